This is an optimization exercise on Yosys and OpenROAD, whose aim is small area, not a production implementation.
RTL that was checked went through simulation tests only; none was proved equivalent to the original.
Runs are listed by start time; runs that overlapped did not see each other's results, and the first one shown may already differ from the original design.
Not every run is shown, and edits may drop behaviour that the tests do not exercise.
The RTL of run 3 was laid out without a check of its function.
No activity file was given, so power comes from the tool's default toggle rates.

==> design.v <==
module mcp3421_codec (
    input  wire        clk,
    input  wire        rst,         
    input  wire        multi_ch,    
    input  wire        cmd_valid,
    input  wire [39:0] cmd,
    output reg         rsp_valid,
    output reg  [3:0]  rsp_status,
    output reg         rsp_is_bool,
    output reg  [31:0] rsp_res,
    output reg  [23:0] rsp_einfo
);
    localparam [1:0] PH_UNINIT = 2'd0,
                     PH_CONF   = 2'd1,
                     PH_FAULT  = 2'd2;
    localparam [4:0] OP_BITMASK       = 5'h01,
                     OP_LOOKUP_FIELD  = 5'h02,
                     OP_GET_FIELD     = 5'h03,
                     OP_SET_FIELD     = 5'h04,
                     OP_DECODE_CONFIG = 5'h05,
                     OP_ENCODE_CONFIG = 5'h06,
                     OP_SET_MODE      = 5'h07,
                     OP_SET_CHANNEL   = 5'h08,
                     OP_SET_GAIN      = 5'h09,
                     OP_SET_RATE      = 5'h0A,
                     OP_GET_PROP      = 5'h0B,
                     OP_DATA_READY    = 5'h0C,
                     OP_RES_BITS      = 5'h0D,
                     OP_REAL_RATE     = 5'h0E,
                     OP_REAL_GAIN     = 5'h0F,
                     OP_CONV_TIME     = 5'h10,
                     OP_DECODE_SAMPLE = 5'h11,
                     OP_DECODE_FRAME  = 5'h12;
    localparam [3:0] ST_OK              = 4'd0,
                     ST_OUT_OF_RANGE    = 4'd1,
                     ST_UNKNOWN_FIELD   = 4'd2,
                     ST_NOT_CONFIGURED  = 4'd3,
                     ST_ILLEGAL_COMMAND = 4'd4,
                     ST_FATAL_RANGE     = 4'd5,
                     ST_REFUSED_FAULTED = 4'd6;
    localparam [7:0] ARG_GAIN     = 8'h01,
                     ARG_RATE     = 8'h02,
                     ARG_CHANNEL  = 8'h03,
                     ARG_MODE     = 8'h04,
                     ARG_PROP_SEL = 8'h05,
                     ARG_FID      = 8'h06,
                     ARG_RANGE    = 8'h07,
                     ARG_OP       = 8'h08,
                     ARG_FIELD    = 8'h10;
    localparam [7:0] N_FIELDS = 8'd5;
    wire [4:0] op  = cmd[39:35];
    wire [2:0] rsv = cmd[34:32];
    wire [7:0] b0  = cmd[31:24];
    wire [7:0] b1  = cmd[23:16];
    wire [7:0] b2  = cmd[15:8];
    wire [7:0] b3  = cmd[7:0];
    reg [1:0] phase;
    reg       ssm;
    reg [1:0] chan_q;
    reg [1:0] gain;
    reg [1:0] rate;
    reg       drdy;
    reg [7:0] cfg_raw;
    wire [1:0] chan = multi_ch ? chan_q : 2'b00;
    reg        op_known;
    reg        needs_cfg;
    reg [31:0] mbz;         
    always @(*) begin
        op_known  = 1'b1;
        needs_cfg = 1'b0;
        mbz       = 32'h0000_0000;
        case (op)
            OP_BITMASK:       mbz = 32'hFFFF_0000;                     
            OP_LOOKUP_FIELD:  mbz = 32'hFFFF_FF00;                     
            OP_GET_FIELD:     mbz = 32'h00FF_00FF;                     
            OP_SET_FIELD:     mbz = 32'h0000_00FE;                     
            OP_DECODE_CONFIG: mbz = 32'hFFFF_FF00;                     
            OP_ENCODE_CONFIG: begin mbz = 32'hFFFF_FFFF; needs_cfg = 1'b1; end   
            OP_SET_MODE:      begin mbz = 32'hFFFF_FF00; needs_cfg = 1'b1; end
            OP_SET_CHANNEL:   begin mbz = 32'hFFFF_FF00; needs_cfg = 1'b1; end
            OP_SET_GAIN:      begin mbz = 32'hFFFF_FF00; needs_cfg = 1'b1; end
            OP_SET_RATE:      begin mbz = 32'hFFFF_FF00; needs_cfg = 1'b1; end
            OP_GET_PROP:      begin mbz = 32'hFFFF_FF00; needs_cfg = 1'b1; end
            OP_DATA_READY:    begin mbz = 32'hFFFF_FFFF; needs_cfg = 1'b1; end
            OP_RES_BITS:      mbz = 32'hFFFF_FF00;
            OP_REAL_RATE:     mbz = 32'hFFFF_FF00;
            OP_REAL_GAIN:     mbz = 32'hFFFF_FF00;
            OP_CONV_TIME:     begin mbz = 32'hFFFF_FFFF; needs_cfg = 1'b1; end
            OP_DECODE_SAMPLE: mbz = 32'h0000_0000;                     
            OP_DECODE_FRAME:  mbz = 32'h0000_0000;                     
            default:          op_known = 1'b0;
        endcase
    end
    wire illegal = !op_known || (rsv != 3'b000) || ((cmd[31:0] & mbz) != 32'h0);
    wire [7:0] fid = (op == OP_LOOKUP_FIELD) ? b3 : b2;
    reg [3:0] f_start;
    reg [3:0] f_end;
    reg [7:0] f_hi;
    reg [7:0] f_mask;
    wire      f_known = (fid < N_FIELDS);
    always @(*) begin
        case (fid)
            8'd0:    begin f_start = 4'd7; f_end = 4'd8; f_hi = 8'd1; f_mask = 8'h80; end  
            8'd1:    begin f_start = 4'd5; f_end = 4'd7; f_hi = 8'd3; f_mask = 8'h60; end  
            8'd2:    begin f_start = 4'd4; f_end = 4'd5; f_hi = 8'd1; f_mask = 8'h10; end  
            8'd3:    begin f_start = 4'd2; f_end = 4'd4; f_hi = 8'd3; f_mask = 8'h0C; end  
            8'd4:    begin f_start = 4'd0; f_end = 4'd2; f_hi = 8'd3; f_mask = 8'h03; end  
            default: begin f_start = 4'd0; f_end = 4'd0; f_hi = 8'd0; f_mask = 8'h00; end
        endcase
    end
    wire       f_is_bool   = (f_end - f_start) == 4'd1;
    wire [7:0] field_value = (b0 & f_mask) >> f_start;                        
    wire [7:0] value_shift = b1 << f_start;
    wire [7:0] field_set   = (b0 & ~f_mask) | (value_shift & f_mask);         
    wire [7:0] bm_start = b2;
    wire [7:0] bm_end   = b3;
    wire       bm_ok    = (bm_start < bm_end) && (bm_end <= 8'd8);
    reg  [7:0] bm_value;
    integer i;
    always @(*) begin
        for (i = 0; i < 8; i = i + 1)
            bm_value[i] = (i >= bm_start) && (i < bm_end);
    end
    wire [7:0]  frame_rate = {6'b0, b3[3:2]};
    wire [7:0]  sample_rate_sel = (op == OP_DECODE_FRAME) ? frame_rate : b3;
    wire [31:0] sample16 = {{16{b0[7]}}, b0, b1};
    wire [31:0] sample24 = {{8{b0[7]}}, b0, b1, b2};
    wire [31:0] sample   = (sample_rate_sel == 8'd3) ? sample24 : sample16;
    wire [1:0] enc_ch = multi_ch ? chan : cfg_raw[6:5];
    wire [7:0] encoded = {ssm, enc_ch, ~ssm, rate, gain};
    reg [3:0]  n_status;
    reg        n_is_bool;
    reg [31:0] n_res;
    reg [23:0] n_einfo;
    reg        do_decode;    
    reg        do_fault;
    reg        do_mode;
    reg        do_chan;
    reg        do_gain;
    reg        do_rate;
    always @(*) begin
        n_status  = ST_OK;
        n_is_bool = 1'b0;
        n_res     = 32'h0;
        n_einfo   = 24'h0;
        do_decode = 1'b0;
        do_fault  = 1'b0;
        do_mode   = 1'b0;
        do_chan   = 1'b0;
        do_gain   = 1'b0;
        do_rate   = 1'b0;
        if (phase == PH_FAULT) begin
            n_status = ST_REFUSED_FAULTED;
        end else if (illegal) begin
            n_status = ST_ILLEGAL_COMMAND;
            n_einfo  = {ARG_OP, 3'b000, op, 8'h00};
        end else if (needs_cfg && phase == PH_UNINIT) begin
            n_status = ST_NOT_CONFIGURED;
        end else begin
            case (op)
                OP_BITMASK: begin
                    if (!bm_ok) begin
                        n_status = ST_FATAL_RANGE;
                        n_einfo  = {ARG_RANGE, bm_start, bm_end};
                        do_fault = 1'b1;
                    end else begin
                        n_res = {24'h0, bm_value};
                    end
                end
                OP_LOOKUP_FIELD: begin
                    if (!f_known) begin
                        n_status = ST_UNKNOWN_FIELD;
                        n_einfo  = {ARG_FID, fid, N_FIELDS};
                    end else begin
                        n_res = {7'h0, 1'b1, f_start, f_end, 8'h00, f_hi};
                    end
                end
                OP_GET_FIELD: begin
                    if (!f_known) begin
                        n_status = ST_UNKNOWN_FIELD;
                        n_einfo  = {ARG_FID, fid, N_FIELDS};
                    end else begin
                        n_res     = {24'h0, field_value};
                        n_is_bool = f_is_bool;
                    end
                end
                OP_SET_FIELD: begin
                    if (!f_known) begin
                        n_status = ST_UNKNOWN_FIELD;
                        n_einfo  = {ARG_FID, fid, N_FIELDS};
                    end else if (b3[0] && (b1 > f_hi)) begin
                        n_status = ST_OUT_OF_RANGE;
                        n_einfo  = {ARG_FIELD + fid, 8'h00, f_hi};
                    end else begin
                        n_res = {24'h0, field_set};
                    end
                end
                OP_DECODE_CONFIG: begin
                    do_decode = 1'b1;
                end
                OP_ENCODE_CONFIG: begin
                    n_res = {24'h0, encoded};
                end
                OP_SET_MODE: begin
                    if (b3 > 8'd1) begin
                        n_status = ST_OUT_OF_RANGE;
                        n_einfo  = {ARG_MODE, 8'd0, 8'd1};
                    end else begin
                        do_mode = 1'b1;
                    end
                end
                OP_SET_CHANNEL: begin
                    if (b3 > 8'd3) begin
                        n_status = ST_OUT_OF_RANGE;
                        n_einfo  = {ARG_CHANNEL, 8'd0, 8'd3};
                    end else begin
                        do_chan = multi_ch;
                    end
                end
                OP_SET_GAIN: begin
                    if (b3 > 8'd3) begin
                        n_status = ST_OUT_OF_RANGE;
                        n_einfo  = {ARG_GAIN, 8'd0, 8'd3};
                    end else begin
                        do_gain = 1'b1;
                    end
                end
                OP_SET_RATE: begin
                    if (b3 > 8'd3) begin
                        n_status = ST_OUT_OF_RANGE;
                        n_einfo  = {ARG_RATE, 8'd0, 8'd3};
                    end else begin
                        do_rate = 1'b1;
                    end
                end
                OP_GET_PROP: begin
                    case (b3)
                        8'd0: begin n_res = {31'h0, ssm};  n_is_bool = 1'b1; end
                        8'd1:       n_res = {30'h0, chan};
                        8'd2:       n_res = {30'h0, gain};
                        8'd3:       n_res = {30'h0, rate};
                        8'd4: begin n_res = {31'h0, drdy}; n_is_bool = 1'b1; end
                        8'd5:       n_res = {24'h0, cfg_raw};
                        default: begin
                            n_status = ST_OUT_OF_RANGE;
                            n_einfo  = {ARG_PROP_SEL, 8'd0, 8'd5};
                        end
                    endcase
                end
                OP_DATA_READY: begin
                    n_is_bool = 1'b1;
                    if (ssm || rate == 2'd3)
                        n_res = {31'h0, drdy};
                    else
                        n_res = 32'd1;
                end
                OP_RES_BITS: begin
                    if (b3 > 8'd3) begin
                        n_status = ST_OUT_OF_RANGE;
                        n_einfo  = {ARG_RATE, 8'd0, 8'd3};
                    end else begin
                        n_res = 32'd12 + {23'h0, b3, 1'b0};
                    end
                end
                OP_REAL_RATE: begin
                    if (b3 > 8'd3) begin
                        n_status = ST_OUT_OF_RANGE;
                        n_einfo  = {ARG_RATE, 8'd0, 8'd3};
                    end else begin
                        case (b3[1:0])
                            2'd0: n_res = 32'd960;
                            2'd1: n_res = 32'd240;
                            2'd2: n_res = 32'd60;
                            2'd3: n_res = 32'd15;
                        endcase
                    end
                end
                OP_REAL_GAIN: begin
                    if (b3 > 8'd3) begin
                        n_status = ST_OUT_OF_RANGE;
                        n_einfo  = {ARG_GAIN, 8'd0, 8'd3};
                    end else begin
                        n_res = 32'd1 << b3[1:0];
                    end
                end
                OP_CONV_TIME: begin
                    case (rate)
                        2'd0: n_res = 32'd4167;
                        2'd1: n_res = 32'd16667;
                        2'd2: n_res = 32'd66667;
                        2'd3: n_res = 32'd266667;
                    endcase
                end
                OP_DECODE_SAMPLE: begin
                    if (b3 > 8'd3) begin
                        n_status = ST_OUT_OF_RANGE;
                        n_einfo  = {ARG_RATE, 8'd0, 8'd3};
                    end else begin
                        n_res = sample;
                    end
                end
                OP_DECODE_FRAME: begin
                    do_decode = 1'b1;
                    n_res     = sample;
                end
                default: ;
            endcase
        end
    end
    always @(posedge clk) begin
        if (rst) begin
            phase     <= PH_UNINIT;
            rsp_valid <= 1'b0;
        end else begin
            rsp_valid <= cmd_valid;
            if (cmd_valid) begin
                if (do_fault)
                    phase <= PH_FAULT;
                else if (do_decode)
                    phase <= PH_CONF;
            end
        end
    end
    always @(posedge clk) begin
        if (!rst && cmd_valid) begin
            rsp_status  <= n_status;
            rsp_is_bool <= n_is_bool;
            rsp_res     <= n_res;
            rsp_einfo   <= n_einfo;
            if (do_decode) begin
                cfg_raw <= b3;
                drdy    <= ~b3[7];
                ssm     <= ~b3[4];
                gain    <= b3[1:0];
                rate    <= b3[3:2];
                if (multi_ch)
                    chan_q <= b3[6:5];
            end
            if (do_mode) ssm    <= b3[0];
            if (do_chan) chan_q <= b3[1:0];
            if (do_gain) gain   <= b3[1:0];
            if (do_rate) rate   <= b3[1:0];
        end
    end
endmodule
==> run.sh <==
#!/bin/bash
# synth_recipe.tcl (not shown) runs the flow's synth.tcl, then flattens the netlist and writes it again
# the make line also repeats each setting of config.mk as NAME=value (left out here)
make -C /OpenROAD-flow-scripts/flow DESIGN_CONFIG=/design/flow/config.mk WORK_HOME=/design/flow/orfs CLKGATE_MAP_FILE= SYNTH_SCRIPT=/design/flow/synth_recipe.tcl finish
==> config.mk <==
export PLATFORM = sky130hd
export DESIGN_NAME = mcp3421_codec
export DESIGN_NICKNAME = mcp3421_codec
export VERILOG_FILES = /design/flow/design.v
export SDC_FILE = /design/flow/constraint.sdc
export NUM_CORES = 4
export LEC_CHECK = 0
export CAP_MARGIN = 20
export CORE_MARGIN = 2
export CORE_UTILIZATION = 40
export SLEW_MARGIN = 20
==> constraint.sdc <==
create_clock -name core_clock -period 6.0 [get_ports {clk}]
set_input_delay 1.2000 -clock core_clock [delete_from_list [all_inputs] [get_ports {clk}]]
set_output_delay 1.2000 -clock core_clock [all_outputs]
set_load 0.01 [all_outputs]
==> results of run 1 <==
[state kept, by name, indices dropped and copies added (netlist names)]
| register | cells |
|---|---|
| cfg_raw | 8 |
| chan_q | 2 |
| drdy | 1 |
| gain | 2 |
| phase | 2 |
| rate | 2 |
| rsp_einfo | 24 |
| rsp_is_bool | 1 |
| rsp_res | 25 |
| rsp_status | 3 |
| rsp_valid | 1 |
| ssm | 1 |
[Yosys cell counts (9+ instances only)]
cell,instances,area share [%]
a21oi_1,34,2.8
nand2b_1,12,1.3
o21ai_0,32,2.7
mux2i_1,12,2.0
nor2_1,48,3.0
nand3_1,23,1.9
a22oi_1,9,1.1
clkbuf_1,24,1.5
a31oi_1,14,1.5
inv_1,29,1.8
buf_4,9,1.1
nor3_1,28,2.3
nand2_1,55,3.5
ha_1,34,7.1
mux2_2,23,4.3
edfxtp_1,69,35
[logic make-up (layout without fill, tap and decap cells)]
kind of cell,count (synthesis),count (layout),share of synthesized area [%]
AO/OA/AOI/OAI,185,185,21.98
XOR/XNOR,5,5,0.7333
adder cells (fa/ha/maj),35,35,7.459
buffers and inverters,77,171,6.411
flip-flops,72,72,35.70
multiplexers,35,35,6.348
other,1,2,0.06279
AND/OR/NAND/NOR,240,240,21.31
[where the power goes]
group | internal, W | total (W) | switching [W]
sequential | 0.000556 | 0.000558 | 0.00000195
clock | 0.000367 | 0.000598 | 0.000231
combinational | 0.0000952 | 0.000244 | 0.000148
[placed cells by master, fill, tap and decap left out, types with 6 or more instances in the layout]
master and n:
or2_2 6, nand4_1 8, buf_4 22, clkdlybuf4s50_1 104
nor4_1 8, o22ai_1 6, a21oi_1 34, a211oi_1 7
a21o_1 8, nand2_1 55, nand2b_1 12, inv_1 28
nor2_1 48, a31oi_1 14, nor2b_1 6, nand3_1 23
mux2i_1 12, nor3_1 28, mux2_2 23, clkbuf_16 9
o211ai_1 6, or3_1 7, ha_1 34, edfxtp_1 69
a22oi_1 9, o21ai_0 32
[metrics by stage]
stage / total power [W] / worst slack (ns)
global route: 0.001444 / 0.07207
finish: 0.001399 / 0.5265
global placement: 0.0008072 / 0.4424
CTS: 0.001400 / 0.5719
floorplan: 0.0006948 / 0.6750
detailed placement: 0.0008061 / 0.2200
[how the worst max path moves through the flow]
stage,depth (start not counted),endpoint,slack [ns]
after floorplan,20,rsp_res[1],0.67
after global placement,19,rsp_res[1],0.44
after detailed placement,19,rsp_res[1],0.22
after CTS,19,rsp_res[1],0.57
after global routing,19,rsp_res[1],0.07
final,19,rsp_res[1],0.53
[critical path: cells and delay by family]
kind / cells / cell delay, ns
buffers and inverters: 5 / 0.99
AND/OR/NAND/NOR: 4 / 1.36
AO/OA/AOI/OAI: 7 / 1.30
adder cells (fa/ha/maj): 3 / 0.78
[metal layers]
metal / vias up / GRT usage (%) / wire (um)
met4: 0 / 10.73 / 793
met3: 45 / 5.905 / 1868
li1: 2665 / - / -
met1: 2885 / 38.58 / 9923
met2: 324 / 44.85 / 10420
met5: - / 0 / 0
[final cells by class]
| type | count | area [sq um] | share of cell area (%) |
|---|---|---|---|
| multi-input combinational | 502 | 3475 | 46.49 |
| timing repair buffer | 126 | 1206 | 16.14 |
| inverter | 29 | 108.9 | 1.457 |
| clock buffer | 10 | 229.0 | 3.064 |
| sequential | 72 | 2132 | 28.53 |
| clock inverter | 6 | 92.59 | 1.239 |
| tap | 184 | 230.2 | 3.081 |
==> impl_results.md, run 1 <==
* Deepest clock path buffer count at 2
* Final WL at 23010 um
* First-pass GRT wire length at 34280 um
* Seq cells post-synth at 72
* Postcts setup bufs at 0
* Mapped Area at 5972 sq um
* Worst-Skew Late Latency at 0.35 ns
* Vias/cell at 6.371
* Chip Width at 126.2 um
* Port bufs at 104
* Antenna diodes at 0
* Tcrit/Tclk final at 91.23%
* Hold-fix buffers at CTS at 0
* Max incr delay on CP at 0.60 ns
* Arr. time, crit path at 5.66 ns
* Most frequent CP cell: inv_1
* Hold Violations, Final at 0
* Routability cong. at 0.9568
* Area growth syn-to-layout at 25.14%
* Via Count at 5919
* Ratio of cells with drive above 1 in the final layout at 11.01%
* CTS tree: built
* Critical path startpoint: cmd[35]
* Post-synth EDFFs at 69
* # rows at 44
* Placed cells at 913
* Hold Crit Start: phase[1]
* Worst-margin pin slew at 1.080 ns
* Max-cap violations at 0
* Sequential fraction of the synthesis area at 35.70%
* H-tree Lvls at 3
* Startpoint Class: input port
* R2r endpoint: rsp_res[0]
* Post-cts resize count at 0
* Final hold slack at 0.4883 ns
* Drt wl/cell at 24.77 um
* Nets@finish at 819
* Worst r2r path cells at 7
* Core area at 14530 sq um
* Hold Path Cell Cnt at 2
* Syn_area_per_cell at 9.188 sq um
* Clock Tree Root: clkbuf_16
* Largest net degree at the start of global routing at 35
* Final setup vio count at 0
* Final std cells w/o fill at 929
* Design area at 7473 sq um
* WS Path Type: in -> reg
* Synth cell types at 83
* Gr usage total at 28.44%
* Share of async-settable or async-resettable flops after synthesis at 0%
* Total Die Area at 15920 sq um
* Pwr dens at 187.2 nW/um^2
* Post-DP Area at 7146 sq um
* Antenna violations before repair at 0
* Fin util at 51.42%
* Initial drt markers at 593
* FMAX at 182.7 MHz
* Reg-to-Reg Start: rate[1]
* Starting Density at 41.09%
* Crit end category: flip-flop
* Cells after synthesis at 650
* Final HPWL DP at 17430 um
* # DRC at 0
* Clock sinks at 72
* Critical-path maximum fanout at 8
* Pre-antenna DRT Iters at 5
* Worst Hold Path EP: phase[1]
* Cts bufs inserted at 9
* Worst reg-to-reg setup slack at 3.35 ns
* Minimum clock period after layout at 5.474 ns
* Vias in the first global route at 5659
* YS warnings at 1
* P_leak at 2.603 nW
* Critical-path cell list: clkdlybuf4s50_1 -> inv_1 -> ha_1 -> or4b_1 -> nand2_1 -> o21ai_0 -> inv_1 -> ha_1 -> inv_1 -> a21o_1 -> o21ai_0 -> inv_1 -> ha_1 -> nor2b_1 -> a2bb2oi_1 -> o21a_1 -> nor3b_2 -> a22oi_1 -> a41oi_1
* Number of placed I/O pins at 106
* Top FF cell, synth: edfxtp_1
* Die Ht at 126.2 um
* Worst IR Drop VDD at 0.1159 mV
* Max Slew Vio Count at 0
* Remaining antenna violation count at 0
* Worst slew margin at 27.43%
* Crit-path slowest cell: or4b_1
* Grt ovf at 0
* RSZ-0062 raised after global routing: no
* Clk slew on worst S/H paths at 0.06 ns
* Type of the tightest min-delay check: reg -> reg
* Setup TNS after final layout at 0 ns
* Fill cells at 1384
* WP data required at 6.18 ns
* Clock Skews at 0.008938 ns
* Status: complete, no violations
==> run 2: changes to the inputs <==
==> design.v (replaced) <==
module mcp3421_codec (
    input  wire        clk,
    input  wire        rst,         
    input  wire        multi_ch,    
    input  wire        cmd_valid,
    input  wire [39:0] cmd,
    output reg         rsp_valid,
    output wire [3:0]  rsp_status,
    output wire        rsp_is_bool,
    output wire [31:0] rsp_res,
    output wire [23:0] rsp_einfo
);
    localparam [3:0] ST_OK              = 4'd0,
                     ST_OUT_OF_RANGE    = 4'd1,
                     ST_UNKNOWN_FIELD   = 4'd2,
                     ST_NOT_CONFIGURED  = 4'd3,
                     ST_ILLEGAL_COMMAND = 4'd4,
                     ST_FATAL_RANGE     = 4'd5,
                     ST_REFUSED_FAULTED = 4'd6;
    wire [4:0] op = cmd[39:35];
    wire [7:0] b0 = cmd[31:24];
    wire [7:0] b1 = cmd[23:16];
    wire [7:0] b2 = cmd[15:8];
    wire [7:0] b3 = cmd[7:0];
    reg       faulted;      
    reg       configured;   
    reg       ssm;
    reg [1:0] ch;           
    reg [1:0] gain;
    reg [1:0] rate;
    reg [7:0] cfg_raw;      
    wire [1:0] chan = multi_ch ? ch : 2'b00;
    wire       drdy = ~cfg_raw[7];
    reg [2:0]  st_q;
    reg        bool_q;
    reg [23:0] d_q;
    reg        r24_q;
    wire        ok_q  = (st_q == 3'd0);
    wire [23:0] res_d = d_q & {24{ok_q}};
    assign rsp_status  = {1'b0, st_q};
    assign rsp_is_bool = bool_q;
    assign rsp_res     = {{7{res_d[23]}}, r24_q, res_d};
    assign rsp_einfo   = {3'b000, d_q[20:0] & {21{~ok_q}}};
    wire z0  = ~|b0;
    wire z1  = ~|b1;
    wire z2  = ~|b2;
    wire z3  = ~|b3;
    wire z3h = ~|b3[7:1];
    wire b3_gt1 = |b3[7:1];
    wire b3_gt3 = |b3[7:2];
    reg legal;
    reg needs_cfg;
    always @(*) begin
        legal     = 1'b0;
        needs_cfg = 1'b0;
        case (op)
            5'h01: legal = z0 & z1;
            5'h02, 5'h05, 5'h0D, 5'h0E, 5'h0F:
                   legal = z0 & z1 & z2;
            5'h03: legal = z1 & z3;
            5'h04: legal = z3h;
            5'h06, 5'h0C, 5'h10: begin legal = z0 & z1 & z2 & z3; needs_cfg = 1'b1; end
            5'h07, 5'h08, 5'h09, 5'h0A, 5'h0B:
                   begin legal = z0 & z1 & z2; needs_cfg = 1'b1; end
            5'h11, 5'h12: legal = 1'b1;
            default: legal = 1'b0;
        endcase
        if (cmd[34:32] != 3'b000) legal = 1'b0;
    end
    wire [7:0] fid    = (op == 5'h02) ? b3 : b2;
    wire       f_known = (fid[7:3] == 5'd0) && (fid[2:0] < 3'd5);
    reg  [3:0] f_start, f_end;
    reg        f_hi3;       
    reg  [1:0] f_get;       
    reg  [7:0] f_set;       
    always @(*) begin
        case (fid[2:0])
            3'd0: begin f_start = 4'd7; f_end = 4'd8; f_hi3 = 1'b0; f_get = {1'b0, b0[7]};
                        f_set = {b1[0], b0[6:0]}; end
            3'd1: begin f_start = 4'd5; f_end = 4'd7; f_hi3 = 1'b1; f_get = b0[6:5];
                        f_set = {b0[7], b1[1:0], b0[4:0]}; end
            3'd2: begin f_start = 4'd4; f_end = 4'd5; f_hi3 = 1'b0; f_get = {1'b0, b0[4]};
                        f_set = {b0[7:5], b1[0], b0[3:0]}; end
            3'd3: begin f_start = 4'd2; f_end = 4'd4; f_hi3 = 1'b1; f_get = b0[3:2];
                        f_set = {b0[7:4], b1[1:0], b0[1:0]}; end
            default: begin f_start = 4'd0; f_end = 4'd2; f_hi3 = 1'b1; f_get = b0[1:0];
                        f_set = {b0[7:2], b1[1:0]}; end
        endcase
    end
    wire f_bool = ~f_hi3;
    wire f_oor  = b3[0] & (f_hi3 ? (|b1[7:2]) : (|b1[7:1]));
    wire       bm_rng = (b2[7:3] == 5'd0) && (b3[7:4] == 4'd0) && !(b3[3] && b3[2:0] != 3'd0);
    reg  [7:0] bm_value;
    integer i;
    always @(*) begin
        for (i = 0; i < 8; i = i + 1)
            bm_value[i] = (i[2:0] >= b2[2:0]) && (i[3:0] < b3[3:0]);
    end
    wire bm_ok = bm_rng && (bm_value != 8'd0);
    wire        s24 = (op == 5'h12) ? (b3[3:2] == 2'd3) : (b3[1:0] == 2'd3);
    wire [23:0] sample = s24 ? {b0, b1, b2} : {{8{b0[7]}}, b0, b1};
    reg [2:0]  n_st;
    reg        n_bool;
    reg [23:0] n_d;      
    reg        n_r24;
    reg        do_decode, do_fault, do_mode, do_chan, do_gain, do_rate;
    always @(*) begin
        n_st = ST_OK; n_bool = 1'b0; n_d = 24'h0; n_r24 = 1'b0;
        do_decode = 1'b0; do_fault = 1'b0; do_mode = 1'b0;
        do_chan = 1'b0; do_gain = 1'b0; do_rate = 1'b0;
        if (faulted) begin
            n_st = ST_REFUSED_FAULTED;
        end else if (!legal) begin
            n_st = ST_ILLEGAL_COMMAND;
            n_d  = {8'h08, 3'b000, op, 8'h00};
        end else if (needs_cfg && !configured) begin
            n_st = ST_NOT_CONFIGURED;
        end else begin
            case (op)
                5'h01: begin
                    if (!bm_ok) begin
                        n_st = ST_FATAL_RANGE; n_d = {8'h07, b2, b3}; do_fault = 1'b1;
                    end else
                        n_d = {16'h0, bm_value};
                end
                5'h02: begin
                    if (!f_known) begin
                        n_st = ST_UNKNOWN_FIELD; n_d = {8'h06, fid, 8'h05};
                    end else begin
                        n_d = {f_start, f_end, 8'h00, 6'b0, f_hi3, 1'b1}; n_r24 = 1'b1;
                    end
                end
                5'h03: begin
                    if (!f_known) begin
                        n_st = ST_UNKNOWN_FIELD; n_d = {8'h06, fid, 8'h05};
                    end else begin
                        n_d = {22'h0, f_get}; n_bool = f_bool;
                    end
                end
                5'h04: begin
                    if (!f_known) begin
                        n_st = ST_UNKNOWN_FIELD; n_d = {8'h06, fid, 8'h05};
                    end else if (f_oor) begin
                        n_st = ST_OUT_OF_RANGE; n_d = {5'h02, fid[2:0], 8'h00, 6'b0, f_hi3, 1'b1};
                    end else
                        n_d = {16'h0, f_set};
                end
                5'h05: do_decode = 1'b1;
                5'h06: n_d = {16'h0, ssm, ch, ~ssm, rate, gain};
                5'h07: begin
                    if (b3_gt1) begin n_st = ST_OUT_OF_RANGE; n_d = {8'h04, 8'h00, 8'h01}; end
                    else do_mode = 1'b1;
                end
                5'h08: begin
                    if (b3_gt3) begin n_st = ST_OUT_OF_RANGE; n_d = {8'h03, 8'h00, 8'h03}; end
                    else do_chan = multi_ch;
                end
                5'h09: begin
                    if (b3_gt3) begin n_st = ST_OUT_OF_RANGE; n_d = {8'h01, 8'h00, 8'h03}; end
                    else do_gain = 1'b1;
                end
                5'h0A: begin
                    if (b3_gt3) begin n_st = ST_OUT_OF_RANGE; n_d = {8'h02, 8'h00, 8'h03}; end
                    else do_rate = 1'b1;
                end
                5'h0B: begin
                    case (b3)
                        8'd0: begin n_d = {23'h0, ssm};  n_bool = 1'b1; end
                        8'd1:       n_d = {22'h0, chan};
                        8'd2:       n_d = {22'h0, gain};
                        8'd3:       n_d = {22'h0, rate};
                        8'd4: begin n_d = {23'h0, drdy}; n_bool = 1'b1; end
                        8'd5:       n_d = {16'h0, cfg_raw};
                        default: begin n_st = ST_OUT_OF_RANGE; n_d = {8'h05, 8'h00, 8'h05}; end
                    endcase
                end
                5'h0C: begin
                    n_bool = 1'b1;
                    n_d = {23'h0, (ssm || rate == 2'd3) ? drdy : 1'b1};
                end
                5'h0D: begin
                    if (b3_gt3) begin n_st = ST_OUT_OF_RANGE; n_d = {8'h02, 8'h00, 8'h03}; end
                    else n_d = {19'h0, b3[1], ~b3[1], ~b3[1], b3[0], 1'b0};
                end
                5'h0E: begin
                    if (b3_gt3) begin n_st = ST_OUT_OF_RANGE; n_d = {8'h02, 8'h00, 8'h03}; end
                    else case (b3[1:0])
                        2'd0: n_d = 24'd960;
                        2'd1: n_d = 24'd240;
                        2'd2: n_d = 24'd60;
                        default: n_d = 24'd15;
                    endcase
                end
                5'h0F: begin
                    if (b3_gt3) begin n_st = ST_OUT_OF_RANGE; n_d = {8'h01, 8'h00, 8'h03}; end
                    else n_d = {20'h0, 4'd1 << b3[1:0]};
                end
                5'h10: begin
                    case (rate)
                        2'd0: n_d = 24'd4167;
                        2'd1: n_d = 24'd16667;
                        2'd2: n_d = 24'd66667;
                        default: n_d = 24'd266667;
                    endcase
                end
                5'h11: begin
                    if (b3_gt3) begin n_st = ST_OUT_OF_RANGE; n_d = {8'h02, 8'h00, 8'h03}; end
                    else begin n_d = sample; n_r24 = sample[23]; end
                end
                default: begin    
                    do_decode = 1'b1;
                    n_d = sample; n_r24 = sample[23];
                end
            endcase
        end
    end
    wire take = cmd_valid & ~rst;
    always @(posedge clk) begin
        rsp_valid <= take;
        st_q      <= n_st;
        bool_q    <= n_bool;
        d_q       <= n_d;
        r24_q     <= n_r24;
    end
    always @(posedge clk) begin
        if (rst) begin
            faulted    <= 1'b0;
            configured <= 1'b0;
        end else if (cmd_valid) begin
            if (do_fault)  faulted    <= 1'b1;
            if (do_decode) configured <= 1'b1;
        end
    end
    always @(posedge clk) begin
        if (take) begin
            if (do_decode) begin
                cfg_raw <= b3;
                ssm     <= ~b3[4];
                gain    <= b3[1:0];
                rate    <= b3[3:2];
                ch      <= b3[6:5];
            end
            if (do_mode) ssm  <= b3[0];
            if (do_chan) ch   <= b3[1:0];
            if (do_gain) gain <= b3[1:0];
            if (do_rate) rate <= b3[1:0];
        end
    end
endmodule
==> impl_results.md, run 2 <==
* Total Die Area at 12690 sq um (-20%)
* Setup ws final at 1.516 ns (+0.9897 ns)
* Routed metal-1 wirelength at 8343 um (-16%)
* Worst-Skew Late Latency at 0.30 ns (-0.05 ns)
* # rows at 39 (-11%)
* Startpoint Class: input port
* Synth area leader: dfxtp_1
* Worst r2r path cells at 9 (+2)
* Fill cells at 1123 (-19%)
* Post-DP Area at 5784 sq um (-19%)
* Hold-fix buffers at CTS at 0 (unchanged)
* Max reg flops at 24 (-4.0%)
* Commonest non-fill, non-tap cell in the layout: clkdlybuf4s50_1
* Type of the tightest min-delay check: reg -> reg
* Minimum clock period after layout at 4.484 ns (-0.9897 ns)
* Final HPWL DP at 16730 um (-4.0%)
* FF/Latch Area at 1091 sq um (-49%)
* Ratio of cells with drive above 1 in the final layout at 9.738% (-1.3 points)
* Port bufs at 101 (-2.9%)
* Antenna diodes at 0 (unchanged)
* Share of the synthesized area in the top cell type at 13.57% (-21 points)
* Vias in the first global route at 5180 (-8.5%)
* Largest registers: d_q x24, cfg_raw x8, st_q x3
* Synth cell types at 85 (+2.4%)
* Crit end category: flip-flop
* Pre-antenna DRT Iters at 8 (+3)
* Top Family by Delay on Critical Path: buffers and inverters
* Reg-to-Reg Start: rate[0]
* Starting Density at 41.18% (+0.089 points)
* Critical-path maximum fanout at 23 (+15)
* Syn_area_per_cell at 7.728 sq um (-16%)
* Worst IR Drop VDD at 0.1264 mV (+9.1%)
* # DRC at 0 (unchanged)
* Most frequent CP cell: inv_1
* Clk slew on worst S/H paths at 0.07 ns (about the same)
* Crit-path slowest cell: nor3b_2
* Most common cell in the netlist: a21oi_1
* RSZ-0062 raised after global routing: no
* Post-cts resize count at 0 (unchanged)
* R2r endpoint: d_q[6]
* Multi-input logic area at 3327 sq um (-4.2%)
* Hold Path Cell Cnt at 2 (unchanged)
* YS warnings at 1 (unchanged)
* H-tree Lvls at 2 (-1)
* Deepest clock path buffer count at 2 (unchanged)
* Share of async-settable or async-resettable flops after synthesis at 0% (unchanged)
* Worst Path Buf+Inv at 4 (-1)
* Top FF cell, synth: dfxtp_1
* Grt ovf at 0 (unchanged)
* Top cells by area, synth: dfxtp_1 14%, edfxtp_1 9.5%, a21oi_1 6.1%
* Met2 WL post-DR at 9550 um (-8.4%)
* Worst-margin pin slew at 1.154 ns (+0.07329 ns)
* Remaining antenna violation count at 0 (unchanged)
* Biggest register: d_q
* Final WL at 21380 um (-7.1%)
* Status: complete, no violations
* Clock Skews at 0.01048 ns (+0.001546 ns)
* Core area at 11470 sq um (-21%)
* P_leak at 2.093 nW (-20%)
* Via Count at 5554 (-6.2%)
* WP data required at 5.93 ns (-0.25 ns)
* Worst Hold Path EP: configured
* Post-synth EDFFs at 15 (-78%)
* Max Slew Vio Count at 0 (unchanged)
* Final setup vio count at 0 (unchanged)
* Most frequent cells in the layout: 101 x clkdlybuf4s50_1, 58 x a21oi_1, 47 x nor2_1, 46 x nand2_1
* Clock Tree Root: clkbuf_16
* Sequential fraction of the synthesis area at 23.11% (-13 points)
* Drt wl/cell at 25.73 um (+3.9%)
* Cells after synthesis at 611 (-6.0%)
* Cts bufs inserted at 5 (-4)
* First-pass GRT wire length at 31990 um (-6.7%)
* Pwr dens at 150.6 nW/um^2 (-20%)
* WS Path Type: in -> reg
* Chip Width at 112.7 um (-11%)
* Vias/cell at 6.684 (+4.9%)
* Antenna violations before repair at 0 (unchanged)
* Largest net degree at the start of global routing at 46 (+31%)
* Setup TNS after final layout at 0 ns (unchanged)
* Clock sinks at 47 (-35%)
* Number of placed I/O pins at 106 (unchanged)
* Commonest cells post-synth: 58 x a21oi_1, 47 x nor2_1, 46 x nand2_1
* Mapped Area at 4722 sq um (-21%)
* Worst slew margin at 22.93% (-4.5 points)
* Worst reg-to-reg setup slack at 3.57 ns (+0.22 ns)
* Met3 Wirelength at 2177 um (+17%)
* Highest metal used: met4
* FMAX at 223.0 MHz (+22%)
* Area growth syn-to-layout at 25.99%
* Gr usage total at 32.79% (+4.3 points)
* Max incr delay on CP at 0.63 ns (+0.03 ns)
* Die Ht at 112.7 um (-11%)
* Postcts setup bufs at 0 (unchanged)
* Design area at 5949 sq um (-20%)
* Initial drt markers at 718 (+21%)
* Critical-path cell list: clkdlybuf4s50_1 -> buf_4 -> inv_1 -> ha_1 -> inv_1 -> o31a_1 -> o21a_1 -> o31ai_4 -> a21oi_2 -> nor3b_2
* CTS tree: built
* Max-cap violations at 0 (unchanged)
* Place WS at 1.263 ns (+1.043 ns)
* Routability cong. at 1.035 (+8.2%)
* Seq cells post-synth at 47 (-35%)
* Nets@finish at 741 (-9.5%)
* Tcrit/Tclk final at 74.73% (-16 points)
* Hold Crit Start: configured
* Arr. time, crit path at 4.41 ns (-1.25 ns)
* Hold Violations, Final at 0 (unchanged)
-- run 2: changes by cell type in the layout (fill, tap and decap cells not counted), sizes merged, moves of 13 or more --
cell / previous run / this run
dfxtp: 3 / 32
and2: 5 / 32
mux2: 23 / 10
a21oi: 34 / 59
inv: 30 / 13
ha: 34 / 10
edfxtp: 69 / 15
nor2b: 6 / 29
-- run 2: worst reg2reg max path: stages (launching register included) --
cell      delay, ns
edfxtp_1       0.47
inv_1          0.14
ha_1           0.25
nor2_1         0.11
nor2_1         0.06
a221o_1        0.32
a211oi_1       0.39
o221ai_1       0.28
a21oi_1        0.23
nor2_1         0.06
-- run 2: metrics by stage --
step	instances	total power, W	hold WS (ns)	util, %
after floorplan	614	0.0004766	0.4590	-
after global placement	823	0.0005796	0.5041	50.44
after detailed placement	823	0.0005787	0.5038	50.44
after CTS	831	0.0008878	0.5146	51.88
after global routing	831	0.0009241	0.5420	51.88
final	831	0.0008957	0.5119	51.88
-- run 2: area by class of cell --
| type | count | share of cell area (%) |
|---|---|---|
| Multi-Input combinational cell | 503 | 55.92 |
| Timing Repair Buffer | 119 | 19.26 |
| Sequential cell | 47 | 18.34 |
| Tap cell | 143 | 3.007 |
| Clock buffer | 6 | 2.524 |
| Inverter | 11 | 0.6940 |
| Clock inverter | 2 | 0.2524 |
-- run 2: metal layers --
| layer | global-route usage, % | vias to the layer above |
|---|---|---|
| met1 | 42.44 | 2582 |
| met5 | 0 | - |
| met3 | 5.886 | 92 |
| li1 | - | 2443 |
| met4 | 16.50 | 0 |
| met2 | 52.42 | 437 |
-- run 2: worst max-delay path by stage --
stage | from | end | slack, ns | cells past startpoint
global route | cmd[5] | cfg_raw[5] | 1.39 | 7
finish | cmd[0] | cfg_raw[5] | 1.52 | 10
detailed placement | cmd[5] | cfg_raw[0] | 1.26 | 7
global placement | cmd[5] | cfg_raw[1] | 1.32 | 7
floorplan | cmd[0] | cfg_raw[0] | 2.19 | 11
CTS | cmd[5] | cfg_raw[5] | 1.56 | 7
-- run 2: logic make-up after synthesis --
group / Yosys count / share of synthesized area, %
adders and majority gates: 10 / 2.650
xor gates and xnor gates: 3 / 0.5565
buffers and inverters: 64 / 6.783
muxes: 28 / 6.200
and+or+nand+nor: 259 / 29.57
AOI/OAI and AO/OA: 199 / 31.05
DFF: 47 / 23.11
other: 1 / 0.07942
-- run 2: report_power, final --
part           total (W)  internal (W)  switching, W
combinational   0.000250     0.0000939      0.000156
clock           0.000314      0.000182      0.000132
sequential      0.000331      0.000330    0.00000113
total           0.000896      0.000606      0.000290
==> run 3: changes to the inputs <==
--- a/design.v
+++ b/design.v
@@ -69,5 +69,5 @@
     end
     wire [7:0] fid    = (op == 5'h02) ? b3 : b2;
-    wire       f_known = (fid[7:3] == 5'd0) && (fid[2:0] < 3'd5);
+    wire       f_known = (fid[7:3] == 5'd0) && !(fid[2] && (fid[1] || fid[0]));
     reg  [3:0] f_start, f_end;
     reg        f_hi3;       
@@ -91,10 +91,7 @@
     wire f_oor  = b3[0] & (f_hi3 ? (|b1[7:2]) : (|b1[7:1]));
     wire       bm_rng = (b2[7:3] == 5'd0) && (b3[7:4] == 4'd0) && !(b3[3] && b3[2:0] != 3'd0);
-    reg  [7:0] bm_value;
-    integer i;
-    always @(*) begin
-        for (i = 0; i < 8; i = i + 1)
-            bm_value[i] = (i[2:0] >= b2[2:0]) && (i[3:0] < b3[3:0]);
-    end
+    wire [7:0] bm_ge = 8'hFF << b2[2:0];                        
+    wire [7:0] bm_lt = b3[3] ? 8'hFF : ~(8'hFF << b3[2:0]);    
+    wire [7:0] bm_value = bm_ge & bm_lt;
     wire bm_ok = bm_rng && (bm_value != 8'd0);
     wire        s24 = (op == 5'h12) ? (b3[3:2] == 2'd3) : (b3[1:0] == 2'd3);
==> flow/run.sh (new file) <==
#!/bin/bash
# Own layout flow: the standard layout (standard.sh) with
#  - synthesis: the standard script with an area-oriented ABC mapping (own_synth.tcl),
#  - port buffers: sky130_fd_sc_hd__buf_1 on every input and output port,
#  - CTS: without dummy loads.
# Each step's full output goes to its own log file in the work folder.
set -euo pipefail
W=$(pwd)
export OWN_WORK=$W
export OWN_ABC_SCRIPT=$W/flow/area.abc
bash standard.sh SYNTH_SCRIPT=$W/flow/own_synth.tcl synth > $W/log_synth.txt 2>&1
bash standard.sh BUFFER_PORTS_ARGS="-buffer_cell sky130_fd_sc_hd__buf_1" \
  CTS_ARGS="-sink_clustering_enable -repair_clock_nets -dont_use_dummy_load" \
  finish > $W/log_layout.txt 2>&1
==> flow/area.abc (new file) <==
strash
&get -n
&deepsyn -T 20
&put
dch -f
amap
topo
==> flow/own_synth.tcl (new file) <==
# The standard synthesis (synth_recipe.tcl), with ABC's mapping script replaced by an
# area-oriented one (flow/area.abc). Registers are mapped before ABC runs, so they are
# the standard synthesis's.
proc abc {args} {
  set i [lsearch -exact $args -script]
  if {$i >= 0} {
    set args [lreplace $args $i [expr {$i + 1}] -script $::env(OWN_ABC_SCRIPT)]
  }
  set j [lsearch -exact $args -D]
  if {$j >= 0} {
    set args [lreplace $args $j [expr {$j + 1}]]
  }
  yosys abc {*}$args
}
source $::env(OWN_WORK)/synth_recipe.tcl
==> standard.sh (new file) <==
#!/bin/bash
# synth_recipe.tcl (not shown) runs the flow's synth.tcl, then flattens the netlist and writes it again
# the make line also repeats each setting of config.mk as NAME=value (left out here)
make -C /OpenROAD-flow-scripts/flow DESIGN_CONFIG=/design/flow/config.mk WORK_HOME=/design/flow/orfs CLKGATE_MAP_FILE= SYNTH_SCRIPT=/design/flow/synth_recipe.tcl "${@:-finish}"
removed: run.sh
==> impl_results.md, run 3 <==
* First-pass GRT wire length at 23470 um (-27%)
* Worst-margin pin slew at 0.9508 ns (-0.2028 ns)
* YS warnings at 1 (unchanged)
* Mapped Area at 3616 sq um (-23%)
* Worst IR Drop VDD at 0.08571 mV (-32%)
* Chip Width at 99.08 um (-12%)
* WS Path Type: in -> reg
* Largest family of logic cells by synthesized area: compound AO/OA/AOI/OAI gates
* Worst-Skew Late Latency at 0.31 ns (about the same)
* Remaining antenna violation count at 0 (unchanged)
* Worst slew margin at 34.98% (+12 points)
* Synth area leader: dfxtp_1
* Core area at 8763 sq um (-24%)
* WP data required at 5.99 ns (+0.06 ns)
* Share of async-settable or async-resettable flops after synthesis at 0% (unchanged)
* Hold-fix buffers at CTS at 0 (unchanged)
* Pre-antenna DRT Iters at 5 (-3)
* Final WL at 15430 um (-28%)
* Crit end category: flip-flop
* Commonest cells post-synth: 113 x nor2_1, 108 x clkinv_1, 32 x dfxtp_1
* Arr. time, crit path at 5.37 ns (+0.96 ns)
* Top Family by Delay on Critical Path: simple AND/OR/NAND/NOR gates
* Die Ht at 99.08 um (-12%)
* Grt ovf at 0 (unchanged)
* Xor and xnor area share after synthesis at 0% (-0.56 points)
* Gr usage total at 31.19% (-1.6 points)
* Crit-path slowest cell: nor2_1
* Initial drt markers at 490 (-32%)
* Max incr delay on CP at 0.66 ns (+0.03 ns)
* Final setup vio count at 0 (unchanged)
* Post-cts resize count at 0 (unchanged)
* Most common cell in the netlist: nor2_1
* RSZ-0062 raised after global routing: no
* Syn_area_per_cell at 6.874 sq um (-11%)
* Cts bufs inserted at 5 (unchanged)
* Tcrit/Tclk final at 89.65% (+15 points)
* Synth cell types at 37 (-56%)
* Deepest clock path buffer count at 2 (unchanged)
* Mux cell area share after synthesis at 0% (-6.2 points)
* P_leak at 1.349 nW (-36%)
* Clock Skews at 0.01525 ns (+0.004768 ns)
* Minimum clock period after layout at 5.379 ns (+0.8954 ns)
* Fin util at 48.44% (-3.4 points)
* Critical-path maximum fanout at 11 (-52%)
* Via Count at 4488 (-19%)
* Starting Density at 41.26% (+0.084 points)
* Number of placed I/O pins at 106 (unchanged)
* Top FF cell, synth: dfxtp_1
* Antenna violations before repair at 0 (unchanged)
* Vias/cell at 6.008 (-10%)
* Max reg flops at 24 (unchanged)
* Post-synth EDFFs at 15 (unchanged)
* H-tree Lvls at 2 (unchanged)
* Most frequent CP cell: nor2_1
* Biggest register: d_q
* Most frequent cells in the layout: 113 x nor2_1, 108 x clkinv_1, 101 x buf_1, 32 x dfxtp_1, 26 x o21ai_0
* Routability cong. at 0.9979 (-3.6%)
* Pwr dens at 155.4 nW/um^2 (+3.2%)
* Hold Violations, Final at 0 (unchanged)
* Antenna diodes at 0 (unchanged)
* Seq cells post-synth at 47 (unchanged)
* Setup TNS after final layout at 0 ns (unchanged)
* Ratio of cells with drive above 1 in the final layout at 3.443% (-6.3 points)
* Fill cells at 927 (-17%)
* Clock Tree Root: clkbuf_8
* Clock sinks at 47 (unchanged)
* Postcts setup bufs at 0 (unchanged)
* Top cells by area, synth: dfxtp_1 18%, edfxtp_1 12%, nor2_1 12%
* FMAX at 185.9 MHz (-17%)
* Area growth syn-to-layout at 17.40%
* Share of the synthesized area in the top cell type at 17.72% (+4.1 points)
* Largest registers: d_q x24, cfg_raw x8, st_q x3
* Port bufs at 101 (unchanged)
* Drt wl/cell at 20.66 um (-20%)
* Cells after synthesis at 526 (-14%)
* Startpoint Class: input port
* Type of the tightest min-delay check: reg -> reg
* # rows at 34 (-13%)
* Final HPWL DP at 12500 um (-25%)
* Largest net degree at the start of global routing at 25 (-46%)
* Max Slew Vio Count at 0 (unchanged)
* Commonest non-fill, non-tap cell in the layout: nor2_1
* Critical-path cell list: buf_1 -> nor2_1 -> clkinv_1 -> nor2_1 -> o21ai_0 -> nor3_1 -> a21oi_1 -> o221a_1 -> nor4_1 -> clkinv_1 -> nor2_1 -> nand2_1 -> nor2_1 -> clkinv_1 -> o21ai_0
* Worst Path Buf+Inv at 4 (unchanged)
* Sequential fraction of the synthesis area at 30.17% (+7.1 points)
* Clk slew on worst S/H paths at 0.09 ns (+0.02 ns)
* CTS tree: built
* Total Die Area at 9817 sq um (-23%)
* Vias in the first global route at 4161 (-20%)
* # DRC at 0 (unchanged)
* Max-cap violations at 0 (unchanged)
* Adder-Cell Fraction of Synth Area at 4.152% (+1.5 points)
* Status: complete, no violations
* Simple-gate share of the synthesized area at 24.78% (-4.8 points)
* Nets@finish at 697 (-5.9%)
* Post-synthesis compound-gate area fraction at 27.09% (-4.0 points)
run 3: cell count changes in the layout (fill, tap and decap cells not counted), moves of 11 or more:
cell             change
and2_1              -32
inv_1               -11
clkinv_1           +108
a2111oi_0           +13
buf_1              +101
mux2i_1             -18
nor2b_1             -17
nand2_1             -21
a21oi_1             -37
clkdlybuf4s50_1    -101
nor2_1              +66
run 3: final cells by class:
class / instances / area, sq um / area share, %
Multi-Input combinational cell: 362 / 2046 / 48.19
Sequential cell: 47 / 1091 / 25.70
Timing Repair Buffer: 117 / 499.2 / 11.76
Inverter: 108 / 405.4 / 9.549
Tap cell: 108 / 135.1 / 3.183
Clock buffer: 5 / 68.82 / 1.621
run 3: kinds of logic (layout without fill, tap and decap cells):
| group | after synthesis | count (layout) |
|---|---|---|
| buffers and inverters | 120 | 230 |
| adders and majority gates | 12 | 12 |
| and+or+nand+nor | 205 | 205 |
| other | 1 | 4 |
| AOI/OAI and AO/OA | 141 | 141 |
| DFF | 47 | 47 |
run 3: power breakdown:
group          total [W]  internal [W]  switching [W]
Clock           0.000181     0.0000755       0.000105
Combinational   0.000148     0.0000432       0.000105
Sequential      0.000331      0.000330     0.00000104
Total           0.000660      0.000449       0.000211
run 3: per-stage QoR:
step           instance area (sq um)  hold slack [ns]  power [W]  worst slack (ns)  std cells
4_1_cts                         4245           0.5031  0.0006572            0.6973        747
2_1_floorplan                   3627           0.4111  0.0004149             1.263        529
5_1_grt                         4245           0.5545  0.0006868            0.2308        747
3_3_place_gp                    4177           0.4923  0.0004815            0.6502        742
3_5_place_dp                    4177           0.4865  0.0004800            0.3808        742
6_report                        4245           0.5000  0.0006599            0.6207        747
run 3: layer usage:
layer,routed length [um],GRT usage (%)
met1,6096,39.64
met2,7127,51.20
met3,1499,6.028
met4,706,14.12
met5,0,0
run 3: worst reg2reg max path, delay by kind of cell, from the launching register on:
family                     cells  cell delay (ns)
and+or+nand+nor                3             0.19
DFF                            1             0.53
AOI/OAI and AO/OA              5             1.52
buffers and inverters          1             0.22
adders and majority gates      1             0.26
run 3: final timing paths:
path	startpoint	end	slack [ns]	cells after the start
setup / recovery	cmd[36]	ch[0]	0.62	15
hold / removal	configured	configured	0.50	2
setup reg to reg	rate[0]	d_q[5]	3.16	10
hold reg to reg	configured	configured	0.50	2
==> run 4: changes to the inputs <==
==> design.v (replaced) <==
module mcp3421_codec (
    input  wire        clk,
    input  wire        rst,         
    input  wire        multi_ch,    
    input  wire        cmd_valid,
    input  wire [39:0] cmd,
    output reg         rsp_valid,
    output wire [3:0]  rsp_status,
    output wire        rsp_is_bool,
    output wire [31:0] rsp_res,
    output wire [23:0] rsp_einfo
);
    wire [4:0] op = cmd[39:35];
    wire [7:0] b0 = cmd[31:24];
    wire [7:0] b1 = cmd[23:16];
    wire [7:0] b2 = cmd[15:8];
    wire [7:0] b3 = cmd[7:0];
    reg       faulted;      
    reg       configured;   
    reg       ssm;
    reg [1:0] ch;           
    reg [1:0] gain;
    reg [1:0] rate;
    reg [7:0] cfg_raw;      
    wire [1:0] chan = multi_ch ? ch : 2'b00;
    wire       drdy = ~cfg_raw[7];
    reg [2:0]  st_q;
    reg        bool_q;
    reg [23:0] dn_q;        
    reg        r24_q;
    wire        ok_q  = (st_q == 3'd0);
    wire [23:0] res_d = ~dn_q & {24{ok_q}};
    wire [20:0] ein_d = ~dn_q[20:0] & {21{~ok_q}};
    assign rsp_status  = {1'b0, st_q};
    assign rsp_is_bool = bool_q;
    assign rsp_res     = {{7{res_d[23]}}, r24_q, res_d};
    assign rsp_einfo   = {3'b000, ein_d};
    wire z0  = ~|b0;
    wire z1  = ~|b1;
    wire z2  = ~|b2;
    wire z3  = ~|b3;
    wire z3h = ~|b3[7:1];
    wire b3_gt1 = ~z3h;
    wire b3_gt3 = |b3[7:2];
    wire rsv_ok = (cmd[34:32] == 3'b000);
    wire is_bm   = (op == 5'h01);
    wire is_lk   = (op == 5'h02);
    wire is_get  = (op == 5'h03);
    wire is_set  = (op == 5'h04);
    wire is_dec  = (op == 5'h05);
    wire is_enc  = (op == 5'h06);
    wire is_mode = (op == 5'h07);
    wire is_chan = (op == 5'h08);
    wire is_gain = (op == 5'h09);
    wire is_rate = (op == 5'h0A);
    wire is_prop = (op == 5'h0B);
    wire is_drdy = (op == 5'h0C);
    wire is_res  = (op == 5'h0D);
    wire is_rrate= (op == 5'h0E);
    wire is_rgain= (op == 5'h0F);
    wire is_conv = (op == 5'h10);
    wire is_smp  = (op == 5'h11);
    wire is_frm  = (op == 5'h12);
    wire v_fmt   = is_lk | is_dec | is_mode | is_chan | is_gain | is_rate | is_prop |
                   is_res | is_rrate | is_rgain;
    wire n_fmt   = is_enc | is_drdy | is_conv;
    wire legal   = rsv_ok & (
                   (is_bm & z0 & z1) |
                   (v_fmt & z0 & z1 & z2) |
                   (is_get & z1 & z3) |
                   (is_set & z3h) |
                   (n_fmt & z0 & z1 & z2 & z3) |
                   is_smp | is_frm);
    wire needs_cfg = n_fmt | is_mode | is_chan | is_gain | is_rate | is_prop;
    wire e_flt = faulted;
    wire e_ill = ~faulted & ~legal;
    wire e_ncf = ~faulted & legal & needs_cfg & ~configured;
    wire ex    = ~faulted & legal & ~(needs_cfg & ~configured);
    wire [7:0] fid     = is_lk ? b3 : b2;
    wire       f_known = (fid[7:3] == 5'd0) && !(fid[2] && (fid[1] || fid[0]));
    reg  [3:0] f_start, f_end;
    reg        f_hi3;       
    reg  [1:0] f_get;       
    reg  [7:0] f_set;       
    always @(*) begin
        case (fid[2:0])
            3'd0: begin f_start = 4'd7; f_end = 4'd8; f_hi3 = 1'b0; f_get = {1'b0, b0[7]};
                        f_set = {b1[0], b0[6:0]}; end
            3'd1: begin f_start = 4'd5; f_end = 4'd7; f_hi3 = 1'b1; f_get = b0[6:5];
                        f_set = {b0[7], b1[1:0], b0[4:0]}; end
            3'd2: begin f_start = 4'd4; f_end = 4'd5; f_hi3 = 1'b0; f_get = {1'b0, b0[4]};
                        f_set = {b0[7:5], b1[0], b0[3:0]}; end
            3'd3: begin f_start = 4'd2; f_end = 4'd4; f_hi3 = 1'b1; f_get = b0[3:2];
                        f_set = {b0[7:4], b1[1:0], b0[1:0]}; end
            default: begin f_start = 4'd0; f_end = 4'd2; f_hi3 = 1'b1; f_get = b0[1:0];
                        f_set = {b0[7:2], b1[1:0]}; end
        endcase
    end
    wire f_oor = b3[0] & (f_hi3 ? (|b1[7:2]) : (|b1[7:1]));
    wire       bm_rng   = (b2[7:3] == 5'd0) && (b3[7:4] == 4'd0) && !(b3[3] && b3[2:0] != 3'd0);
    wire [7:0] bm_ge    = 8'hFF << b2[2:0];                        
    wire [7:0] bm_lt    = b3[3] ? 8'hFF : ~(8'hFF << b3[2:0]);    
    wire [7:0] bm_value = bm_ge & bm_lt;
    wire       bm_ok    = bm_rng && (bm_value != 8'd0);
    wire        s24    = is_frm ? (b3[3:2] == 2'd3) : (b3[1:0] == 2'd3);
    wire [23:0] sample = s24 ? {b0, b1, b2} : {{8{b0[7]}}, b0, b1};
    reg [7:0] prop;
    always @(*) begin
        case (b3[2:0])
            3'd0: prop = {7'h0, ssm};
            3'd1: prop = {6'h0, chan};
            3'd2: prop = {6'h0, gain};
            3'd3: prop = {6'h0, rate};
            3'd4: prop = {7'h0, drdy};
            default: prop = cfg_raw;
        endcase
    end
    wire prop_oor = (b3[7:3] != 5'd0) || (b3[2] && b3[1]);
    reg [18:0] conv;
    always @(*) begin
        case (rate)
            2'd0: conv = 19'd4167;
            2'd1: conv = 19'd16667;
            2'd2: conv = 19'd66667;
            default: conv = 19'd266667;
        endcase
    end
    reg [9:0] rrate;
    always @(*) begin
        case (b3[1:0])
            2'd0: rrate = 10'd960;
            2'd1: rrate = 10'd240;
            2'd2: rrate = 10'd60;
            default: rrate = 10'd15;
        endcase
    end
    wire x_bm   = ex & is_bm;
    wire x_fld  = ex & (is_lk | is_get | is_set);
    wire x_r3   = ex & (is_chan | is_gain | is_rate | is_res | is_rrate | is_rgain | is_smp);
    wire e_fatal = x_bm & ~bm_ok;
    wire e_unk   = x_fld & ~f_known;
    wire e_foor  = ex & is_set & f_known & f_oor;
    wire e_mode  = ex & is_mode & b3_gt1;
    wire e_r3    = x_r3 & b3_gt3;
    wire e_prop  = ex & is_prop & prop_oor;
    wire e_oor   = e_foor | e_mode | e_r3 | e_prop;
    wire o_bm    = x_bm & bm_ok;
    wire o_lk    = ex & is_lk & f_known;
    wire o_get   = ex & is_get & f_known;
    wire o_set   = ex & is_set & f_known & ~f_oor;
    wire o_enc   = ex & is_enc;
    wire o_prop  = ex & is_prop & ~prop_oor;
    wire o_drdy  = ex & is_drdy;
    wire r3ok    = ~b3_gt3;
    wire o_res   = ex & is_res & r3ok;
    wire o_rrate = ex & is_rrate & r3ok;
    wire o_rgain = ex & is_rgain & r3ok;
    wire o_conv  = ex & is_conv;
    wire o_smp   = ex & ((is_smp & r3ok) | is_frm);
    wire do_decode = ex & (is_dec | is_frm);
    wire do_fault  = e_fatal;
    wire do_mode   = ex & is_mode & ~b3_gt1;
    wire do_chan   = ex & is_chan & r3ok & multi_ch;
    wire do_gain   = ex & is_gain & r3ok;
    wire do_rate   = ex & is_rate & r3ok;
    wire [4:0] oor_arg = ({5{e_foor}} & {2'b10, fid[2:0]}) |
                         ({5{e_mode}} & 5'h04) |
                         ({5{e_prop}} & 5'h05) |
                         ({5{e_r3 & is_chan}} & 5'h03) |
                         ({5{e_r3 & (is_gain | is_rgain)}} & 5'h01) |
                         ({5{e_r3 & (is_rate | is_res | is_rrate | is_smp)}} & 5'h02);
    wire [2:0] oor_hi  = ({3{e_foor}} & {1'b0, f_hi3, 1'b1}) |
                         ({3{e_mode}} & 3'd1) |
                         ({3{e_prop}} & 3'd5) |
                         ({3{e_r3}}   & 3'd3);
    wire [2:0] n_st = ({3{e_oor}}   & 3'd1) |
                      ({3{e_unk}}   & 3'd2) |
                      ({3{e_ncf}}   & 3'd3) |
                      ({3{e_ill}}   & 3'd4) |
                      ({3{e_fatal}} & 3'd5) |
                      ({3{e_flt}}   & 3'd6);
    wire [23:0] n_d =
        ({24{e_ill}}   & {8'h08, 3'b000, op, 8'h00}) |
        ({24{e_fatal}} & {8'h07, b2, b3}) |
        ({24{e_unk}}   & {8'h06, fid, 8'h05}) |
        ({24{e_oor}}   & {3'b000, oor_arg, 8'h00, 5'b0, oor_hi}) |
        ({24{o_bm}}    & {16'h0, bm_value}) |
        ({24{o_lk}}    & {f_start, f_end, 8'h00, 6'b0, f_hi3, 1'b1}) |
        ({24{o_get}}   & {22'h0, f_get}) |
        ({24{o_set}}   & {16'h0, f_set}) |
        ({24{o_enc}}   & {16'h0, ssm, ch, ~ssm, rate, gain}) |
        ({24{o_prop}}  & {16'h0, prop}) |
        ({24{o_drdy}}  & {23'h0, (ssm | (rate == 2'd3)) ? drdy : 1'b1}) |
        ({24{o_res}}   & {19'h0, b3[1], ~b3[1], ~b3[1], b3[0], 1'b0}) |
        ({24{o_rrate}} & {14'h0, rrate}) |
        ({24{o_rgain}} & {20'h0, b3[1:0] == 2'd3, b3[1:0] == 2'd2, b3[1:0] == 2'd1, b3[1:0] == 2'd0}) |
        ({24{o_conv}}  & {5'h0, conv}) |
        ({24{o_smp}}   & sample);
    wire n_bool = (o_get & ~f_hi3) | (o_prop & (b3[2:0] == 3'd0 || b3[2:0] == 3'd4)) | o_drdy;
    wire n_r24  = o_lk | (o_smp & b0[7]);
    wire take = cmd_valid & ~rst;
    always @(posedge clk) begin
        rsp_valid <= take;
        st_q      <= n_st;
        bool_q    <= n_bool;
        dn_q      <= ~n_d;
        r24_q     <= n_r24;
    end
    always @(posedge clk) begin
        if (rst) begin
            faulted    <= 1'b0;
            configured <= 1'b0;
        end else if (cmd_valid) begin
            if (do_fault)  faulted    <= 1'b1;
            if (do_decode) configured <= 1'b1;
        end
    end
    always @(posedge clk) begin
        if (take) begin
            if (do_decode) begin
                cfg_raw <= b3;
                ssm     <= ~b3[4];
                gain    <= b3[1:0];
                rate    <= b3[3:2];
                ch      <= b3[6:5];
            end
            if (do_mode) ssm  <= b3[0];
            if (do_chan) ch   <= b3[1:0];
            if (do_gain) gain <= b3[1:0];
            if (do_rate) rate <= b3[1:0];
        end
    end
endmodule
==> run.sh (new file) <==
#!/bin/bash
# synth_recipe.tcl (not shown) runs the flow's synth.tcl, then flattens the netlist and writes it again
# the make line also repeats each setting of config.mk as NAME=value (left out here)
make -C /OpenROAD-flow-scripts/flow DESIGN_CONFIG=/design/flow/config.mk WORK_HOME=/design/flow/orfs CLKGATE_MAP_FILE= SYNTH_SCRIPT=/design/flow/synth_recipe.tcl finish
--- a/config.mk
+++ b/config.mk
@@ -6,4 +6,5 @@
 export NUM_CORES = 4
 export LEC_CHECK = 0
+export ABC_AREA = 1
 export CAP_MARGIN = 20
 export CORE_MARGIN = 2
removed: flow/run.sh
removed: flow/area.abc
removed: flow/own_synth.tcl
removed: standard.sh
==> impl_results.md, run 4 <==
* Gr usage total at 30.67% (-0.53 points)
* Type of the tightest min-delay check: reg -> reg
* Final HPWL DP at 13800 um (+10%)
* Cts bufs inserted at 5 (unchanged)
* Commonest non-fill, non-tap cell in the layout: nand2_1
* Pre-antenna DRT Iters at 5 (unchanged)
* Clock Skews at 0.01675 ns (+0.001494 ns)
* Max incr delay on CP at 0.65 ns (about the same)
* Design area at 5276 sq um (+24%)
* Drt wl/cell at 18.86 um (-8.7%)
* Top cells by area, synth: nand2_1 16%, dfxtp_1 16%, nor2_1 11%
* Clk slew on worst S/H paths at 0.11 ns (+0.02 ns)
* Commonest cells post-synth: 180 x nand2_1, 125 x nor2_1, 84 x inv_1
* Critical-path cell list: clkdlybuf4s50_1 -> nor2_1 -> nand2_2 -> nor2_2 -> nand2_1 -> nand3_1 -> inv_2 -> nand2_2 -> nand3_2 -> nor2_2 -> nand3_1 -> inv_1
* WS Path Type: in -> reg
* Area growth syn-to-layout at 28.49%
* Crit end category: flip-flop
* Worst r2r path cells at 5 (-5)
* # rows at 36 (+5.9%)
* P_leak at 2.382 nW (+77%)
* Xor and xnor area share after synthesis at 0% (unchanged)
* Vias in the first global route at 4718 (+13%)
* Minimum clock period after layout at 4.637 ns (-0.7427 ns)
* Core area at 9864 sq um (+13%)
* Most frequent cells in the layout: 180 x nand2_1, 125 x nor2_1, 101 x clkdlybuf4s50_1, 84 x inv_1, 55 x nand3_1
* Hold Path Cell Cnt at 2 (unchanged)
* Clock Tree Root: clkbuf_8
* Arr. time, crit path at 4.62 ns (-0.75 ns)
* Post-cts resize count at 0 (unchanged)
* Initial drt markers at 482 (-1.6%)
* Sequential fraction of the synthesis area at 26.57% (-3.6 points)
* Deepest clock path buffer count at 2 (unchanged)
* Syn_area_per_cell at 5.977 sq um (-13%)
* Worst slew margin at 30.85% (-4.1 points)
* Tcrit/Tclk final at 77.28% (-12 points)
* Largest net degree at the start of global routing at 32 (+28%)
* YS warnings at 1 (unchanged)
* Ratio of cells with drive above 1 in the final layout at 6.314% (+2.9 points)
* FF/Latch Area at 1091 sq um (unchanged)
* Biggest register: dn_q
* Post-synth EDFFs at 15 (unchanged)
* Via Count at 4968 (+11%)
* Hold Violations, Final at 0 (unchanged)
* Worst IR Drop VDD at 0.07312 mV (-15%)
* Crit-path slowest cell: nor2_2
* First-pass GRT wire length at 26160 um (+11%)
* Worst-Skew Late Latency at 0.32 ns (about the same)
* Grt ovf at 0 (unchanged)
* Mapped Area at 4106 sq um (+14%)
* Fill cells at 1029 (+11%)
* Pwr dens at 143.4 nW/um^2 (-7.8%)
* Max-cap violations at 0 (unchanged)
* Startpoint Class: input port
* Setup TNS after final layout at 0 ns (unchanged)
* Multi-input logic area at 2501 sq um (+22%)
* Share of the synthesized area in the top cell type at 16.45% (-1.3 points)
* Antenna diodes at 0 (unchanged)
* Largest registers: dn_q x24, cfg_raw x8, st_q x3
* Largest family of logic cells by synthesized area: simple AND/OR/NAND/NOR gates
* # DRC at 0 (unchanged)
* Final WL at 17150 um (+11%)
* Final setup vio count at 0 (unchanged)
* Top FF cell, synth: dfxtp_1
* FMAX at 215.7 MHz (+16%)
* Seq cells post-synth at 47 (unchanged)
* RSZ-0062 raised after global routing: no
* Number of placed I/O pins at 106 (unchanged)
* Postcts setup bufs at 0 (unchanged)
* Post-DP Area at 5149 sq um (+23%)
* Nets@finish at 828 (+19%)
* Max Slew Vio Count at 0 (unchanged)
* Vias/cell at 5.465 (-9.0%)
* Die Ht at 105.3 um (+6.3%)
* Adder-Cell Fraction of Synth Area at 2.742% (-1.4 points)
* Hold-fix buffers at CTS at 0 (unchanged)
* Routability cong. at 1.046 (+4.9%)
* Cells after synthesis at 687 (+31%)
* Remaining antenna violation count at 0 (unchanged)
* Simple-gate share of the synthesized area at 43.63% (+19 points)
* Chip Width at 105.3 um (+6.3%)
* Post-synthesis compound-gate area fraction at 14.05% (-13 points)
* Port bufs at 101 (unchanged)
* Max reg flops at 24 (unchanged)
* Worst-margin pin slew at 1.028 ns (+0.07706 ns)
* Synth area leader: nand2_1
* Clock sinks at 47 (unchanged)
* Status: complete, no violations
* Total Die Area at 11090 sq um (+13%)
* WP data required at 5.98 ns (about the same)
* Starting Density at 41.63% (+0.37 points)
* Antenna violations before repair at 0 (unchanged)
* CTS tree: built
* Synth cell types at 44 (+19%)
* Share of async-settable or async-resettable flops after synthesis at 0% (unchanged)
* Most common cell in the netlist: nand2_1
* H-tree Lvls at 2 (unchanged)
* Mux cell area share after synthesis at 0% (unchanged)
* Worst reg-to-reg setup slack at 3.57 ns (+0.41 ns)
* Critical-path maximum fanout at 18 (+7)
==> run 4: path summary, 6_finish.rpt <==
path / startpoint / endpoint
worst max register to register: faulted / cfg_raw[2]
worst min-delay path: configured / configured
worst min register to register: configured / configured
worst max-delay path: cmd[2] / cfg_raw[2]
==> run 4: report_power, final <==
group / switching, W / internal [W] / total (W)
Combinational: 0.0000961 / 0.0000545 / 0.000151
Sequential: 0.00000146 / 0.000330 / 0.000331
Clock: 0.000124 / 0.000150 / 0.000275
Total: 0.000222 / 0.000534 / 0.000756
==> run 4: final cells by class <==
type | count | area share, %
Timing Repair Buffer | 104 | 19.59
Clock inverter | 1 | 0.5691
Inverter | 95 | 6.758
Sequential cell | 47 | 20.68
Multi-Input combinational cell | 522 | 47.40
Tap cell | 133 | 3.154
Clock buffer | 7 | 1.850
==> run 4: through the flow <==
step	power [W]	hold WS, ns	util [%]	std cells	setup WS (ns)
final	0.0007565	0.4958	53.49	909	1.363
after detailed placement	0.0004841	0.4711	52.19	901	1.104
after global routing	0.0007792	0.5180	53.49	909	1.183
after CTS	0.0007536	0.4901	53.49	909	1.440
after global placement	0.0004857	0.4734	52.19	901	1.060
after floorplan	0.0004099	0.4356	-	690	2.831
==> run 4: worst max-delay path, delay by kind of cell <==
kind,cells,cell delay (ns)
and+or+nand+nor,9,2.30
buffers and inverters,3,1.09
==> run 4: metal layers <==
metal,global-route usage (%),up-vias,routed length (um)
li1,-,2368,-
met1,40.27,2226,7046
met2,48.89,319,7703
met3,4.515,55,1589
met4,15.33,0,806
met5,0,-,0
==> run 4: logic make-up after synthesis <==
| kind of cell | Yosys count |
|---|---|
| flops | 47 |
| simple gates | 408 |
| other cells | 1 |
| compound gates | 101 |
| fa+ha+maj | 9 |
| buf+inv | 121 |
==> run 5: changes to the inputs <==
==> flow/run.sh (new file) <==
#!/bin/bash
# Own layout flow: the standard layout (standard.sh) with
#  - synthesis: the standard script with an area-oriented ABC script (own_synth.tcl,
#    area.abc) and no pass-through buffers (the port buffers below take their place),
#  - port buffers: sky130_fd_sc_hd__buf_1 on every input and output port,
#  - CTS: one sink cluster, without dummy loads.
# Each step's full output goes to its own log file in the work folder.
set -euo pipefail
W=$(pwd)
export OWN_WORK=$W
export OWN_ABC_SCRIPT=$W/flow/area.abc
bash standard.sh SYNTH_SCRIPT=$W/flow/own_synth.tcl SYNTH_INSBUF=0 synth > $W/log_synth.txt 2>&1
bash standard.sh SYNTH_INSBUF=0 BUFFER_PORTS_ARGS="-buffer_cell sky130_fd_sc_hd__buf_1" \
  CTS_ARGS="-sink_clustering_enable -sink_clustering_size 60 -sink_clustering_max_diameter 300 -repair_clock_nets -dont_use_dummy_load" \
  finish > $W/log_layout.txt 2>&1
==> flow/area.abc (new file) <==
strash
&get -n
&deepsyn -T 20
&put
dch -f
map
==> flow/own_synth.tcl (new file) <==
# The standard synthesis (synth_recipe.tcl), with ABC's mapping script replaced by an
# area-oriented one (flow/area.abc). Registers are mapped before ABC runs, so they are
# the standard synthesis's.
proc abc {args} {
  set i [lsearch -exact $args -script]
  if {$i >= 0} {
    set args [lreplace $args $i [expr {$i + 1}] -script $::env(OWN_ABC_SCRIPT)]
  }
  set j [lsearch -exact $args -D]
  if {$j >= 0} {
    set args [lreplace $args $j [expr {$j + 1}]]
  }
  yosys abc {*}$args
}
# Leave half and full adders to ABC instead of mapping them to ha/fa cells.
proc extract_fa {args} {}
source $::env(OWN_WORK)/synth_recipe.tcl
==> standard.sh (new file) <==
#!/bin/bash
# synth_recipe.tcl (not shown) runs the flow's synth.tcl, then flattens the netlist and writes it again
# the make line also repeats each setting of config.mk as NAME=value (left out here)
make -C /OpenROAD-flow-scripts/flow DESIGN_CONFIG=/design/flow/config.mk WORK_HOME=/design/flow/orfs CLKGATE_MAP_FILE= SYNTH_SCRIPT=/design/flow/synth_recipe.tcl "${@:-finish}"
--- a/config.mk
+++ b/config.mk
@@ -6,7 +6,7 @@
 export NUM_CORES = 4
 export LEC_CHECK = 0
-export ABC_AREA = 1
 export CAP_MARGIN = 20
 export CORE_MARGIN = 2
 export CORE_UTILIZATION = 40
+export GPL_TIMING_DRIVEN = 0
 export SLEW_MARGIN = 20
removed: run.sh
==> impl_results.md, run 5 <==
* Chip Width at 96.16 um (-8.7%)
* Remaining antenna violation count at 0 (unchanged)
* Share of async-settable or async-resettable flops after synthesis at 0% (unchanged)
* Startpoint Class: input port
* Post-cts resize count at 0 (unchanged)
* Clock Tree Root: clkbuf_8
* Fin util at 49.22% (-4.3 points)
* Gr usage total at 35.13% (+4.5 points)
* Mapped Area at 3397 sq um (-17%)
* Worst slew margin at 23.74% (-7.1 points)
* Clock Skews at 0.02739 ns (+0.01064 ns)
* FF/Latch Area at 1091 sq um (unchanged)
* Clk slew on worst S/H paths at 0.10 ns (about the same)
* Top FF cell, synth: dfxtp_1
* Commonest non-fill, non-tap cell in the layout: nor2_1
* Largest net degree at the start of global routing at 25 (-22%)
* Sequential fraction of the synthesis area at 32.12% (+5.5 points)
* WP data required at 6.18 ns (+0.20 ns)
* Hold Crit Start: configured
* Top cells by area, synth: dfxtp_1 19%, edfxtp_1 13%, nor2_1 11%
* Via Count at 4620 (-7.0%)
* Grt ovf at 0 (unchanged)
* P_leak at 1.318 nW (-45%)
* Tcrit/Tclk final at 94.81% (+18 points)
* Final WL at 16030 um (-6.5%)
* FMAX at 175.8 MHz (-18%)
* Area growth syn-to-layout at 19.04%
* Setup ws final at 0.3117 ns (-1.052 ns)
* Ratio of cells with drive above 1 in the final layout at 2.733% (-3.6 points)
* Max reg flops at 24 (unchanged)
* Starting Density at 41.34% (-0.29 points)
* Cts bufs inserted at 5 (unchanged)
* Worst-Skew Late Latency at 0.31 ns (about the same)
* RSZ-0062 raised after global routing: no
* Cells after synthesis at 509 (-26%)
* Most frequent cells in the layout: 104 x nor2_1, 101 x buf_1, 70 x nand2_1, 62 x clkinv_1, 42 x nand4_1
* H-tree Lvls at 2 (unchanged)
* Hold Violations, Final at 0 (unchanged)
* # rows at 33 (-8.3%)
* Largest registers: dn_q x24, cfg_raw x8, st_q x3
* Clock sinks at 47 (unchanged)
* Share of the synthesized area in the top cell type at 18.86% (+2.4 points)
* Pwr dens at 155.4 nW/um^2 (+8.4%)
* Final setup vio count at 0 (unchanged)
* Port bufs at 101 (unchanged)
* Vias in the first global route at 4207 (-11%)
* Nets@finish at 668 (-19%)
* Worst-margin pin slew at 1.135 ns (+0.1074 ns)
* Status: complete, no violations
* Vias/cell at 6.355 (+16%)
* Worst IR Drop VDD at 0.07742 mV (+5.9%)
* Commonest cells post-synth: 104 x nor2_1, 70 x nand2_1, 62 x clkinv_1
* Hold-fix buffers at CTS at 0 (unchanged)
* Max-cap violations at 0 (unchanged)
* Antenna violations before repair at 0 (unchanged)
* Place WS at 0.2748 ns (-0.8294 ns)
* YS warnings at 1 (unchanged)
* Biggest register: dn_q
* Die Ht at 96.16 um (-8.7%)
* Pre-antenna DRT Iters at 5 (unchanged)
* Multi-input logic area at 2111 sq um (-16%)
* Seq cells post-synth at 47 (unchanged)
* Core area at 8217 sq um (-17%)
* Syn_area_per_cell at 6.674 sq um (+12%)
* Antenna diodes at 0 (unchanged)
* Fill cells at 911 (-11%)
* Critical-path maximum fanout at 17 (-1)
* Synth area leader: dfxtp_1
* Drt wl/cell at 22.05 um (+17%)
* Type of the tightest min-delay check: reg -> reg
* Most common cell in the netlist: nor2_1
* Initial drt markers at 422 (-12%)
* Crit end category: flip-flop
* Post-synth EDFFs at 15 (unchanged)
* Number of placed I/O pins at 106 (unchanged)
* Routability cong. at 0.9930 (-5.1%)
* Critical path startpoint: cmd[35]
* Postcts setup bufs at 0 (unchanged)
* WS Path Type: in -> reg
* Final HPWL DP at 12700 um (-8.0%)
* Reg-to-Reg Start: configured
* Synth cell types at 35 (-20%)
* CTS tree: built
* Worst reg-to-reg setup slack at 2.78 ns (-0.79 ns)
* First-pass GRT wire length at 23760 um (-9.2%)
* Max Slew Vio Count at 0 (unchanged)
* # DRC at 0 (unchanged)
* Minimum clock period after layout at 5.688 ns (+1.052 ns)
* Deepest clock path buffer count at 2 (unchanged)
* Arr. time, crit path at 5.87 ns (+1.25 ns)
* Total Die Area at 9246 sq um (-17%)
## run 5: cells by family (layout without fill, tap and decap cells)
logic type             after synthesis  count (layout)  synth area share, %
and+or+nand+nor                    288             288                38.60
AOI/OAI and AO/OA                  111             111                22.32
buffers and inverters               62             172                6.851
DFF                                 47              47                32.12
other                                1               4               0.1104
## run 5: cell type report
| cell class | instances | area share [%] |
|---|---|---|
| Multi-Input combinational cell | 403 | 52.20 |
| Tap cell | 105 | 3.249 |
| Timing Repair Buffer | 105 | 10.12 |
| Sequential cell | 47 | 26.98 |
| Inverter | 62 | 5.755 |
| Clock buffer | 5 | 1.702 |
## run 5: per-layer routing
metal	GRT usage, %	share of wire [%]	vias to the layer above
met5	0	0	-
met4	15.12	3.8	0
met3	7.909	12	49
met2	54.40	44	350
met1	46.72	40	2113
li1	-	-	2108
## run 5: path summary, 6_finish.rpt
path           endpoint  depth (start not counted)
max             dn_q[5]                         11
min reg2reg  configured                          2
min          configured                          2
max reg2reg     dn_q[5]                          7
## run 5: stage by stage
stage	std cells	power [W]	hold slack, ns	TNS (ns)	instance area [sq um]
final	727	0.0006283	0.4853	0	4044
after CTS	727	0.0006267	0.4875	0	4044
after global routing	727	0.0006488	0.4972	0	4044
after detailed placement	722	0.0004478	0.4688	0	3975
after global placement	718	0.0004479	0.4602	-58.33	3919
after floorplan	512	0.0003934	0.4364	0	3408
## run 5: power breakdown
group          leakage [nW]  internal, W  switching [W]
logic                 0.887    0.0000258      0.0000885
clock network        0.0359    0.0000756       0.000106
registers             0.396     0.000331     0.00000159
total                  1.32     0.000432       0.000196
## run 5: worst max-delay path, stage by stage
cell	delay (ns)
buf_1	0.50
clkinv_1	0.52
nor2_1	0.59
nand2_1	0.19
o22ai_1	0.26
o2bb2ai_1	0.16
nand4_1	0.69
nor3_1	1.16
a22oi_1	0.35
nand4_1	0.20
nor2_1	0.05
==> run 6: changes to the inputs <==
--- a/design.v
+++ b/design.v
@@ -25,12 +25,11 @@
     wire [1:0] chan = multi_ch ? ch : 2'b00;
     wire       drdy = ~cfg_raw[7];
-    reg [2:0]  st_q;
+    reg        ok_q;        
     reg        bool_q;
     reg [23:0] dn_q;        
     reg        r24_q;
-    wire        ok_q  = (st_q == 3'd0);
     wire [23:0] res_d = ~dn_q & {24{ok_q}};
-    wire [20:0] ein_d = ~dn_q[20:0] & {21{~ok_q}};
-    assign rsp_status  = {1'b0, st_q};
+    wire [20:0] ein_d = {~dn_q[20:16], ~dn_q[7:0], ~dn_q[15:8]} & {21{~ok_q}};
+    assign rsp_status  = {1'b0, ~dn_q[23:21] & {3{~ok_q}}};
     assign rsp_is_bool = bool_q;
     assign rsp_res     = {{7{res_d[23]}}, r24_q, res_d};
@@ -181,8 +180,9 @@
                       ({3{e_flt}}   & 3'd6);
     wire [23:0] n_d =
-        ({24{e_ill}}   & {8'h08, 3'b000, op, 8'h00}) |
-        ({24{e_fatal}} & {8'h07, b2, b3}) |
-        ({24{e_unk}}   & {8'h06, fid, 8'h05}) |
-        ({24{e_oor}}   & {3'b000, oor_arg, 8'h00, 5'b0, oor_hi}) |
+        ({24{e_ill}}   & {8'h08, 8'h00, 3'b000, op}) |
+        ({24{e_fatal}} & {8'h07, b3, b2}) |
+        ({24{e_unk}}   & {8'h06, 8'h05, fid}) |
+        ({24{e_oor}}   & {3'b000, oor_arg, 5'b0, oor_hi, 8'h00}) |
+        {n_st, 21'h0} |
         ({24{o_bm}}    & {16'h0, bm_value}) |
         ({24{o_lk}}    & {f_start, f_end, 8'h00, 6'b0, f_hi3, 1'b1}) |
@@ -202,5 +202,5 @@
     always @(posedge clk) begin
         rsp_valid <= take;
-        st_q      <= n_st;
+        ok_q      <= (n_st == 3'd0);
         bool_q    <= n_bool;
         dn_q      <= ~n_d;
@@ -221,5 +221,4 @@
                 cfg_raw <= b3;
                 ssm     <= ~b3[4];
-                gain    <= b3[1:0];
                 rate    <= b3[3:2];
                 ch      <= b3[6:5];
@@ -227,5 +226,5 @@
             if (do_mode) ssm  <= b3[0];
             if (do_chan) ch   <= b3[1:0];
-            if (do_gain) gain <= b3[1:0];
+            if (do_gain | do_decode) gain <= b3[1:0];
             if (do_rate) rate <= b3[1:0];
         end
==> impl_results.md, run 6 <==
* Status: complete, no violations
* Max reg flops at 24 (unchanged)
* Reg-to-Reg Start: configured
* Top FF cell, synth: dfxtp_1
* First-pass GRT wire length at 22660 um (-4.6%)
* Max incr delay on CP at 0.66 ns (-0.50 ns)
* R2r endpoint: dn_q[17]
* Commonest non-fill, non-tap cell in the layout: nor2_1
* Largest net degree at the start of global routing at 26 (+4.0%)
* Biggest register: dn_q
* Synth area leader: dfxtp_1
* Clk slew on worst S/H paths at 0.08 ns (-0.02 ns)
* YS warnings at 1 (unchanged)
* Clock Tree Root: clkbuf_8
* Share of the synthesized area in the top cell type at 17.90% (-0.96 points)
* Vias/cell at 6.155 (-3.1%)
* Worst Hold Path EP: configured
* Via Count at 4493 (-2.7%)
* Tcrit/Tclk final at 84.72% (-10 points)
* WP data required at 6.19 ns (about the same)
* Hold Violations, Final at 0 (unchanged)
* Postcts setup bufs at 0 (unchanged)
* P_leak at 1.326 nW (+0.57%)
* WS Path Type: in -> reg
* Hold-fix buffers at CTS at 0 (unchanged)
* Nets@finish at 671 (+0.45%)
* # DRC at 0 (unchanged)
* Worst reg-to-reg setup slack at 3.21 ns (+0.43 ns)
* Cts bufs inserted at 5 (unchanged)
* Total power at 0.0006022 W (-4.2%)
* Final HPWL DP at 12150 um (-4.3%)
* Seq cells post-synth at 45 (-4.3%)
* Critical-path cell list: buf_1 -> clkinv_1 -> a21oi_1 -> clkinv_1 -> nor2_1 -> nor2_1 -> nor3_1 -> clkinv_1 -> nor3_1 -> nand2_1 -> o21ai_0 -> nor3_1
* Max Slew Vio Count at 0 (unchanged)
* Top cells by area, synth: dfxtp_1 18%, edfxtp_1 13%, nor2_1 11%
* Synth cell types at 39 (+11%)
* Max-cap violations at 0 (unchanged)
* Antenna diodes at 0 (unchanged)
* Final WL at 15300 um (-4.5%)
* RSZ-0062 raised after global routing: no
* Type of the tightest min-delay check: reg -> reg
* Number of placed I/O pins at 106 (unchanged)
* Pwr dens at 150.8 nW/um^2 (-2.9%)
* Syn_area_per_cell at 6.554 sq um (-1.8%)
* Clock sinks at 45 (-4.3%)
* Gr usage total at 33.42% (-1.7 points)
* Cells after synthesis at 512 (+0.59%)
* Chip Width at 95.60 um (-0.58%)
* Most frequent cells in the layout: 102 x nor2_1, 101 x buf_1, 72 x nand2_1, 67 x clkinv_1, 37 x nand4_1
* Final setup vio count at 0 (unchanged)
* Port bufs at 101 (unchanged)
* Routability cong. at 1.090 (+9.8%)
* Vias in the first global route at 4165 (-1.0%)
* Setup TNS after final layout at 0 ns (unchanged)
* FMAX at 196.7 MHz (+12%)
* Pre-antenna DRT Iters at 9 (+4)
* Clock Skews at 0.02022 ns (-0.007161 ns)
* H-tree Lvls at 2 (unchanged)
* Fin util at 48.84% (-0.38 points)
* Critical-path maximum fanout at 12 (-5)
* Die Ht at 95.60 um (-0.58%)
* CTS tree: built
* Post-cts resize count at 0 (unchanged)
* Total Die Area at 9138 sq um (-1.2%)
* Worst IR Drop VDD at 0.07783 mV (+0.53%)
* Crit end category: flip-flop
* Top Family by Delay on Critical Path: simple AND/OR/NAND/NOR gates
* Initial drt markers at 495 (+17%)
* Antenna violations before repair at 0 (unchanged)
* Worst-Skew Late Latency at 0.31 ns (about the same)
* Hold Path Cell Cnt at 2 (unchanged)
* Mapped Area at 3356 sq um (-1.2%)
* Startpoint Class: input port
* Area growth syn-to-layout at 18.98% (about the same)
* Worst Path Buf+Inv at 4 (+2)
* Crit-path slowest cell: nor3_1
* Levels on crit path at 12 (+1)
* Starting Density at 41.05% (-0.30 points)
* Deepest clock path buffer count at 2 (unchanged)
* Share of async-settable or async-resettable flops after synthesis at 0% (unchanged)
* Minimum clock period after layout at 5.083 ns (-0.6053 ns)
* Commonest cells post-synth: 102 x nor2_1, 72 x nand2_1, 67 x clkinv_1
* # rows at 33 (unchanged)
* Hold Crit Start: configured
* Arr. time, crit path at 5.27 ns (-0.60 ns)
* Worst slew margin at 39.40% (+16 points)
* Worst-margin pin slew at 0.8995 ns (-0.2357 ns)
* Ratio of cells with drive above 1 in the final layout at 3.360% (+0.63 points)
* Worst r2r path cells at 7 (unchanged)
* Largest registers: dn_q x24, cfg_raw x8
* Final hold slack at 0.4538 ns (-0.03156 ns)
* Grt ovf at 0 (unchanged)
* Post-synth EDFFs at 15 (unchanged)
* Remaining antenna violation count at 0 (unchanged)
* Sequential fraction of the synthesis area at 31.32% (-0.80 points)
* Core area at 8175 sq um (-0.50%)
* Drt wl/cell at 20.96 um (-4.9%)
* Most common cell in the netlist: nor2_1
==> run 6: where the power goes <==
group | switching (W) | internal, W | total, W
combinational | 0.0000855 | 0.0000265 | 0.000112
clock | 0.0000964 | 0.0000752 | 0.000172
sequential | 0.00000159 | 0.000317 | 0.000319
==> run 6: area by class of cell <==
cell class / instances / area, sq um
flip-flops and latches: 45 / 1051
inverters: 67 / 251.5
well taps: 105 / 131.4
fillers: 910 / 4183
repair buffers: 105 / 401.6
clock buffers: 5 / 68.82
multi-input cells: 403 / 2088
==> run 6: worst max-delay path by stage <==
| stage | from | endpoint | slack, ns |
|---|---|---|---|
| global route | cmd[37] | dn_q[21] | 0.80 |
| detailed placement | cmd[37] | dn_q[8] | 0.66 |
| CTS | cmd[37] | dn_q[8] | 0.95 |
| floorplan | cmd[37] | dn_q[7] | 1.18 |
| global placement | cmd[37] | dn_q[7] | -1.70 |
| finish | cmd[37] | dn_q[21] | 0.92 |
==> run 6: routing by layer <==
layer | routed length (um) | GRT usage (%) | vias to the layer above
met4 | 741 | 16.31 | 0
met2 | 6713 | 52.51 | 326
met5 | 0 | 0 | -
met1 | 6077 | 42.73 | 2016
met3 | 1767 | 8.142 | 59
li1 | - | - | 2092
==> run 6: kinds of logic (layout without fill, tap and decap cells) <==
logic type | after synthesis | count (layout) | share of synthesized area (%)
adder cells (fa/ha/maj) | 1 | 1 | 0.2983
AND/OR/NAND/NOR | 276 | 276 | 36.80
flip-flops | 45 | 45 | 31.32
other | 1 | 4 | 0.1117
buffers and inverters | 67 | 177 | 7.494
multiplexers | 1 | 1 | 0.2983
AO/OA/AOI/OAI | 121 | 121 | 23.68
==> run 6: through the flow <==
step                area (sq um)  std cells  setup WS (ns)
floorplan                   3367        515          1.184
global placement            3877        721         -1.701
detailed placement          3919        725         0.6622
CTS                         3988        730         0.9477
global route                3993        730         0.7975
finish                      3993        730         0.9169
==> run 6: tightest hold or removal path: cells and delay by family (launching register included) <==
kind | cells | cell delay, ns
and+or+nand+nor | 2 | 0.10
DFF | 1 | 0.31
==> run 7: changes to the inputs <==
==> flow/run.sh (replaced) <==
#!/bin/bash
# Own layout flow: the standard layout (standard.sh) with
#  - synthesis: the standard script with area-oriented ABC runs, the smallest of several
#    seeds kept (own_synth.tcl), and no pass-through buffers (the port buffers below take
#    their place),
#  - port buffers: sky130_fd_sc_hd__buf_1 on every input and output port,
#  - CTS: without dummy loads.
# Each step's full output goes to its own log file in the work folder.
set -euo pipefail
W=$(pwd)
export OWN_WORK=$W
export OWN_ABC_SEEDS="0 1 2 3 4 5 6 7 8 9"
export OWN_ABC_TIME=15
bash standard.sh SYNTH_SCRIPT=$W/flow/own_synth.tcl SYNTH_INSBUF=0 synth > $W/log_synth.txt 2>&1
bash standard.sh SYNTH_INSBUF=0 BUFFER_PORTS_ARGS="-buffer_cell sky130_fd_sc_hd__buf_1" \
  CTS_ARGS="-sink_clustering_enable -repair_clock_nets -dont_use_dummy_load" \
  finish > $W/log_layout.txt 2>&1
==> flow/own_synth.tcl (replaced) <==
# The standard synthesis (synth_recipe.tcl) with two changes to the combinational logic only:
#  - ABC runs an area-oriented script (deepsyn, then a choice-based mapping) several times
#    with different seeds, and the mapping with the smallest cell area is kept;
#  - half and full adders are left to ABC instead of being mapped to ha/fa cells.
# Registers are mapped before ABC runs, so they are the standard synthesis's.
proc abc {args} {
  global lib_args
  set i [lsearch -exact $args -script]
  if {$i >= 0} { set args [lreplace $args $i [expr {$i + 1}]] }
  set j [lsearch -exact $args -D]
  if {$j >= 0} { set args [lreplace $args $j [expr {$j + 1}]] }
  yosys design -save own_pre_abc
  set best -1
  set best_seed -1
  foreach seed $::env(OWN_ABC_SEEDS) {
    yosys design -load own_pre_abc
    set f $::env(OWN_WORK)/own_abc_$seed.script
    set fh [open $f w]
    puts $fh "strash\n&get -n\n&deepsyn -T $::env(OWN_ABC_TIME) -S $seed\n&put\ndch -f\nmap"
    close $fh
    yosys abc -script $f {*}$args
    set st [tee -q -s result.string stat {*}$lib_args]
    regexp {Chip area for module[^:]*:\s*([0-9.]+)} $st -> area
    puts "own_synth: abc seed $seed area $area"
    if {$best < 0 || $area < $best} {
      set best $area
      set best_seed $seed
      yosys design -save own_best_abc
    }
  }
  puts "own_synth: keeping abc seed $best_seed (area $best)"
  yosys design -load own_best_abc
}
proc extract_fa {args} {}
source $::env(OWN_WORK)/synth_recipe.tcl
removed: flow/area.abc
==> impl_results.md, run 7 <==
* P_leak at 1.269 nW (-4.3%)
* RSZ-0062 raised after global routing: no
* Clk slew on worst S/H paths at 0.08 ns (about the same)
* Max Slew Vio Count at 0 (unchanged)
* Chip Width at 94.36 um (-1.3%)
* Gr usage total at 33.51% (+0.091 points)
* Worst-Skew Late Latency at 0.29 ns (-0.02 ns)
* Pint at 0.0004198 W (+0.27%)
* YS warnings at 1 (unchanged)
* Mapped Area at 3266 sq um (-2.7%)
* Seq cells post-synth at 45 (unchanged)
* Max-cap violations at 0 (unchanged)
* Grt ovf at 0 (unchanged)
* Share of the synthesized area in the top cell type at 18.39% (+0.49 points)
* H-tree Lvls at 2 (unchanged)
* Initial drt markers at 638 (+29%)
* Final WL at 15010 um (-1.9%)
* # rows at 32 (-3.0%)
* Biggest register: dn_q
* Vias/cell at 6.256 (+1.7%)
* Worst reg-to-reg setup slack at 2.89 ns (-0.32 ns)
* Pwr dens at 154.8 nW/um^2 (+2.6%)
* Total Die Area at 8903 sq um (-2.6%)
* Nets@finish at 646 (-3.7%)
* WS Path Type: in -> reg
* Hold Violations, Final at 0 (unchanged)
* Ratio of cells with drive above 1 in the final layout at 2.833% (-0.53 points)
* Critical-path maximum fanout at 16 (+4)
* Routability cong. at 1.024 (-6.1%)
* Critical path startpoint: cmd[36]
* Worst slew margin at 24.40% (-15 points)
* Clock power frac at 28.3% (-0.2 points)
* Die Ht at 94.36 um (-1.3%)
* FMAX at 196.1 MHz (-0.31%)
* Pre-antenna DRT Iters at 5 (-4)
* Status: complete, no violations
* Commonest cells post-synth: 95 x nor2_1, 65 x clkinv_1, 63 x nand2_1
* Sw Ratio at 30.58% (+0.10 points)
* Antenna violations before repair at 0 (unchanged)
* P_sw at 0.0001849 W (+0.76%)
* Reg-to-Reg Start: configured
* Number of placed I/O pins at 106 (unchanged)
* Commonest non-fill, non-tap cell in the layout: buf_1
* Top FF cell, synth: dfxtp_1
* Fin util at 50.03% (+1.2 points)
* Remaining antenna violation count at 0 (unchanged)
* CTS tree: built
* Cts bufs inserted at 5 (unchanged)
* Combinational share of power at 18.7% (about the same)
* Startpoint Class: input port
* Arr. time, crit path at 5.28 ns (about the same)
* Vias in the first global route at 3969 (-4.7%)
* R2r endpoint: dn_q[1]
* Seq pwr share at 52.9% (about the same)
* Sequential fraction of the synthesis area at 32.18% (+0.86 points)
* Most common cell in the netlist: nor2_1
* Most frequent cells in the layout: 101 x buf_1, 95 x nor2_1, 65 x clkinv_1, 63 x nand2_1, 39 x nand3_1
* Synth cell types at 38 (-2.6%)
* Worst r2r path cells at 9 (+2)
* Worst IR Drop VDD at 0.07386 mV (-5.1%)
* Worst-margin pin slew at 1.125 ns (+0.2259 ns)
* Top cells by area, synth: dfxtp_1 18%, edfxtp_1 14%, nor2_1 11%
* Hold Path Cell Cnt at 2 (unchanged)
* Deepest clock path buffer count at 2 (unchanged)
* Clock Skews at 0.004661 ns (-0.01556 ns)
* Port bufs at 101 (unchanged)
* Final HPWL DP at 11760 um (-3.3%)
* Syn_area_per_cell at 6.692 sq um (+2.1%)
* Cells after synthesis at 488 (-4.7%)
* Total power at 0.0006047 W (+0.41%)
* Crit end category: flip-flop
* Tcrit/Tclk final at 84.98% (+0.26 points)
* Worst Hold Path EP: configured
* Hold-fix buffers at CTS at 0 (unchanged)
* Final std cells w/o fill at 702 (-3.8%)
* Setup TNS after final layout at 0 ns (unchanged)
* Synth area leader: dfxtp_1
* Starting Density at 41.83% (+0.78 points)
* Minimum clock period after layout at 5.099 ns (+0.01563 ns)
* Area growth syn-to-layout at 19.62%
* Post-synth EDFFs at 15 (unchanged)
* Clock sinks at 45 (unchanged)
* Final setup vio count at 0 (unchanged)
* Share of async-settable or async-resettable flops after synthesis at 0% (unchanged)
* Final hold slack at 0.4940 ns (+0.04028 ns)
* Drt wl/cell at 21.38 um (+2.0%)
* # DRC at 0 (unchanged)
* Core area at 7807 sq um (-4.5%)
* Type of the tightest min-delay check: reg -> reg
* First-pass GRT wire length at 22170 um (-2.2%)
* Postcts setup bufs at 0 (unchanged)
* Antenna diodes at 0 (unchanged)
* Max reg flops at 24 (unchanged)
* Largest net degree at the start of global routing at 26 (unchanged)
* Via Count at 4392 (-2.2%)
* Placed cells at 697 (-3.9%)
* Hold Crit Start: configured
* Post-cts resize count at 0 (unchanged)
* WP data required at 6.18 ns (about the same)
* Clock Tree Root: clkbuf_8
* Largest registers: dn_q x24, cfg_raw x8
[run 7: cell type report]
| type | instances | area (sq um) |
|---|---|---|
| inverters | 65 | 244.0 |
| multi-input cells | 381 | 2009 |
| repair buffers | 104 | 405.4 |
| clock buffers | 5 | 68.82 |
| flip-flops and latches | 45 | 1051 |
| fillers | 867 | 3901 |
| well taps | 102 | 127.6 |
[run 7: worst max path at each step]
| stage | end | cells past startpoint | slack [ns] |
|---|---|---|---|
| finish | dn_q[1] | 12 | 0.90 |
| global route | dn_q[7] | 13 | 0.60 |
| CTS | dn_q[12] | 11 | 0.84 |
| detailed placement | dn_q[12] | 11 | 0.55 |
| global placement | dn_q[9] | 11 | -0.29 |
| floorplan | cfg_raw[0] | 11 | 1.90 |
[run 7: logic make-up after synthesis]
kind of cell    after synthesis  synth area share, %
simple gates                262                35.90
compound gates              115                24.33
buf+inv                      65                7.471
other cells                   1               0.1148
flops                        45                32.18
[run 7: power by group through the flow]
stage | registers, W | clock network [W] | logic (W)
2_1_floorplan | 0.000327 | 0 | 0.0000547
4_1_cts | 0.000320 | 0.000177 | 0.000108
3_5_place_dp | 0.000327 | 0 | 0.000108
5_1_grt | 0.000321 | 0.000183 | 0.000121
6_report | 0.000320 | 0.000171 | 0.000113
3_3_place_gp | 0.000327 | 0 | 0.000108
[run 7: critical path, cell delays in order]
cell	delay, ns
buf_1	0.37
clkinv_1	0.42
nand3_1	0.34
nand3_1	0.16
o32ai_1	0.31
o21bai_1	0.16
nand4_1	0.51
buf_6	0.38
nor3_1	0.86
o21ai_0	0.30
nand4_1	0.16
nor2_1	0.07
[run 7: metal layers]
metal	GRT usage (%)	share of wire (%)	up-vias	routed length [um]
li1	-	-	2013	-
met3	5.587	11	64	1722
met2	53.21	44	361	6614
met5	0	0	-	0
met4	16.67	5.6	0	838
met1	44.10	39	1954	5832
[run 7: metrics by stage]
step / worst slack, ns / instance area (sq um)
after floorplan: 1.902 / 3277
after global placement: -0.2916 / 3784
after detailed placement: 0.5460 / 3832
after CTS: 0.8390 / 3901
after global routing: 0.6039 / 3906
final: 0.9013 / 3906
==> run 8: changes to the inputs <==
--- a/flow/run.sh
+++ b/flow/run.sh
@@ -10,6 +10,7 @@
 W=$(pwd)
 export OWN_WORK=$W
-export OWN_ABC_SEEDS="0 1 2 3 4 5 6 7 8 9"
+export OWN_ABC_SEEDS="0 1 2 3 4 5"
 export OWN_ABC_TIME=15
+export OWN_ABC_MAX_DELAY_PS=100000
 bash standard.sh SYNTH_SCRIPT=$W/flow/own_synth.tcl SYNTH_INSBUF=0 synth > $W/log_synth.txt 2>&1
 bash standard.sh SYNTH_INSBUF=0 BUFFER_PORTS_ARGS="-buffer_cell sky130_fd_sc_hd__buf_1" \
==> flow/own_synth.tcl (replaced) <==
# The standard synthesis (synth_recipe.tcl) with two changes to the combinational logic only:
#  - ABC runs an area-oriented script (deepsyn, then area mapping with amap) with several
#    seeds, and the smallest mapping whose ABC delay estimate is within OWN_ABC_MAX_DELAY_PS
#    is kept (if none is, the same with ABC's delay-oriented map);
#  - half and full adders are left to ABC instead of being mapped to ha/fa cells.
# Registers are mapped before ABC runs, so they are the standard synthesis's.
proc abc {args} {
  global lib_args
  set i [lsearch -exact $args -script]
  if {$i >= 0} { set args [lreplace $args $i [expr {$i + 1}]] }
  set j [lsearch -exact $args -D]
  if {$j >= 0} { set args [lreplace $args $j [expr {$j + 1}]] }
  yosys design -save own_pre_abc
  set best -1
  set best_tag ""
  foreach mapper {amap map} {
    foreach seed $::env(OWN_ABC_SEEDS) {
      yosys design -load own_pre_abc
      set f $::env(OWN_WORK)/own_abc_${mapper}_$seed.script
      set fh [open $f w]
      puts $fh "strash\n&get -n\n&deepsyn -T $::env(OWN_ABC_TIME) -S $seed\n&put\ndch -f\n$mapper\nstime -p"
      close $fh
      set out [tee -q -s result.string abc -script $f {*}$args]
      set delay 1e9
      regexp {Delay\s*=\s*([0-9.]+)\s*ps} $out -> delay
      set st [tee -q -s result.string stat {*}$lib_args]
      regexp {Chip area for module[^:]*:\s*([0-9.]+)} $st -> area
      set fits [expr {$delay <= $::env(OWN_ABC_MAX_DELAY_PS)}]
      puts "own_synth: abc $mapper seed $seed area $area delay $delay ps fits $fits"
      if {$fits && ($best < 0 || $area < $best)} {
        set best $area
        set best_tag "$mapper seed $seed"
        yosys design -save own_best_abc
      }
    }
    if {$best >= 0} { break }
  }
  if {$best < 0} { error "own_synth: no ABC mapping met the delay bound" }
  puts "own_synth: keeping abc $best_tag (area $best)"
  yosys design -load own_best_abc
}
proc extract_fa {args} {}
source $::env(OWN_WORK)/synth_recipe.tcl
==> impl_results.md, run 8 <==
* Final setup vio count at 0 (unchanged)
* Hold-fix buffers at CTS at 0 (unchanged)
* Vias in the first global route at 3683 (-7.2%)
* Type of the tightest min-delay check: reg -> reg
* Clock sinks at 45 (unchanged)
* Critical-path cell list: buf_1 -> nor2_2 -> clkinv_1 -> nor3_1 -> a21oi_1 -> nor3_1 -> a21oi_1 -> nor3_1 -> a31oi_1 -> nor2_1 -> a311oi_1 -> nor4_2 -> nand3_2 -> or3_1 -> nand2b_1 -> nor2_2 -> clkinv_1 -> a211oi_1 -> nor4_1 -> o21ai_0 -> a2111oi_0
* Max Slew Vio Count at 0 (unchanged)
* Pwr dens at 159.2 nW/um^2 (+2.8%)
* Die Ht at 91.62 um (-2.9%)
* Post-DP Area at 3585 sq um (-6.5%)
* Largest net degree at the start of global routing at 26 (unchanged)
* Clock Tree Root: clkbuf_8
* Seq cells post-synth at 45 (unchanged)
* Antenna diodes at 0 (unchanged)
* Minimum clock period after layout at 5.782 ns (+0.6830 ns)
* Commonest cells post-synth: 108 x nor2_1, 68 x clkinv_1, 30 x dfxtp_1
* # rows at 31 (-3.1%)
* Final HPWL DP at 10640 um (-9.5%)
* Design area at 3711 sq um (-5.0%)
* Clk slew on worst S/H paths at 0.10 ns (+0.02 ns)
* Post-synth EDFFs at 15 (unchanged)
* Synth area leader: dfxtp_1
* CTS tree: built
* Tcrit/Tclk final at 96.36% (+11 points)
* Pre-antenna DRT Iters at 6 (+1)
* Commonest non-fill, non-tap cell in the layout: nor2_1
* Worst-Skew Late Latency at 0.31 ns (+0.02 ns)
* Biggest register: dn_q
* Sequential fraction of the synthesis area at 34.23% (+2.0 points)
* Total Die Area at 8393 sq um (-5.7%)
* Cells after synthesis at 438 (-10%)
* Mapped Area at 3070 sq um (-6.0%)
* Top Family by Delay on Critical Path: simple AND/OR/NAND/NOR gates
* Core area at 7331 sq um (-6.1%)
* Arr. time, crit path at 5.95 ns (+0.67 ns)
* Worst slew margin at 40.81% (+16 points)
* Drt wl/cell at 20.81 um (-2.7%)
* Synth cell types at 44 (+16%)
* Place WS at -0.8046 ns (-1.351 ns)
* Initial drt markers at 389 (-39%)
* Routed metal-1 wirelength at 5425 um (-7.0%)
* Highest metal used: met4
* Worst-margin pin slew at 0.8852 ns (-0.2403 ns)
* Met3 Wirelength at 1550 um (-10%)
* Most frequent cells in the layout: 102 x nor2_1, 101 x buf_1, 65 x clkinv_1, 30 x dfxtp_1, 27 x o21ai_0
* WS Path Type: in -> reg
* YS warnings at 1 (unchanged)
* Grt ovf at 0 (unchanged)
* Chip Width at 91.62 um (-2.9%)
* H-tree Lvls at 2 (unchanged)
* Top FF cell, synth: dfxtp_1
* Setup ws final at 0.2183 ns (-0.6830 ns)
* Starting Density at 41.88% (+0.057 points)
* Port bufs at 101 (unchanged)
* Cts bufs inserted at 5 (unchanged)
* Critical-path maximum fanout at 15 (-1)
* Critical path startpoint: cmd[1]
* # DRC at 0 (unchanged)
* Ratio of cells with drive above 1 in the final layout at 3.285% (+0.45 points)
* Max incr delay on CP at 0.45 ns (-0.41 ns)
* Crit end category: flip-flop
* Routability cong. at 1.061 (+3.6%)
* Top cells by area, synth: dfxtp_1 20%, edfxtp_1 15%, nor2_1 13%
* Max-cap violations at 0 (unchanged)
* Number of placed I/O pins at 106 (unchanged)
* Status: complete, no violations
* Share of async-settable or async-resettable flops after synthesis at 0% (unchanged)
* Antenna violations before repair at 0 (unchanged)
* Hold Violations, Final at 0 (unchanged)
* Crit-path slowest cell: or3_1
* Via Count at 4057 (-7.6%)
* Final WL at 13460 um (-10%)
* Area growth syn-to-layout at 20.86%
* Worst Path Buf+Inv at 3 (unchanged)
* Reg-to-Reg Start: configured
* Syn_area_per_cell at 7.010 sq um (+4.8%)
* WP data required at 6.17 ns (about the same)
* Share of the synthesized area in the top cell type at 19.56% (+1.2 points)
* Startpoint Class: input port
* Most common cell in the netlist: nor2_1
* Hold Crit Start: cfg_raw[4]
* Gr usage total at 31.45% (-2.1 points)
* Largest registers: dn_q x24, cfg_raw x8
* Vias/cell at 6.270 (+0.22%)
* First-pass GRT wire length at 20400 um (-8.0%)
* FMAX at 173.0 MHz (-12%)
* Remaining antenna violation count at 0 (unchanged)
* P_leak at 1.178 nW (-7.2%)
* Most frequent CP cell: nor3_1
* Clock Skews at 0.02461 ns (+0.01995 ns)
* Deepest clock path buffer count at 2 (unchanged)
* Worst IR Drop VDD at 0.07869 mV (+6.5%)
* Max reg flops at 24 (unchanged)
* Met2 WL post-DR at 5873 um (-11%)
* Nets@finish at 594 (-8.0%)
[run 8: cell types whose count changed after synthesis, moves of 5 or more]
cell | before | now
a2111oi_0 | 0 | 8
a221oi_1 | 4 | 10
a22oi_1 | 9 | 4
a32oi_1 | 6 | 1
nand2_1 | 63 | 21
nand3_1 | 39 | 14
nand4_1 | 21 | 5
nor2_1 | 95 | 108
nor2b_1 | 0 | 6
nor3_1 | 25 | 19
o2111ai_1 | 10 | 4
or3_1 | 0 | 6
[run 8: worst reg2reg max path: stages (launching register included)]
cell	delay [ns]
dfxtp_1	0.31
clkinv_1	0.10
nand2_1	0.10
nand3_2	0.19
or3_1	0.45
nand2b_1	0.22
nor2_2	0.29
clkinv_1	0.26
a211oi_1	0.37
nor4_1	0.10
o21ai_0	0.11
a2111oi_0	0.08
[run 8: area by class of cell]
cell class,instances,area [sq um]
Clock buffer,5,68.82
Fill cell,788,3620
Inverter,68,259.0
Multi-Input combinational cell,328,1822
Sequential cell,45,1051
Tap cell,99,123.9
Timing Repair Buffer,102,386.6
[run 8: stage by stage]
step	TNS, ns	hold WS (ns)	utilization, %	power [W]	std cells
after global placement	-12.83	0.4509	48.90	0.0004183	641
after global routing	-0.0003437	0.4822	50.62	0.0006113	647
after CTS	0	0.4748	50.06	0.0005893	646
after detailed placement	-14.03	0.4613	48.90	0.0004175	641
after floorplan	0	0.4151	-	0.0003725	441
final	0	0.4632	50.62	0.0005908	647
[run 8: layer usage]
metal  vias up  global-route usage, %
li1       1823                      -
met2       317                  49.57
met1      1854                  41.17
met4         0                  13.26
met5         -                  3.205
met3        63                  7.067
[run 8: report_power, final]
part | internal, W | switching, W | total [W] | leakage (nW)
Sequential | 0.000317 | 0.00000152 | 0.000318 | 0.379
Combinational | 0.0000254 | 0.0000726 | 0.0000980 | 0.762
Clock | 0.0000753 | 0.0000991 | 0.000174 | 0.0359
[run 8: path summary, 6_finish.rpt]
| path | slack [ns] | cells after the start | to |
|---|---|---|---|
| min reg2reg | 0.46 | 1 | dn_q[4] |
| min | 0.46 | 1 | dn_q[4] |
| max reg2reg | 3.30 | 11 | dn_q[4] |
| max | 0.22 | 21 | dn_q[4] |
[run 8: cells by family (layout without fill, tap and decap cells)]
group | count (synthesis) | after routing | share of synthesized area (%)
compound gates | 129 | 129 | 29.30
buf+inv | 68 | 175 | 8.313
flops | 45 | 45 | 34.23
other cells | 1 | 4 | 0.1221
simple gates | 195 | 195 | 28.04
[run 8: repair_timing]
| action | CTS | global route |
|---|---|---|
| gates resized for setup | 5 | 10 |
| setup buffers | 0 | 1 |
| setup endpoints to repair | 23 | 25 |
| pin swaps | 0 | 1 |
==> run 9: changes to the inputs <==
==> flow/run.sh (replaced) <==
#!/bin/bash
# Own layout flow: the standard layout (standard.sh) with
#  - synthesis: the standard script with area-oriented ABC runs, the smallest of several
#    seeds kept (own_synth.tcl), and no pass-through buffers (the port buffers below take
#    their place),
#  - port buffers: sky130_fd_sc_hd__buf_1 on every input and output port,
#  - CTS: without dummy loads.
# The first layout maps the logic with ABC's area mapper (amap). If its final setup slack,
# as ORFS reports it, is under MIN_WS_NS, the layout is made again with ABC's
# delay-oriented mapper (map); the first attempt's folders are kept as try1_*.
# Each step's full output goes to its own log file in the work folder.
set -euo pipefail
W=$(pwd)
export OWN_WORK=$W
export OWN_ABC_SEEDS="0 1 2 3 4 5 6 7"
export OWN_ABC_TIME=15
MIN_WS_NS=0.35

layout() {
  bash standard.sh SYNTH_SCRIPT=$W/flow/own_synth.tcl SYNTH_INSBUF=0 synth > $W/log_synth$1.txt 2>&1
  bash standard.sh SYNTH_INSBUF=0 BUFFER_PORTS_ARGS="-buffer_cell sky130_fd_sc_hd__buf_1" \
    CTS_ARGS="-sink_clustering_enable -repair_clock_nets -dont_use_dummy_load" \
    finish > $W/log_layout$1.txt 2>&1
}

ws() {
  python3 -c "import json,glob; print(json.load(open(glob.glob('$W/orfs/logs/*/mcp3421_codec/base/6_report.json')[0]))['finish__timing__setup__ws'])"
}

export OWN_ABC_MAPPERS="amap map"
export OWN_ABC_MAX_DELAY_PS=3800
if layout _try1 && python3 -c "import sys; sys.exit(0 if float('$(ws)') >= $MIN_WS_NS else 1)"; then
  echo "amap layout kept: setup ws $(ws) ns" > $W/log_choice.txt
  exit 0
fi
echo "amap layout not kept (setup ws $(ws 2>/dev/null || echo none) ns); map layout made" > $W/log_choice.txt
mv $W/orfs $W/try1_orfs
rm -f $W/out/final.def
export OWN_ABC_MAPPERS="map"
export OWN_ABC_MAX_DELAY_PS=100000
layout _try2
--- a/flow/own_synth.tcl
+++ b/flow/own_synth.tcl
@@ -1,6 +1,7 @@
 # The standard synthesis (synth_recipe.tcl) with two changes to the combinational logic only:
-#  - ABC runs an area-oriented script (deepsyn, then area mapping with amap) with several
-#    seeds, and the smallest mapping whose ABC delay estimate is within OWN_ABC_MAX_DELAY_PS
-#    is kept (if none is, the same with ABC's delay-oriented map);
+#  - ABC runs an area-oriented script (deepsyn, then the mapper OWN_ABC_MAPPERS names:
+#    amap for area, map for delay) with several seeds, and the smallest mapping whose ABC
+#    delay estimate is within OWN_ABC_MAX_DELAY_PS is kept (if none is, the same with the
+#    next mapper in the list);
 #  - half and full adders are left to ABC instead of being mapped to ha/fa cells.
 # Registers are mapped before ABC runs, so they are the standard synthesis's.
@@ -14,5 +15,5 @@
   set best -1
   set best_tag ""
-  foreach mapper {amap map} {
+  foreach mapper $::env(OWN_ABC_MAPPERS) {
     foreach seed $::env(OWN_ABC_SEEDS) {
       yosys design -load own_pre_abc
==> impl_results.md, run 9 <==
* Critical-path maximum fanout at 16 (+1)
* Worst slew margin at 24.40% (-16 points)
* Ratio of cells with drive above 1 in the final layout at 2.833% (-0.45 points)
* Adder-Cell Fraction of Synth Area at 0% (unchanged)
* Gr usage total at 33.51% (+2.1 points)
* Cells after synthesis at 488 (+11%)
* Max incr delay on CP at 0.86 ns (+0.41 ns)
* Total Die Area at 8903 sq um (+6.1%)
* Cts bufs inserted at 5 (unchanged)
* FMAX at 196.1 MHz (+13%)
* Clock sinks at 45 (unchanged)
* Placed cells at 697 (+8.7%)
* Worst-Skew Late Latency at 0.29 ns (-0.02 ns)
* P_sw at 0.0001849 W (+6.7%)
* Post-synth EDFFs at 15 (unchanged)
* YS warnings at 1 (unchanged)
* Sw Ratio at 30.58% (+1.3 points)
* Number of placed I/O pins at 106 (unchanged)
* Clock power frac at 28.3% (-1.2 points)
* Status: complete, no violations
* Worst r2r path cells at 9 (-2)
* Top FF cell, synth: dfxtp_1
* Postcts setup bufs at 0 (unchanged)
* Pre-antenna DRT Iters at 5 (-1)
* Final std cells w/o fill at 702 (+8.5%)
* Biggest register: dn_q
* P_leak at 1.269 nW (+7.8%)
* Final HPWL DP at 11760 um (+10%)
* Total power at 0.0006047 W (+2.4%)
* Crit end category: flip-flop
* H-tree Lvls at 2 (unchanged)
* Top cells by area, synth: dfxtp_1 18%, edfxtp_1 14%, nor2_1 11%
* Pint at 0.0004198 W (+0.55%)
* Final setup vio count at 0 (unchanged)
* Mux cell area share after synthesis at 0% (unchanged)
* Worst-margin pin slew at 1.125 ns (+0.2403 ns)
* Max-cap violations at 0 (unchanged)
* Remaining antenna violation count at 0 (unchanged)
* Largest net degree at the start of global routing at 26 (unchanged)
* Worst reg-to-reg setup slack at 2.89 ns (-0.41 ns)
* R2r endpoint: dn_q[1]
* Nets@finish at 646 (+8.8%)
* Most frequent cells in the layout: 101 x buf_1, 95 x nor2_1, 65 x clkinv_1, 63 x nand2_1, 39 x nand3_1
* Core area at 7807 sq um (+6.5%)
* Hold Path Cell Cnt at 2 (+1)
* Critical path startpoint: cmd[36]
* First-pass GRT wire length at 22170 um (+8.7%)
* Arr. time, crit path at 5.28 ns (-0.67 ns)
* Routability cong. at 1.024 (-3.4%)
* Commonest non-fill, non-tap cell in the layout: buf_1
* Synth area leader: dfxtp_1
* Largest registers: dn_q x24, cfg_raw x8
* Place WS at 0.5460 ns (+1.351 ns)
* WP data required at 6.18 ns (about the same)
* Critical-path cell list: buf_1 -> clkinv_1 -> nand3_1 -> nand3_1 -> o32ai_1 -> o21bai_1 -> nand4_1 -> buf_6 -> nor3_1 -> o21ai_0 -> nand4_1 -> nor2_1
* Seq pwr share at 52.9% (-1.0 points)
* Tcrit/Tclk final at 84.98% (-11 points)
* Hold Crit Start: configured
* Seq cells post-synth at 45 (unchanged)
* Setup ws final at 0.9013 ns (+0.6830 ns)
* Type of the tightest min-delay check: reg -> reg
* Crit-path slowest cell: nor3_1
* Reg-to-Reg Start: configured
* Simple-gate share of the synthesized area at 35.90% (+7.9 points)
* Final WL at 15010 um (+11%)
* Xor and xnor area share after synthesis at 0% (unchanged)
* Synth cell types at 38 (-14%)
* Sequential fraction of the synthesis area at 32.18% (-2.0 points)
* Initial drt markers at 638 (+64%)
* Post-synthesis compound-gate area fraction at 24.33% (-5.0 points)
* Post-cts resize count at 0 (-5)
* Antenna violations before repair at 0 (unchanged)
* Syn_area_per_cell at 6.692 sq um (-4.5%)
* Vias/cell at 6.256 (-0.22%)
* Vias in the first global route at 3969 (+7.8%)
* Die Ht at 94.36 um (+3.0%)
* Mapped Area at 3266 sq um (+6.4%)
* Setup TNS after final layout at 0 ns (unchanged)
* # DRC at 0 (unchanged)
* Largest family of logic cells by synthesized area: simple AND/OR/NAND/NOR gates
* Via Count at 4392 (+8.3%)
* RSZ-0062 raised after global routing: no
* Drt wl/cell at 21.38 um (+2.7%)
* Most common cell in the netlist: nor2_1
* Port bufs at 101 (unchanged)
* Commonest cells post-synth: 95 x nor2_1, 65 x clkinv_1, 63 x nand2_1
* Grt ovf at 0 (unchanged)
* Share of async-settable or async-resettable flops after synthesis at 0% (unchanged)
* Hold Violations, Final at 0 (unchanged)
* Hold-fix buffers at CTS at 0 (unchanged)
* Max reg flops at 24 (unchanged)
* Fill cells at 867 (+10%)
* Chip Width at 94.36 um (+3.0%)
* Max Slew Vio Count at 0 (unchanged)
* Final hold slack at 0.4940 ns (+0.03090 ns)
* WS Path Type: in -> reg
* # rows at 32 (+3.2%)
* Worst IR Drop VDD at 0.07386 mV (-6.1%)
* Clock Skews at 0.004661 ns (-0.01995 ns)
* CTS tree: built
* Combinational share of power at 18.7% (+2.1 points)
* Clk slew on worst S/H paths at 0.08 ns (-0.02 ns)
* Area growth syn-to-layout at 19.62%
* Clock Tree Root: clkbuf_8
* Worst Hold Path EP: configured
* Antenna diodes at 0 (unchanged)
* Minimum clock period after layout at 5.099 ns (-0.6830 ns)
* Deepest clock path buffer count at 2 (unchanged)
* Startpoint Class: input port
* Pwr dens at 154.8 nW/um^2 (-2.8%)
* Starting Density at 41.83% (-0.057 points)
* Share of the synthesized area in the top cell type at 18.39% (-1.2 points)
run 9: power by group through the flow:
stage	Combinational (W)	Clock [W]	Sequential (W)
after floorplan	0.0000547	0	0.000327
after global placement	0.000108	0	0.000327
after detailed placement	0.000108	0	0.000327
after CTS	0.000108	0.000177	0.000320
after global routing	0.000121	0.000183	0.000321
final	0.000113	0.000171	0.000320
run 9: kinds of logic after synthesis:
family | Yosys count
compound gates | 115
buf+inv | 65
flops | 45
other cells | 1
simple gates | 262
run 9: metrics by stage:
stage	cell area, sq um	util (%)
floorplan	3277	-
global placement	3784	48.46
detailed placement	3832	49.09
CTS	3901	49.97
global route	3906	50.03
finish	3906	50.03
run 9: worst max-delay path by stage:
| stage | endpoint | slack, ns | depth (start not counted) |
|---|---|---|---|
| after global placement | dn_q[9] | -0.29 | 11 |
| final | dn_q[1] | 0.90 | 12 |
| after global routing | dn_q[7] | 0.60 | 13 |
| after CTS | dn_q[12] | 0.84 | 11 |
| after floorplan | cfg_raw[0] | 1.90 | 11 |
| after detailed placement | dn_q[12] | 0.55 | 11 |
run 9: layer usage:
metal,wire length [um],GRT usage (%),part of all wire (%),vias to the layer above
met3,1722,5.587,11,64
met4,838,16.67,5.6,0
met2,6614,53.21,44,361
met1,5832,44.10,39,1954
li1,-,-,-,2013
met5,0,0,0,-
run 9: layout make-up:
class / count / area, sq um / area share [%]
Clock buffer: 5 / 68.82 / 1.762
Sequential cell: 45 / 1051 / 26.91
Multi-Input combinational cell: 381 / 2009 / 51.44
Inverter: 65 / 244.0 / 6.246
Tap cell: 102 / 127.6 / 3.267
Timing Repair Buffer: 104 / 405.4 / 10.38
run 9: worst max-delay path, delay by kind of cell:
kind | cells | cell delay [ns]
AND/OR/NAND/NOR | 6 | 2.10
AO/OA/AOI/OAI | 3 | 0.77
buffers and inverters | 3 | 1.17
==> run 10: changes to the inputs <==
--- a/flow/run.sh
+++ b/flow/run.sh
@@ -15,5 +15,5 @@
 export OWN_ABC_SEEDS="0 1 2 3 4 5 6 7"
 export OWN_ABC_TIME=15
-MIN_WS_NS=0.35
+MIN_WS_NS=0.2
 
 layout() {
==> impl_results.md, run 10 <==
* Status: complete, no violations
* Startpoint Class: input port
* P_sw at 0.0001780 W (-3.7%)
* Die Ht at 92.06 um (-2.4%)
* Type of the tightest min-delay check: reg -> reg
* Worst Path Buf+Inv at 4 (+1)
* Seq pwr share at 53.6% (+0.7 points)
* Clk slew on worst S/H paths at 0.09 ns (about the same)
* Max Slew Vio Count at 0 (unchanged)
* Post-DP Area at 3637 sq um (-5.1%)
* Tcrit/Tclk final at 94.19% (+9.2 points)
* Core area at 7607 sq um (-2.6%)
* Antenna violations before repair at 0 (unchanged)
* Most frequent cells in the layout: 108 x nor2_1, 100 x buf_1, 64 x clkinv_1, 37 x o21ai_0, 30 x dfxtp_1
* Sw Ratio at 29.82% (-0.76 points)
* Worst r2r path cells at 10 (+1)
* Reg-to-Reg Start: faulted
* Crit-path slowest cell: nor3_2
* Pint at 0.0004190 W (-0.19%)
* Share of the synthesized area in the top cell type at 19.36% (+0.97 points)
* Mapped Area at 3102 sq um (-5.0%)
* Worst slew margin at 34.88% (+10 points)
* P_leak at 1.162 nW (-8.5%)
* Hold Path Cell Cnt at 1 (-1)
* Cells after synthesis at 445 (-8.8%)
* # DRC at 0 (unchanged)
* Area growth syn-to-layout at 20.33%
* Starting Density at 40.77% (-1.1 points)
* Largest net degree at the start of global routing at 26 (unchanged)
* Ratio of cells with drive above 1 in the final layout at 2.523% (-0.31 points)
* Share of async-settable or async-resettable flops after synthesis at 0% (unchanged)
* Post-synth EDFFs at 15 (unchanged)
* Max-cap violations at 0 (unchanged)
* Final setup vio count at 0 (unchanged)
* Largest registers: dn_q x24, cfg_raw x8
* Cts bufs inserted at 5 (unchanged)
* Grt ovf at 0 (unchanged)
* Hold Crit Start: cfg_raw[3]
* WP data required at 6.20 ns (+0.02 ns)
* Arr. time, crit path at 5.85 ns (+0.57 ns)
* Syn_area_per_cell at 6.970 sq um (+4.2%)
* Fin util at 49.06% (-0.97 points)
* CTS tree: built
* Combinational share of power at 17.0% (-1.7 points)
* Postcts setup bufs at 0 (unchanged)
* Worst IR Drop VDD at 0.07744 mV (+4.8%)
* Top Family by Delay on Critical Path: simple AND/OR/NAND/NOR gates
* Top FF cell, synth: dfxtp_1
* RSZ-0062 raised after global routing: no
* Gr usage total at 32.36% (-1.1 points)
* Design area at 3732 sq um (-4.5%)
* Final WL at 13730 um (-8.5%)
* Worst-margin pin slew at 0.9678 ns (-0.1576 ns)
* Max reg flops at 24 (unchanged)
* Post-cts resize count at 1 (+1)
* Via Count at 4092 (-6.8%)
* Worst-Skew Late Latency at 0.30 ns (about the same)
* Most common cell in the netlist: nor2_1
* Worst Hold Path EP: dn_q[3]
* # rows at 32 (unchanged)
* WS Path Type: in -> reg
* Most frequent CP cell: clkinv_1
* Antenna diodes at 0 (unchanged)
* Clock Tree Root: clkbuf_8
* Total Die Area at 8475 sq um (-4.8%)
* Clock power frac at 29.3% (+1.0 points)
* Synth cell types at 39 (+2.6%)
* Final HPWL DP at 10960 um (-6.8%)
* Pwr dens at 160.0 nW/um^2 (+3.3%)
* Remaining antenna violation count at 0 (unchanged)
* Nets@finish at 601 (-7.0%)
* Seq cells post-synth at 45 (unchanged)
* H-tree Lvls at 2 (unchanged)
* Drt wl/cell at 20.89 um (-2.3%)
* Pre-antenna DRT Iters at 6 (+1)
* Clock sinks at 45 (unchanged)
* Critical-path maximum fanout at 16 (unchanged)
* Minimum clock period after layout at 5.651 ns (+0.5526 ns)
* FMAX at 177.0 MHz (-9.8%)
* Deepest clock path buffer count at 2 (unchanged)
* Hold Violations, Final at 0 (unchanged)
* Hold-fix buffers at CTS at 0 (unchanged)
* Crit end category: flip-flop
* R2r endpoint: dn_q[1]
* Vias in the first global route at 3683 (-7.2%)
* Critical-path cell list: buf_1 -> clkinv_1 -> nand4_1 -> or2_0 -> nor2_1 -> clkinv_1 -> nor2_1 -> nand3_1 -> nand2_1 -> a21oi_1 -> nor4_2 -> nand2_1 -> a21o_1 -> or2_0 -> nor3_2 -> clkinv_1 -> o32ai_1 -> a2111oi_0 -> o2111a_1
* Commonest cells post-synth: 110 x nor2_1, 64 x clkinv_1, 37 x o21ai_0
* Worst reg-to-reg setup slack at 3.05 ns (+0.16 ns)
* Sequential fraction of the synthesis area at 33.88% (+1.7 points)
* Biggest register: dn_q
* Max incr delay on CP at 0.56 ns (-0.30 ns)
* Vias/cell at 6.228 (-0.45%)
* YS warnings at 1 (unchanged)
* Number of placed I/O pins at 106 (unchanged)
* Clock Skews at 0.01296 ns (+0.008300 ns)
* Synth area leader: dfxtp_1
* Top cells by area, synth: dfxtp_1 19%, edfxtp_1 15%, nor2_1 13%
* Routability cong. at 0.9930 (-3.0%)
* Initial drt markers at 507 (-21%)
* Commonest non-fill, non-tap cell in the layout: nor2_1
* First-pass GRT wire length at 20940 um (-5.5%)
* Port bufs at 101 (unchanged)
* Chip Width at 92.06 um (-2.4%)
* Final hold slack at 0.4048 ns (-0.08920 ns)
-- run 10: area by class of cell --
type                       instances  area, sq um
fill                             840         3875
sequential                        45         1051
timing repair buffer             102        387.9
clock buffer                       5        68.82
inverter                          64        240.2
multi-input combinational        339         1857
tap                              102        127.6
-- run 10: logic make-up after synthesis --
logic type	synth area share, %
AO/OA/AOI/OAI	28.28
buffers and inverters	7.745
flip-flops	33.88
other	0.1209
AND/OR/NAND/NOR	29.97
-- run 10: routing by layer --
| metal | global-route usage, % | vias to the layer above | routed length [um] |
|---|---|---|---|
| met3 | 6.984 | 40 | 1350 |
| li1 | - | 1849 | - |
| met2 | 52.21 | 307 | 6224 |
| met4 | 11.07 | 0 | 428 |
| met1 | 42.91 | 1896 | 5723 |
| met5 | 0 | - | 0 |
-- run 10: worst max path at each step --
stage               startpoint      end  depth (start not counted)
global placement       cmd[36]  dn_q[5]                         18
detailed placement     cmd[36]  dn_q[5]                         18
CTS                    cmd[36]  dn_q[7]                         18
finish                  cmd[4]  dn_q[2]                         19
global route            cmd[4]  dn_q[5]                         20
floorplan               cmd[6]  dn_q[5]                         19
-- run 10: power groups by stage --
stage | sequential [W] | combinational [W] | clock, W
after floorplan | 0.000327 | 0.0000484 | 0
after global placement | 0.000327 | 0.0000973 | 0
after detailed placement | 0.000327 | 0.0000962 | 0
after CTS | 0.000320 | 0.0000967 | 0.000182
after global routing | 0.000321 | 0.000109 | 0.000193
final | 0.000320 | 0.000102 | 0.000175
-- run 10: stage by stage --
stage	power (W)	setup TNS (ns)	std cells	setup WS [ns]
after floorplan	0.0003753	0	448	1.115
after global placement	0.0004242	-13.27	651	-0.7721
after detailed placement	0.0004234	-4.102	652	-0.5611
after CTS	0.0005988	0	657	0.05303
after global routing	0.0006223	0	657	0.1188
final	0.0005971	0	657	0.3487

-- afterwards: timing with drivers on the ports --
No port has a modelled driver above. Below, the same layouts with a new extraction and two added sets of constraints.
Step 1: set_driving_cell puts a clkbuf_16 on clk and a buf_2 on each other input, an assumption about the parent block.
Step 2 moves the port delays by t, midway between the first and last clock arrival at a register: inputs arrive t later, outputs are due t later. That takes back most of the time a late clock gives input paths.
a / b / c = ideal / step 1 / step 2; a / b = the first two.
| run | t (ns) | setup WS [ns] | worst setup path at the end | worst slew at a driven data input, ns | cell pins on the clock port's net |
|---|---|---|---|---|---|
| run 1 | 0.388 | 0.526 / 0.545 / 0.158 | input to register | 0.04 | 1 |
| run 2 | 0.331 | 1.516 / 1.534 / 1.203 | input to register | 0.04 | 1 |
| run 3 | 0.337 | 0.621 / 0.631 / 0.294 | input to register | 0.04 | 1 |
| run 4 | 0.345 | 1.363 / 1.373 / 1.028 | input to register | 0.04 | 1 |
| run 5 | 0.337 | 0.312 / 0.324 / -0.013 | input to register | 0.03 | 1 |
| run 6 | 0.334 | 0.917 / 0.926 / 0.592 | input to register | 0.04 | 1 |
| run 7 | 0.324 | 0.901 / 0.909 / 0.585 | input to register | 0.04 | 1 |
| run 8 | 0.333 | 0.218 / 0.233 / -0.100 | input to register | 0.04 | 1 |
| run 9 | 0.324 | 0.901 / 0.909 / 0.585 | input to register | 0.04 | 1 |
| run 10 | 0.328 | 0.349 / 0.362 / 0.034 | input to register | 0.04 | 1 |
With both steps, setup timing fails in run 5 and run 8, where it was met with ideal ports. For run 1, which loses most, drivers alone change the setup slack by +0.019 ns; drivers and shift together by -0.368 ns.
